What follows belongs to an exercise in optimizing a design on an open flow for small area, a short achievable clock period and few clock cycles per item; a production flow would make more cautious choices. At most, simulation tests tie the RTL to the original design; equivalence was not proved. Runs are listed by start time; runs that overlapped did not see each other's results, and the first one shown may already differ from the original design. Some runs may be left out. An edit can pass the tests and still lose a function that they never use. No functional check of the RTL was part of run 2. Power and IR drop assume default switching activity.

==> constraint.sdc <==
create_clock -name core_clock -period 11.0 [get_ports {clk}]
set_input_delay 2.2000 -clock core_clock [delete_from_list [all_inputs] [get_ports {clk}]]
set_output_delay 2.2000 -clock core_clock [all_outputs]
set_load 0.01 [all_outputs]
==> design.v <==
module fp_codec (
    input  wire         clk,
    input  wire         rst,
    input  wire         in_valid,
    output wire         in_ready,
    input  wire         in_op,
    input  wire [31:0]  in_word,
    input  wire         in_neg,
    input  wire [135:0] in_num,
    input  wire [135:0] in_den,
    output reg          out_valid,
    output reg          out_op,
    output reg  [31:0]  out_word,
    output reg  [1:0]   out_fault,
    output reg  [136:0] out_dec
);
    localparam FAULT_NONE      = 2'd0;
    localparam FAULT_OVERFLOW  = 2'd1;
    localparam FAULT_UNDERFLOW = 2'd2;
    wire        d_sign = in_word[31];
    wire [7:0]  d_exp  = in_word[30:23];
    wire [23:0] d_mant = {1'b1, in_word[22:0]};
    wire [30:0] d_x    = d_mant * 7'd100;        
    reg  [135:0] d_mag;
    reg  [62:0]  d_shr;
    reg  [7:0]   d_rsh;
    reg  [30:0]  d_q;
    reg          d_guard, d_sticky;
    reg  [136:0] d_result;
    always @(*) begin
        d_mag   = 136'd0;
        d_shr   = 63'd0;
        d_rsh   = 8'd0;
        d_q     = 31'd0;
        d_guard = 1'b0;
        d_sticky = 1'b0;
        if (d_exp >= 8'd150) begin
            d_mag = {105'd0, d_x} << (d_exp - 8'd150);
        end else begin
            d_rsh = 8'd150 - d_exp;
            if (d_rsh > 8'd63)
                d_shr = 63'd0;
            else
                d_shr = {d_x, 32'd0} >> d_rsh;
            d_q      = d_shr[62:32];
            d_guard  = d_shr[31];
            d_sticky = |d_shr[30:0];
            d_mag = {105'd0, d_q} + {135'd0, (d_guard & (d_sticky | d_q[0]))};
        end
        if (in_word == 32'd0)
            d_mag = 136'd0;
        d_result = d_sign ? -{1'b0, d_mag} : {1'b0, d_mag};
    end
    function [143:0] norm136;
        input [135:0] v;
        reg [135:0] x;
        reg [7:0]   lz;
        begin
            x  = v;
            lz = 8'd0;
            if (x[135:8]   == 128'd0) begin x = x << 128; lz[7] = 1'b1; end
            if (x[135:72]  == 64'd0)  begin x = x << 64;  lz[6] = 1'b1; end
            if (x[135:104] == 32'd0)  begin x = x << 32;  lz[5] = 1'b1; end
            if (x[135:120] == 16'd0)  begin x = x << 16;  lz[4] = 1'b1; end
            if (x[135:128] == 8'd0)   begin x = x << 8;   lz[3] = 1'b1; end
            if (x[135:132] == 4'd0)   begin x = x << 4;   lz[2] = 1'b1; end
            if (x[135:134] == 2'd0)   begin x = x << 2;   lz[1] = 1'b1; end
            if (x[135]     == 1'b0)   begin x = x << 1;   lz[0] = 1'b1; end
            norm136 = {lz, x};
        end
    endfunction
    wire [143:0] e_nn   = norm136(in_num);
    wire [143:0] e_dn   = norm136(in_den);
    wire [7:0]   e_lzn  = e_nn[143:136];
    wire [7:0]   e_lzd  = e_dn[143:136];
    wire [135:0] e_nnrm = e_nn[135:0];
    wire [135:0] e_dnrm = e_dn[135:0];
    wire signed [9:0] e_base = $signed({2'b00, e_lzd}) - $signed({2'b00, e_lzn});
    localparam S_IDLE = 1'b0;
    localparam S_DIV  = 1'b1;
    reg          state;
    reg  [136:0] rem;
    reg  [135:0] div;
    reg  [24:0]  quo;
    reg  [4:0]   cnt;
    reg  signed [9:0] ebase;
    reg          eneg;
    assign in_ready = (state == S_IDLE);
    wire         step_bit = (rem >= {1'b0, div});
    wire [136:0] step_sub = step_bit ? (rem - {1'b0, div}) : rem;
    wire [136:0] rem_next = {step_sub[135:0], 1'b0};
    wire [24:0]  quo_next = {quo[23:0], step_bit};
    wire signed [9:0] fin_e = quo_next[24] ? ebase : (ebase - 10'sd1);
    wire [22:0]  fin_f = quo_next[24] ? quo_next[23:1] : quo_next[22:0];
    wire signed [9:0] fin_b = fin_e + 10'sd127;
    always @(posedge clk) begin
        if (rst) begin
            state     <= S_IDLE;
            out_valid <= 1'b0;
            cnt       <= 5'd0;
        end else begin
            out_valid <= 1'b0;
            case (state)
                S_IDLE: begin
                    if (in_valid) begin
                        if (!in_op) begin
                            out_valid <= 1'b1;
                            out_op    <= 1'b0;
                            out_dec   <= d_result;
                        end else if (in_num == 136'd0) begin
                            out_valid <= 1'b1;
                            out_op    <= 1'b1;
                            out_word  <= 32'd0;
                            out_fault <= FAULT_NONE;
                        end else begin
                            state <= S_DIV;
                            rem   <= {1'b0, e_nnrm};
                            div   <= e_dnrm;
                            quo   <= 25'd0;
                            cnt   <= 5'd0;
                            ebase <= e_base;
                            eneg  <= in_neg;
                        end
                    end
                end
                S_DIV: begin
                    rem <= rem_next;
                    quo <= quo_next;
                    cnt <= cnt + 5'd1;
                    if (cnt == 5'd24) begin
                        state     <= S_IDLE;
                        out_valid <= 1'b1;
                        out_op    <= 1'b1;
                        if (fin_b > 10'sd255) begin
                            out_word  <= 32'd0;
                            out_fault <= FAULT_OVERFLOW;
                        end else if (fin_b < 10'sd0) begin
                            out_word  <= 32'd0;
                            out_fault <= FAULT_UNDERFLOW;
                        end else begin
                            out_word  <= {eneg, fin_b[7:0], fin_f};
                            out_fault <= FAULT_NONE;
                        end
                    end
                end
            endcase
        end
    end
endmodule
==> run.sh <==
#!/bin/bash
# synth_recipe.tcl (not shown) runs the flow's synth.tcl, then flattens the netlist and writes it again
# the make line also repeats each setting of config.mk as NAME=value (left out here)
make -C /OpenROAD-flow-scripts/flow DESIGN_CONFIG=/design/flow/config.mk WORK_HOME=/design/flow/orfs CLKGATE_MAP_FILE= SYNTH_SCRIPT=/design/flow/synth_recipe.tcl finish
==> config.mk <==
export PLATFORM = sky130hd
export DESIGN_NAME = fp_codec
export DESIGN_NICKNAME = fp_codec
export VERILOG_FILES = /design/flow/design.v
export SDC_FILE = /design/flow/constraint.sdc
export NUM_CORES = 4
export LEC_CHECK = 0
export CAP_MARGIN = 20
export CORE_MARGIN = 2
export CORE_UTILIZATION = 40
export PLACE_DENSITY = 0.6
export SLEW_MARGIN = 20
==> results of run 1 <==
-- layer usage --
layer | up-vias | routed length, um | global-route usage [%]
met3 | 850 | 25300 | 7.44
li1 | 32200 | - | -
met5 | - | 42 | 0
met1 | 33300 | 115000 | 43.0
met2 | 3499 | 139000 | 59.1
met4 | 6 | 20500 | 20.6
-- cell families after synthesis --
family	after synthesis
buffers and inverters	921
AO/OA/AOI/OAI	2790
multiplexers	572
AND/OR/NAND/NOR	3277
adder cells (fa/ha/maj)	260
flip-flops	486
XOR/XNOR	304
-- cells in the final DEF, fill, tap and decap left out, drive strengths merged, types with 98 or more instances in the layout --
master and instances:
nor4 98, xnor2 174, buf 373, xor2 130, inv 271, nand3 149, o21ai 598, ha 240
a31oi 125, a21oi 977, a211oi 118, mux2i 480, edfxtp 479, nor2 1158, clkdlybuf4s50 479, nor3 200
a21o 162, nand2 1109, nand4 107
-- worst max-delay path, cell delays in order --
cell,delay (ns)
clkdlybuf4s50_1,0.57
inv_1,0.07
ha_1,0.29
ha_1,0.31
fa_1,0.46
ha_1,0.44
a21oi_2,0.29
o211ai_1,0.32
a21o_1,0.34
nor3_1,0.60
or3_1,0.45
a2bb2oi_1,0.35
a32oi_2,0.14
a221oi_2,0.35
nor3_1,0.11
ha_1,0.23
buf_4,0.16
nor2_1,0.10
o221ai_1,0.15
a21o_1,0.20
or3_1,0.30
o21ai_0,0.35
nand3_1,0.25
nor4_4,0.38
nand4_2,0.36
or3_1,0.64
o31ai_2,0.32
xor2_1,0.10
-- synthesized netlist by cell type (all sizes together) (32+ instances only) --
cell type,n
nand4,107
nor2,1158
buf,176
nand2,1109
nor3,200
clkbuf,474
nor4,98
a211oi,118
inv,266
o22ai,35
and3,59
a31oi,125
a21oi,977
o21ai,598
nand3,149
mux2,75
mux2i,480
or2,43
ha,240
and2,91
a21o,162
nand2b,55
a221oi,51
xnor2,174
xor2,130
o221ai,32
or3,67
o31ai,81
o21a,48
o21bai,59
o211ai,82
nor2b,39
a22oi,43
edfxtp,479
-- power groups by stage --
stage          Clock (W)  Sequential, W  Combinational [W]
2_1_floorplan          0        0.00226            0.00267
3_3_place_gp           0        0.00227            0.00454
3_5_place_dp           0        0.00227            0.00453
4_1_cts          0.00201        0.00223            0.00456
5_1_grt          0.00208        0.00224            0.00495
6_report         0.00197        0.00223            0.00470
-- flip-flops by register name, summed over array words and instances (netlist names) --
signal	cells
quo	24
rem	137
eneg	1
out_fault	2
cnt	5
out_valid	1
out_dec	137
out_op	1
state	1
div	136
ebase	9
out_word	32
-- per-stage QoR --
step           hold WS [ns]  setup WS, ns
2_1_floorplan         0.443         -1.40
3_3_place_gp          0.469         0.140
3_5_place_dp          0.490        0.0702
4_1_cts               0.523         0.773
5_1_grt               0.538         0.106
6_report              0.524         0.548
-- layout make-up --
class | instances | area [um2]
clock inverter | 42 | 509
antenna | 2 | 5.00
timing repair buffer | 852 | 7800
inverter | 270 | 1030
sequential | 486 | 14500
tap | 2058 | 2570
multi-input combinational | 7203 | 44900
fill | 15900 | 83100
clock buffer | 60 | 1420
-- path summary, 6_finish.rpt --
check | startpoint | to | slack [ns] | cells after the start
setup / recovery | in_word[4] | out_dec[73]$_DFFE_PP_ | 0.55 | 28
hold / removal | cnt[4]$_SDFFE_PP0P_ | cnt[4]$_SDFFE_PP0P_ | 0.52 | 1
setup reg to reg | div[1]$_DFFE_PP_ | rem[41]$_DFFE_PP_ | 3.48 | 22
hold reg to reg | cnt[4]$_SDFFE_PP0P_ | cnt[4]$_SDFFE_PP0P_ | 0.52 | 1
==> summary.txt, run 1 <==
### Detailed routing
* 8221 — First DRT Iteration DRCs
* 69900 — number of vias in the routed layout
* 6.37 — Avg Vias per Cell
* 300 mm — Routed WL
* 0 — ANT nets after route
* 0 — residual DRC count
* 9 — Detailed Routing Iterations Pass 1
* 27.3 um — routed len/inst

### Synthesis
* 486 — number of flip-flops and latches in the synthesized netlist
* 7.28 um2 — syn_area_per_cell
* edfxtp_1 — cell type contributing the most total cell area after synthesis
* 0% — FFs w/ async S/R, synth
* 479 — count of flip-flops with a built-in enable after synthesis
* 4.25% — share of the synthesized netlist area taken by xor and xnor gates
* edfxtp_1 23%, a21oi_1 7.8%, mux2i_1 7.7% — top cells by area, synth
* 8610 — cell count after synthesis
* 121 — number of distinct library cells after synthesis
* 1 — synthesis warning total
* 62700 um2 — synthesized area
* 23.5% — post-synthesis simple-gate area fraction
* compound AO/OA/AOI/OAI gates — main combinational cell family by area after synthesis
* 23.2% — Seq/Total Area, Yosys
* 22.9% — share of Yosys cell area claimed by the top area cell type
* 9179 — number of nets in the synthesized netlist
* 9.62% — post-synthesis mux area share
* edfxtp_1 — commonest register cell after synthesis
* 28.3% — complex-gate fraction of the synthesized area
* 5.43% — adder-cell share of the synthesized area

### Critical path
* input pin — category of the worst setup path launch point
* input pin to flop — critical path class
* 10.87 ns — Critical Path AT
* flop — kind of end point of the critical path
* 9 — maximum fanout encountered on the critical timing path
* 11.42 ns — required time of the critical path

### Power
* 0.00493 W — internal power contribution
* 44.7% — fraction of power spent switching nets
* 134 uV — largest vdd supply drop
* 122 nW/um2 — power per cell area
* 0.00891 W — Power, Total
* 28.1 nW — Lkg Pwr
* 22.1% — share of power burned in the clock network
* 25.1% — sequential share of power
* 52.8% — share of power burned in combinational logic
* 0.00398 W — net switching power

### CTS
* 3 — Longest Clk Path Bufs
* clkbuf_16 — CTS root buf
* built — CTS tree
* 0 — buffer count from post-CTS setup fixing
* 0.69 ns — insertion delay to the later sink of the worst-skew pair
* 2 — number of H-tree branching levels
* 486 — clock tree sinks
* 0 — CTS Hold Buffers Added
* 0 — number of cells upsized or downsized after cts
* 56 — CTS Buf Count
* 0.07 ns — clock-pin transition on the worst setup and hold timing paths

### GRT
* 6 — antenna violations before repair
* 66100 — number of global-route vias before repair
* 35.8% — overall track demand over capacity in global routing
* 156 — pin count of the biggest net entering global routing
* 0 — total gr overflow
* 432 mm — first-pass GRT wire length

### Place
* 1.07 — final estimated routing congestion in global placement
* 482 — number of I/O port buffers
* 237 mm — placed wire-length estimate
* 10900 — Cells after DPL
* 70800 um2 — placed instance area

### Outcome
* timing/DRC/antenna clean — status

### Finish
* 9438 — net count of the finished layout
* 46.7% — utilization after layout
* 72800 um2 — summed area of non-filler cells in the final layout
* 11000 — filler-free cell count of the finished design
* 16.1% — area delta synth->final
* 8.20% — layout cell share with drive strength beyond 1

### Timing
* 0 ns — total negative slack
* no — unrepaired setup endpoints after global routing
* 0 — number of failing setup endpoints in the final timing report
* 1.22 ns — transition time at the pin with the least slew margin
* 0.0413 ns — worst clock skew
* 0 — hold violation total from the final report
* 10.45 ns — post-route minimum period
* 95.7 MHz — Peak Freq
* 95.0% — Tcrit/Tclk final
* 18.9% — worst rel slew slack
* 0 — number of slew-limit violations in the final report

### Floorplan
* 483 — I/O pins
* 145 — number of placement rows
* 40.2% — initial core utilization
* 400 um — Chip Width
* 160000 um2 — Total Die Area
* 400 um — height of the die
* 156000 um2 — area of the placeable core

### Run
* 0 — number of max-capacitance violations reported

### Hold path
* flop to flop — type of the tightest min-delay check

Testbench counts, summed over its fixed seeds: cycles 44,675, items 4,800.
==> inputs of run 2 (changes only) <==
==> design.v (replaced) <==
module fp_codec (
    input  wire         clk,
    input  wire         rst,
    input  wire         in_valid,
    output wire         in_ready,
    input  wire         in_op,
    input  wire [31:0]  in_word,
    input  wire         in_neg,
    input  wire [135:0] in_num,
    input  wire [135:0] in_den,
    output reg          out_valid,
    output reg          out_op,
    output reg  [31:0]  out_word,
    output reg  [1:0]   out_fault,
    output reg  [136:0] out_dec
);
    localparam integer K = 2;               
    localparam integer NDIV = 24 / K;       
    localparam FAULT_NONE      = 2'd0;
    localparam FAULT_OVERFLOW  = 2'd1;
    localparam FAULT_UNDERFLOW = 2'd2;
    wire take = in_valid & in_ready & ~rst;
    reg  [31:0]  d1_word;
    reg          d1_v, d2_v, d3_v;
    always @(posedge clk) d1_word <= in_word;
    wire        d1_sign = d1_word[31];
    wire [7:0]  d1_exp  = d1_word[30:23];
    wire [30:0] d1_x    = {1'b1, d1_word[22:0]} * 7'd100;
    wire        d1_zero = (d1_word == 32'd0);
    reg  [30:0]  d2_x;
    reg  [7:0]   d2_exp;
    reg          d2_sign, d2_zero;
    always @(posedge clk) begin
        d2_x    <= d1_x;
        d2_exp  <= d1_exp;
        d2_sign <= d1_sign;
        d2_zero <= d1_zero;
    end
    wire        d2_left = (d2_exp >= 8'd150);
    wire [7:0]  d2_rsh  = 8'd150 - d2_exp;
    wire [62:0] d2_shr  = {d2_x, 32'd0} >> d2_rsh[4:0];
    wire        d2_far  = (d2_rsh[7:5] != 3'd0);
    wire [30:0] d2_q    = d2_far ? 31'd0 : d2_shr[62:32];
    wire        d2_g    = ~d2_far & d2_shr[31];
    wire        d2_st   = |d2_shr[30:0];
    wire        d2_rnd  = d2_g & (d2_st | d2_q[0]);
    wire [30:0] d2_base = d2_zero ? 31'd0 : (d2_left ? d2_x : d2_q);
    wire        d2_inc  = ~d2_zero & ~d2_left & d2_rnd;
    wire [32:0] d2_val  = ({2'b00, d2_base} ^ {33{d2_sign}}) + {32'd0, d2_sign ^ d2_inc};
    wire [6:0]  d2_lsh  = d2_left ? d2_exp[6:0] - 7'd22 : 7'd0;    
    reg  [32:0]  d3_val;
    reg  [6:0]   d3_lsh;
    always @(posedge clk) begin
        d3_val <= d2_val;
        d3_lsh <= d2_lsh;
    end
    wire [136:0] d3_out = {{104{d3_val[32]}}, d3_val} << d3_lsh;
    always @(posedge clk) out_dec <= d3_out;
    localparam [2:0] E_IDLE = 3'd0, E_NORMD = 3'd1, E_NORMN = 3'd2, E_DIV = 3'd3, E_FIN = 3'd4;
    reg  [2:0]   est;
    reg  [3:0]   ecnt;
    reg  [138:0] rs, rc;        
    reg  [135:0] rd;            
    reg          rp;            
    reg  [25:0]  rq, rqm;       
    reg  [7:0]   lzd;
    reg  signed [9:0] ebase;    
    reg          eneg, ezero;
    assign in_ready = (est == E_IDLE) | (est == E_FIN);
    wire [135:0] nrm_in = (est == E_NORMD) ? rd : rs[135:0];
    reg  [7:0]   nrm_lz;
    integer li;
    always @(*) begin
        nrm_lz = 8'd0;
        for (li = 0; li < 136; li = li + 1)
            if (nrm_in[li]) nrm_lz = 8'd135 - li[7:0];
    end
    wire [135:0] nrm_out = nrm_in << nrm_lz;
    reg  [138:0] ss [0:K];
    reg  [138:0] sc [0:K];
    reg  [25:0]  sq [0:K];
    reg  [25:0]  sqm[0:K];
    reg  [138:0] t_s, t_c, t_x;
    reg  [3:0]   t_y;
    reg          t_pin;
    integer si;
    always @(*) begin
        ss[0]  = rs;
        sc[0]  = rc;
        sq[0]  = rq;
        sqm[0] = rqm;
        for (si = 0; si < K; si = si + 1) begin
            t_pin = (si == 0) ? rp : 1'b0;
            t_s = {ss[si][137:0], t_pin};
            t_c = {sc[si][137:0], t_pin};
            t_y = t_s[138:135] + t_c[138:135];
            if (!t_y[3]) begin                       
                t_x = ~{3'b000, rd};
                ss[si+1]  = t_s ^ t_c ^ t_x;
                sc[si+1]  = {(t_s[137:0] & t_c[137:0]) | (t_s[137:0] & t_x[137:0]) | (t_c[137:0] & t_x[137:0]), 1'b1};
                sq[si+1]  = {sq[si][24:0], 1'b1};
                sqm[si+1] = {sq[si][24:0], 1'b0};
            end else if (t_y == 4'b1111) begin       
                ss[si+1]  = t_s ^ t_c;
                sc[si+1]  = {t_s[137:0] & t_c[137:0], 1'b0};
                sq[si+1]  = {sq[si][24:0], 1'b0};
                sqm[si+1] = {sqm[si][24:0], 1'b1};
            end else begin                           
                t_x = {3'b000, rd};
                ss[si+1]  = t_s ^ t_c ^ t_x;
                sc[si+1]  = {(t_s[137:0] & t_c[137:0]) | (t_s[137:0] & t_x[137:0]) | (t_c[137:0] & t_x[137:0]), 1'b0};
                sq[si+1]  = {sqm[si][24:0], 1'b1};
                sqm[si+1] = {sqm[si][24:0], 1'b0};
            end
        end
    end
    wire [138:0] f_rem  = rs + rc;
    wire [25:0]  f_q    = f_rem[138] ? rqm : rq;
    wire         f_top  = f_q[24];
    wire [22:0]  f_f    = f_top ? f_q[23:1] : f_q[22:0];
    wire signed [9:0] f_b = f_top ? ebase : (ebase - 10'sd1);
    always @(posedge clk) begin
        if (rst) begin
            est  <= E_IDLE;
            d1_v <= 1'b0;
            d2_v <= 1'b0;
            d3_v <= 1'b0;
            out_valid <= 1'b0;
            out_op <= 1'b0;
        end else begin
            d1_v <= take & ~in_op;
            d2_v <= d1_v;
            d3_v <= d2_v;
            out_valid <= d3_v | (est == E_FIN);
            out_op    <= (est == E_FIN);
            case (est)
                E_IDLE, E_FIN: if (take & in_op) est <= E_NORMD; else est <= E_IDLE;
                E_NORMD: est <= E_NORMN;
                E_NORMN: est <= E_DIV;
                E_DIV:   if (ecnt == NDIV - 1) est <= E_FIN;
                default: est <= E_IDLE;
            endcase
        end
    end
    always @(posedge clk) begin
        case (est)
            E_IDLE, E_FIN: begin
                rs   <= {3'b000, in_num};
                rd   <= in_den;
                eneg <= in_neg;
            end
            E_NORMD: begin
                rd  <= nrm_out;
                lzd <= nrm_lz;
            end
            E_NORMN: begin
                rs    <= {3'b000, nrm_out};
                rc    <= ~{3'b000, rd};
                rp    <= 1'b1;
                rq    <= 26'd1;
                rqm   <= 26'd0;
                ebase <= $signed({2'b00, lzd}) - $signed({2'b00, nrm_lz}) + 10'sd127;
                ezero <= (rs[135:0] == 136'd0);
                ecnt  <= 4'd0;
            end
            E_DIV: begin
                rs   <= ss[K];
                rc   <= sc[K];
                rq   <= sq[K];
                rqm  <= sqm[K];
                rp   <= 1'b0;
                ecnt <= ecnt + 4'd1;
            end
            default: ;
        endcase
        if (est == E_FIN) begin
            if (ezero) begin
                out_word  <= 32'd0;
                out_fault <= FAULT_NONE;
            end else if (f_b > 10'sd255) begin
                out_word  <= 32'd0;
                out_fault <= FAULT_OVERFLOW;
            end else if (f_b < 10'sd0) begin
                out_word  <= 32'd0;
                out_fault <= FAULT_UNDERFLOW;
            end else begin
                out_word  <= {eneg, f_b[7:0], f_f};
                out_fault <= FAULT_NONE;
            end
        end
    end
endmodule
==> run 2 against run 1 <==
Maximum frequency is 13% higher. Sequential share of layout area is 1.2 points higher. Cell area is 35% higher. Register-to-register slack worse by 1.8 ns. Area after synthesis is 38% higher. Wire length is 67% higher. Clock power is 85% higher. Utilization is 0.82 points lower. Critical path type is now flop to flop.
==> summary.txt, run 2 <==
### GRT
* 186 — pin count of the biggest net entering global routing
* 44.5% — overall track demand over capacity in global routing
* 0 — total gr overflow
* 684 mm — first-pass GRT wire length
* 83300 — number of global-route vias before repair
* 53 — antenna violations before repair

### Synthesis
* edfxtp_1 18%, fa_1 16%, nand2_1 6.0% — top cells by area, synth
* nand2_1 — library cell with the highest instance count after synthesis
* 111 — number of distinct library cells after synthesis
* 0% — FFs w/ async S/R, synth
* 10300 — cell count after synthesis
* 8.40 um2 — syn_area_per_cell
* 24.1% — Seq/Total Area, Yosys
* edfxtp_1 — commonest register cell after synthesis
* 1378 x nand2_1, 1014 x a21oi_1, 839 x inv_1 — commonest cells in the netlist
* 86400 um2 — synthesized area
* 779 — number of flip-flops and latches in the synthesized netlist
* 18.2% — share of Yosys cell area claimed by the top area cell type
* edfxtp_1 — cell type contributing the most total cell area after synthesis
* 5 — synthesis warning total
* 523 — count of flip-flops with a built-in enable after synthesis
* 11700 — number of nets in the synthesized netlist

### CTS
* 0 — buffer count from post-CTS setup fixing
* clkbuf_16 — CTS root buf
* 3 — number of H-tree branching levels
* 101 — CTS Buf Count
* 0.85 ns — insertion delay to the later sink of the worst-skew pair
* built — CTS tree
* 0 — CTS Hold Buffers Added
* 0.06 ns — clock-pin transition on the worst setup and hold timing paths
* 3 — Longest Clk Path Bufs
* 779 — clock tree sinks
* 0 — number of cells upsized or downsized after cts

### Critical path
* 11.52 ns — required time of the critical path
* 33 — maximum fanout encountered on the critical timing path
* flop — kind of end point of the critical path
* flop — category of the worst setup path launch point
* 9.80 ns — Critical Path AT
* flop to flop — critical path class

### Power
* 0.0121 W — internal power contribution
* 72.3% — share of power burned in combinational logic
* 15.6% — sequential share of power
* 398 uV — largest vdd supply drop
* 12.1% — share of power burned in the clock network
* 40.5 nW — Lkg Pwr
* 59.8% — fraction of power spent switching nets
* 0.0180 W — net switching power
* 306 nW/um2 — power per cell area

### Outcome
* timing/DRC/antenna clean — status

### Detailed routing
* 0 — ANT nets after route
* 12500 — First DRT Iteration DRCs
* 88200 — number of vias in the routed layout
* 6.58 — Avg Vias per Cell
* 37.4 um — routed len/inst
* 0 — residual DRC count
* 501 mm — Routed WL
* 9 — Detailed Routing Iterations Pass 1

### Place
* 482 — number of I/O port buffers
* 1.12 — final estimated routing congestion in global placement
* 2.31 ns — Post-Place Worst Slack
* 390 mm — placed wire-length estimate

### Finish
* nand2_1 — commonest non-fill, non-tap cell in the layout
* 20900 — Filler Cells Inserted
* 13.9% — area delta synth->final
* 11800 — net count of the finished layout
* rc x139, rs x139, out_dec x137 — top flop regs
* 20800 um2 — Register Area
* 59800 um2 — footprint of the multi-input gates
* 7.83% — layout cell share with drive strength beyond 1
* 1374 x nand2_1, 1010 x a21oi_1, 833 x inv_1, 789 x nor2_1, 693 x fa_1 — top library cells by usage in the layout, fill and taps aside

### Floorplan
* 220000 um2 — Total Die Area
* 215000 um2 — area of the placeable core
* 469 um — Chip Width
* 469 um — height of the die
* 483 — I/O pins
* 170 — number of placement rows
* 40.3% — initial core utilization

### Timing
* 0 — hold violation total from the final report
* 0 — number of failing setup endpoints in the final timing report
* 108 MHz — Peak Freq
* 84.4% — Tcrit/Tclk final
* 0.0720 ns — worst clock skew
* 12.7% — worst rel slew slack
* 0 ns — total negative slack
* no — unrepaired setup endpoints after global routing
* 0 — number of slew-limit violations in the final report
* 1.72 ns — final worst setup slack
* 9.28 ns — post-route minimum period
* 1.30 ns — transition time at the pin with the least slew margin
* 0.370 ns — hold slack final

### Hold path
* flop to flop — type of the tightest min-delay check

### Run
* 0 — number of max-capacitance violations reported

[run 2: changes by cell type after synthesis, sizes merged, moves of 80 or more]
cell / before / now
o21a: 48 / 163
inv: 266 / 843
fa: 20 / 693
xor2: 130 / 41
o22ai: 35 / 123
nand2: 1109 / 1378
nand3: 149 / 259
ha: 240 / 380
nor2: 1158 / 813
dfxtp: 7 / 256
o211ai: 82 / 162
nor3: 200 / 296
a211oi: 118 / 199
xnor2: 174 / 86
[run 2: final cells by class]
cell class                      count  area share (%)
Multi-Input combinational cell   7936            60.8
Inverter                          846            3.26
Timing Repair Buffer              787            7.52
Sequential cell                   779            21.2
Tap cell                         2838            3.61
Antenna cell                       28          0.0712
Clock buffer                      125            2.84
Clock inverter                     65           0.740
[run 2: kinds of logic (layout without fill, tap and decap cells)]
kind of cell	Yosys count	in the layout	share of synthesized area, %
simple gates	3148	3148	15.8
compound gates	2986	2986	21.9
buf+inv	1568	1823	7.14
fa+ha+maj	1073	1073	21.6
flops	779	779	24.1
mux	602	602	8.17
xor+xnor	127	127	1.30
other cells	0	28	0
[run 2: final timing paths]
path                        from                end  slack [ns]  cells past startpoint
max reg2reg  est[1]$_SDFFE_PP0P_  rd[105]$_DFFE_PP_        1.72                     19
min reg2reg  d1_word[24]$_DFF_P_  d2_exp[1]$_DFF_P_        0.37                      0
max          est[1]$_SDFFE_PP0P_  rd[105]$_DFFE_PP_        1.72                     19
min          d1_word[24]$_DFF_P_  d2_exp[1]$_DFF_P_        0.37                      0
[run 2: per-stage QoR]
stage	power [W]	std cells	area, um2	utilization (%)
after floorplan	0.0169	10300	86400	-
after global placement	0.0250	13200	94700	44.1
after detailed placement	0.0255	13200	94800	44.1
after CTS	0.0293	13400	98300	45.8
after global routing	0.0316	13400	98400	45.8
final	0.0302	13400	98400	45.9
[run 2: worst max-delay path: stages (launching register included)]
cell and delay [ns]:
dfxtp_1 0.54, or3b_4 0.64, buf_4 0.50, mux2i_1 0.93
and4_1 0.45, o21bai_1 0.09, a21oi_1 0.40, nand4_1 0.61
a31oi_4 0.65, buf_4 0.29, inv_4 0.22, nor2_2 0.59
buf_4 0.26, o21ai_0 0.31, nand4_1 0.70, nand2_1 0.12
o21ai_0 0.29, mux2i_1 0.42, a211oi_1 0.70, o21ai_0 0.14
[run 2: power groups by stage]
stage	registers [W]	logic, W	clock network, W
after floorplan	0.00424	0.0127	0
after global placement	0.00468	0.0203	0
after detailed placement	0.00467	0.0208	0
after CTS	0.00462	0.0210	0.00366
after global routing	0.00469	0.0232	0.00375
final	0.00471	0.0218	0.00364
[run 2: layer usage]
metal	up-vias	track usage [%]	routed length [um]	share of wire, %
li1	36700	-	-	-
met1	44300	57.9	197000	39
met2	5965	63.4	206000	41
met3	1336	13.7	57700	12
met4	26	29.5	40500	8.1
met5	-	0	163	0.033
==> inputs of run 3 (changes only) <==
==> design.v (replaced) <==
module fp_codec (
    input  wire         clk,
    input  wire         rst,
    input  wire         in_valid,
    output wire         in_ready,
    input  wire         in_op,
    input  wire [31:0]  in_word,
    input  wire         in_neg,
    input  wire [135:0] in_num,
    input  wire [135:0] in_den,
    output reg          out_valid,
    output reg          out_op,
    output reg  [31:0]  out_word,
    output reg  [1:0]   out_fault,
    output reg  [136:0] out_dec
);
    localparam integer K = 3;               
    localparam integer NDIV = 24 / K;       
    localparam FAULT_NONE      = 2'd0;
    localparam FAULT_OVERFLOW  = 2'd1;
    localparam FAULT_UNDERFLOW = 2'd2;
    wire take = in_valid & in_ready & ~rst;
    reg  [31:0]  d1_word;
    reg          d1_v, d2_v, d3_v;
    always @(posedge clk) d1_word <= in_word;
    wire        d1_sign = d1_word[31];
    wire [7:0]  d1_exp  = d1_word[30:23];
    wire [23:0] d1_m    = {1'b1, d1_word[22:0]};
    wire        d1_zero = (d1_word == 32'd0);
    wire [30:0] d1_a    = {1'b0, d1_m, 6'd0};
    wire [30:0] d1_b    = {2'b00, d1_m, 5'd0};
    wire [30:0] d1_c    = {5'd0, d1_m, 2'd0};
    wire [30:0] d1_cs   = d1_a ^ d1_b ^ d1_c;
    wire [30:0] d1_cc   = {(d1_a[29:0] & d1_b[29:0]) | (d1_a[29:0] & d1_c[29:0]) | (d1_b[29:0] & d1_c[29:0]), 1'b0};
    wire [30:0] d1_x;
    fpc_add #(.W(31), .L(5)) u_mul100 (.a(d1_cs), .b(d1_cc), .cin(1'b0), .s(d1_x));
    wire        d1_left = d1_exp[7] & (d1_exp[6:0] >= 7'd22);           
    wire [7:0]  d1_rsh  = 8'd150 - d1_exp;
    reg  [30:0]  d2_x;
    reg  [4:0]   d2_rsh;
    reg  [6:0]   d2_lsh;
    reg          d2_sign, d2_zero, d2_left, d2_far;
    always @(posedge clk) begin
        d2_x    <= d1_x;
        d2_rsh  <= d1_rsh[4:0];
        d2_far  <= (d1_rsh[7:5] != 3'd0);
        d2_lsh  <= d1_left ? d1_exp[6:0] - 7'd22 : 7'd0;    
        d2_sign <= d1_sign;
        d2_zero <= d1_zero;
        d2_left <= d1_left;
    end
    wire [62:0] d2_shr  = {d2_x, 32'd0} >> d2_rsh;
    wire [30:0] d2_q    = d2_shr[62:32];
    wire        d2_g    = d2_shr[31];
    wire        d2_st   = |d2_shr[30:0];
    wire        d2_rnd  = ~d2_far & d2_g & (d2_st | d2_q[0]);
    wire [30:0] d2_base = (d2_zero | (~d2_left & d2_far)) ? 31'd0 : (d2_left ? d2_x : d2_q);
    wire        d2_inc  = ~d2_zero & ~d2_left & d2_rnd;
    wire [32:0] d2_val;
    fpc_add #(.W(33), .L(6)) u_rnd (.a({2'b00, d2_base} ^ {33{d2_sign}}), .b(33'd0), .cin(d2_sign ^ d2_inc), .s(d2_val));
    reg  [32:0]  d3_val;
    reg  [6:0]   d3_lsh;
    always @(posedge clk) begin
        d3_val <= d2_val;
        d3_lsh <= d2_left ? d2_lsh : 7'd0;
    end
    wire [136:0] d3_out = {{104{d3_val[32]}}, d3_val} << d3_lsh;
    always @(posedge clk) out_dec <= d3_out;
    reg          e_busy;        
    reg          e_n1, e_n2, e_div, e_fin;
    reg  [3:0]   ecnt;
    reg  [138:0] rs, rc;        
    reg  [135:0] rd;            
    reg          rp;            
    reg  [25:0]  rq, rqm;       
    reg  [7:0]   lzd;
    reg  signed [9:0] eb1, eb0;  
    reg          eneg, ezero;
    assign in_ready = ~e_busy;
    wire [7:0]   nrm_lz;
    wire [135:0] nrm_out;
    wire         nrm_zero;
    fpc_norm u_norm (.x(rs[135:0]), .lz(nrm_lz), .y(nrm_out), .zero(nrm_zero));
    localparam integer FE = (K <= 2) ? 4 : (K == 3) ? 5 : (K == 4) ? 6 : (K == 5) ? 7 : 8;
    localparam integer WE = FE + 3;
    wire [138:0] dpos = {3'b000, rd};
    wire [138:0] dneg = ~dpos;
    wire [WE-1:0] e_dp = {3'b000, rd[135 -: FE]};
    wire [WE-1:0] e_dn = ~e_dp;
    reg  [WE-1:0] e_b [0:K];
    reg  [K-1:0]  qp, qn;
    reg  [WE-1:0] e_cp, e_cm;
    reg  [3:0]    e_t;
    integer ei;
    always @(*) begin
        e_b[0] = rs[137 -: WE] + rc[137 -: WE];
        for (ei = 0; ei < K; ei = ei + 1) begin
            e_t    = e_b[ei][WE-1 -: 4];
            qp[ei] = ~e_t[3];
            qn[ei] = e_t[3] & (e_t != 4'b1111);
            e_cp   = e_b[ei] + e_dn;
            e_cm   = e_b[ei] + e_dp;
            e_b[ei+1] = qp[ei] ? {e_cp[WE-2:0], 1'b0} : qn[ei] ? {e_cm[WE-2:0], 1'b0} : {e_b[ei][WE-2:0], 1'b0};
        end
    end
    reg  [138:0] ss [0:K];
    reg  [138:0] sc [0:K];
    reg  [25:0]  sq [0:K];
    reg  [25:0]  sqm[0:K];
    reg  [138:0] t_s, t_c, t_x;
    reg          t_pin;
    integer si;
    always @(*) begin
        ss[0]  = rs;
        sc[0]  = rc;
        sq[0]  = rq;
        sqm[0] = rqm;
        for (si = 0; si < K; si = si + 1) begin
            t_pin = (si == 0) ? rp : 1'b0;
            t_s = {ss[si][137:0], t_pin};
            t_c = {sc[si][137:0], t_pin};
            t_x = (dneg & {139{qp[si]}}) | (dpos & {139{qn[si]}});
            ss[si+1] = t_s ^ t_c ^ t_x;
            sc[si+1] = {(t_s[137:0] & t_c[137:0]) | (t_s[137:0] & t_x[137:0]) | (t_c[137:0] & t_x[137:0]), qp[si]};
            sq[si+1]  = qp[si] ? {sq[si][24:0], 1'b1} : qn[si] ? {sqm[si][24:0], 1'b1} : {sq[si][24:0], 1'b0};
            sqm[si+1] = qp[si] ? {sq[si][24:0], 1'b0} : qn[si] ? {sqm[si][24:0], 1'b0} : {sqm[si][24:0], 1'b1};
        end
    end
    wire         f_neg;
    fpc_sign #(.W(139), .L(8)) u_sign (.a(rs), .b(rc), .s(f_neg));
    wire [25:0]  f_q    = f_neg ? rqm : rq;
    wire         f_top  = f_q[24];
    wire [22:0]  f_f    = f_top ? f_q[23:1] : f_q[22:0];
    wire signed [9:0] f_b = f_top ? eb1 : eb0;
    wire e_take = take & in_op;
    always @(posedge clk) begin
        if (rst) begin
            e_busy <= 1'b0;
            e_n1   <= 1'b0;
            e_n2   <= 1'b0;
            e_div  <= 1'b0;
            e_fin  <= 1'b0;
            d1_v   <= 1'b0;
            d2_v   <= 1'b0;
            d3_v   <= 1'b0;
            out_valid <= 1'b0;
            out_op <= 1'b0;
        end else begin
            d1_v <= take & ~in_op;
            d2_v <= d1_v;
            d3_v <= d2_v;
            out_valid <= d3_v | e_fin;
            out_op    <= e_fin;
            e_n1  <= e_take;
            e_n2  <= e_n1;
            e_div <= e_n2 | (e_div & (ecnt != NDIV - 1));
            e_fin <= e_div & (ecnt == NDIV - 1);
            e_busy <= e_take | e_n1 | e_n2 | (e_div & (ecnt != NDIV - 1));
        end
    end
    always @(posedge clk) begin
        if (~e_busy)   rs <= {3'b000, in_den};
        else if (e_n1) rs <= rc;
        else if (e_n2) rs <= {3'b000, nrm_out};
        else           rs <= ss[K];
        if (~e_busy)   rc <= {3'b000, in_num};
        else if (e_n2) rc <= ~{3'b000, rd};
        else           rc <= sc[K];
        if (e_n1) begin
            rd  <= nrm_out;
            lzd <= nrm_lz;
        end
        if (~e_busy) eneg <= in_neg;
        rp   <= e_n2;
        rq   <= e_n2 ? 26'd1 : sq[K];
        rqm  <= e_n2 ? 26'd0 : sqm[K];
        ecnt <= e_n2 ? 4'd0 : ecnt + 4'd1;
        if (e_n2) begin
            eb1   <= $signed({2'b00, lzd}) - $signed({2'b00, nrm_lz}) + 10'sd127;
            eb0   <= $signed({2'b00, lzd}) - $signed({2'b00, nrm_lz}) + 10'sd126;
            ezero <= nrm_zero;
        end
        if (e_fin) begin
            if (ezero) begin
                out_word  <= 32'd0;
                out_fault <= FAULT_NONE;
            end else if (f_b > 10'sd255) begin
                out_word  <= 32'd0;
                out_fault <= FAULT_OVERFLOW;
            end else if (f_b < 10'sd0) begin
                out_word  <= 32'd0;
                out_fault <= FAULT_UNDERFLOW;
            end else begin
                out_word  <= {eneg, f_b[7:0], f_f};
                out_fault <= FAULT_NONE;
            end
        end
    end
endmodule
module fpc_add #(parameter integer W = 32, parameter integer L = 5) (
    input  wire [W-1:0] a,
    input  wire [W-1:0] b,
    input  wire         cin,
    output wire [W-1:0] s
);
    wire [W-1:0] p0 = a ^ b;
    wire [W-1:0] g0 = a & b;
    wire [(L+1)*W-1:0] G;
    wire [(L+1)*W-1:0] P;
    assign G[W-1:0] = {g0[W-1:1], g0[0] | (p0[0] & cin)};
    assign P[W-1:0] = p0;
    genvar l, i;
    generate
        for (l = 0; l < L; l = l + 1) begin : lv
            for (i = 0; i < W; i = i + 1) begin : bt
                if ((i >> l) % 2 == 1) begin : cmb
                    assign G[(l+1)*W+i] = G[l*W+i] | (P[l*W+i] & G[l*W+((i>>l)<<l)-1]);
                    assign P[(l+1)*W+i] = P[l*W+i] & P[l*W+((i>>l)<<l)-1];
                end else begin : pas
                    assign G[(l+1)*W+i] = G[l*W+i];
                    assign P[(l+1)*W+i] = P[l*W+i];
                end
            end
        end
    endgenerate
    assign s = p0 ^ {G[L*W+W-2:L*W], cin};
endmodule
module fpc_sign #(parameter integer W = 139, parameter integer L = 8) (
    input  wire [W-1:0] a,
    input  wire [W-1:0] b,
    output wire         s
);
    localparam integer N = W - 1;
    wire [N-1:0] p0 = a[N-1:0] ^ b[N-1:0];
    wire [N-1:0] g0 = a[N-1:0] & b[N-1:0];
    wire [(L+1)*N-1:0] G;
    wire [(L+1)*N-1:0] P;
    assign G[N-1:0] = g0;
    assign P[N-1:0] = p0;
    genvar l, k;
    generate
        for (l = 0; l < L; l = l + 1) begin : lv
            for (k = 0; k < N; k = k + 1) begin : nd
                if (2 * k + 1 < ((N + (1 << l) - 1) >> l)) begin : cmb
                    assign G[(l+1)*N+k] = G[l*N+2*k+1] | (P[l*N+2*k+1] & G[l*N+2*k]);
                    assign P[(l+1)*N+k] = P[l*N+2*k+1] & P[l*N+2*k];
                end else if (2 * k < ((N + (1 << l) - 1) >> l)) begin : one
                    assign G[(l+1)*N+k] = G[l*N+2*k];
                    assign P[(l+1)*N+k] = P[l*N+2*k];
                end else begin : non
                    assign G[(l+1)*N+k] = 1'b0;
                    assign P[(l+1)*N+k] = 1'b0;
                end
            end
        end
    endgenerate
    assign s = a[N] ^ b[N] ^ G[L*N];
endmodule
module fpc_norm (
    input  wire [135:0] x,
    output wire [7:0]   lz,
    output wire [135:0] y,
    output wire         zero
);
    wire [255:0] xp = {x, 120'd0};
    wire [255:0] z0 = ~xp;
    wire [511:0] Z;             
    wire [4095:0] C;            
    genvar l, k;
    generate
        for (k = 0; k < 256; k = k + 1) begin : lf
            assign Z[k] = z0[k];
            assign C[8*k +: 8] = 8'd0;
        end
        for (l = 1; l <= 8; l = l + 1) begin : lv
            for (k = 0; k < (256 >> l); k = k + 1) begin : nd
                wire zh = Z[(512 - (512 >> (l-1))) + 2*k + 1];
                wire zl = Z[(512 - (512 >> (l-1))) + 2*k];
                wire [7:0] ch = C[8*((512 - (512 >> (l-1))) + 2*k + 1) +: 8];
                wire [7:0] cl = C[8*((512 - (512 >> (l-1))) + 2*k) +: 8];
                assign Z[(512 - (512 >> l)) + k] = zh & zl;
                assign C[8*((512 - (512 >> l)) + k) +: 8] = zh ? (cl | (8'd1 << (l-1))) : ch;
            end
        end
    endgenerate
    wire x0 = Z[510];
    assign zero = x0;
    assign lz = x0 ? 8'd0 : C[8*510 +: 8];
    wire [135:0] s7 = lz[7] ? {x[7:0],   128'd0} : x;
    wire [135:0] s6 = lz[6] ? {s7[71:0],  64'd0} : s7;
    wire [135:0] s5 = lz[5] ? {s6[103:0], 32'd0} : s6;
    wire [135:0] s4 = lz[4] ? {s5[119:0], 16'd0} : s5;
    wire [135:0] s3 = lz[3] ? {s4[127:0],  8'd0} : s4;
    wire [135:0] s2 = lz[2] ? {s3[131:0],  4'd0} : s3;
    wire [135:0] s1 = lz[1] ? {s2[133:0],  2'd0} : s2;
    assign y        = lz[0] ? {s1[134:0],  1'd0} : s1;
endmodule
--- a/config.mk
+++ b/config.mk
@@ -9,4 +9,5 @@
 export CORE_MARGIN = 2
 export CORE_UTILIZATION = 40
 export PLACE_DENSITY = 0.6
+export SETUP_SLACK_MARGIN = 5
 export SLEW_MARGIN = 20
==> run 3 against run 2 <==
Clock-buffer cell count rose by 1. Register-to-register slack gained 3.2 ns. Critical path depth is 5 lower. Critical endpoint is now out_word[4]$_SDFFCE_PP0P_. Wire length is 47% lower. Highest routed layer unchanged. Sequential share of layout area is 2.4 points higher. Synthesized cell count shrank 26%. Global-route usage fell by 14 points. Still clean.
==> summary.txt, run 3 <==
### Outcome
* timing/DRC/antenna clean — status

### CTS
* 0.06 ns — clock-pin transition on the worst setup and hold timing paths
* built — CTS tree
* 3 — number of H-tree branching levels
* 0.76 ns — insertion delay to the later sink of the worst-skew pair
* clkbuf_16 — CTS root buf
* 797 — clock tree sinks
* 96 — CTS Buf Count
* 3 — Longest Clk Path Bufs

### Timing
* yes — unrepaired setup endpoints after global routing
* 0 — number of slew-limit violations in the final report
* 0 — hold violation total from the final report
* 0 — number of failing setup endpoints in the final timing report
* 55.1% — Tcrit/Tclk final
* 165 MHz — Peak Freq
* 0 ns — total negative slack
* 0.0489 ns — worst clock skew
* 14.8% — worst rel slew slack
* 1.28 ns — transition time at the pin with the least slew margin
* 6.06 ns — post-route minimum period

### Floorplan
* 40.4% — initial core utilization
* 147 — number of placement rows
* 407 um — height of the die
* 166000 um2 — Total Die Area
* 483 — I/O pins
* 407 um — Chip Width
* 161000 um2 — area of the placeable core

### Synthesis
* 797 — number of flip-flops and latches in the synthesized netlist
* 8.54 um2 — syn_area_per_cell
* 18.4% — share of Yosys cell area claimed by the top area cell type
* 839 x nor2_1, 773 x a21oi_1, 668 x inv_1 — commonest cells in the netlist
* dfxtp_1 — cell type contributing the most total cell area after synthesis
* 112 — number of distinct library cells after synthesis
* 0% — FFs w/ async S/R, synth
* dfxtp_1 — commonest register cell after synthesis
* nor2_1 — library cell with the highest instance count after synthesis
* 7607 — cell count after synthesis
* 27.7% — Seq/Total Area, Yosys
* 8563 — number of nets in the synthesized netlist
* dfxtp_1 18%, fa_1 13%, edfxtp_1 9.2% — top cells by area, synth
* 64900 um2 — synthesized area
* 200 — count of flip-flops with a built-in enable after synthesis
* 6 — synthesis warning total

### Finish
* 10100 — filler-free cell count of the finished design
* 17.4% — area delta synth->final
* nor2_1 — commonest non-fill, non-tap cell in the layout
* 76200 um2 — summed area of non-filler cells in the final layout
* 47.4% — utilization after layout
* rc x139, rs x139, out_dec x137 — top flop regs
* 9.22% — layout cell share with drive strength beyond 1
* 832 x nor2_1, 760 x a21oi_1, 666 x inv_1, 661 x nand2_1, 580 x dfxtp_1 — top library cells by usage in the layout, fill and taps aside
* 8830 — net count of the finished layout

### GRT
* 10 — antenna violations before repair
* 30.8% — overall track demand over capacity in global routing
* 149 — pin count of the biggest net entering global routing
* 0 — total gr overflow
* 385 mm — first-pass GRT wire length
* 58500 — number of global-route vias before repair

### Place
* 71500 um2 — placed instance area
* 482 — number of I/O port buffers
* 194 mm — placed wire-length estimate
* 1.03 — final estimated routing congestion in global placement
* 9872 — Cells after DPL

### Detailed routing
* 26.4 um — routed len/inst
* 0 — ANT nets after route
* 0 — residual DRC count
* 6.04 — Avg Vias per Cell
* 61200 — number of vias in the routed layout
* 7 — Detailed Routing Iterations Pass 1
* 268 mm — Routed WL
* 7101 — First DRT Iteration DRCs

### Run
* 0 — number of max-capacitance violations reported

### Critical path
* 6.52 ns — Critical Path AT
* 47 — maximum fanout encountered on the critical timing path
* flop — kind of end point of the critical path
* flop to flop — critical path class
* 11.46 ns — required time of the critical path
* flop — category of the worst setup path launch point

### Hold path
* flop to flop — type of the tightest min-delay check

run 3: area by class of cell:
class	count	area, um2
timing repair inverter	1	6.26
fill	15600	84700
antenna	6	15.0
tap	2160	2700
clock buffer	126	2700
timing repair buffer	691	6820
multi-input combinational	5608	42800
inverter	679	2570
clock inverter	55	573
sequential	797	18000
run 3: what timing repair did:
action | CTS | global route
setup buffers | 12 | 33
pin swaps | 9 | 30
gates cloned | 6 | 13
resized for setup | 65 | 94
endpoints found under the setup margin | 394 | 298
hold buffers | 0 | 0
run 3: per-layer routing:
| metal | share of wire, % | global-route usage [%] | up-vias |
|---|---|---|---|
| li1 | - | - | 27400 |
| met1 | 42 | 42.4 | 29700 |
| met2 | 43 | 46.6 | 3442 |
| met3 | 10 | 5.80 | 695 |
| met4 | 5.4 | 13.8 | 6 |
| met5 | 0.018 | 0 | - |
run 3: per-stage QoR:
step                worst slack, ns  hold WS (ns)
global route                   4.93         0.379
CTS                            4.99         0.369
detailed placement             3.79         0.360
global placement               3.88         0.361
finish                         4.94         0.371
floorplan                      5.08         0.331
run 3: path summary, 6_finish.rpt:
check | startpoint | endpoint | slack (ns) | cells past startpoint
worst max-delay path | rs[77]$_DFF_P_ | out_word[4]$_SDFFCE_PP0P_ | 4.94 | 14
worst min-delay path | d1_word[31]$_DFF_P_ | d2_sign$_DFF_P_ | 0.37 | 0
worst max register to register | rs[77]$_DFF_P_ | out_word[4]$_SDFFCE_PP0P_ | 4.94 | 14
worst min register to register | d1_word[31]$_DFF_P_ | d2_sign$_DFF_P_ | 0.37 | 0
run 3: kinds of logic (layout without fill, tap and decap cells):
family          Yosys count  in the layout  synth area share (%)
compound gates         2172           2173                  20.5
simple gates           2021           2023                  13.7
buf+inv                1205           1552                  7.48
flops                   797            797                  27.7
mux                     653            653                  11.7
fa+ha+maj               647            647                  17.4
xor+xnor                112            112                  1.51
other cells               0              6                     0
run 3: critical path: stages (launching register included):
cell       delay (ns)
dfxtp_1          0.68
ha_1             0.35
a2111oi_0        0.58
o221ai_1         0.25
a221oi_1         0.67
o21ai_0          0.53
a2111oi_4        0.78
a21oi_1          0.12
and3b_1          0.23
buf_4            0.41
mux2i_1          0.24
buf_4            0.24
mux2i_2          0.22
buf_4            0.30
a211oi_1         0.11
Testbench counts for the RTL of run 3, summed over its fixed seeds: cycles 20,766, items 4,800.
Power of run 3 is left out: the tool's default activity adds up to more than one toggle a clock period on the data nets, which glitch-free logic cannot reach.
==> inputs of run 4 (changes only) <==
--- a/config.mk
+++ b/config.mk
@@ -9,5 +9,4 @@
 export CORE_MARGIN = 2
 export CORE_UTILIZATION = 40
 export PLACE_DENSITY = 0.6
-export SETUP_SLACK_MARGIN = 5
 export SLEW_MARGIN = 20
==> run 4 against run 3 <==
Via count is 1.5% lower. Utilization decreased by 0.77 points. Die area stayed put. Synthesized cell count unchanged. Wire length down 3.7%. Area after synthesis unchanged. Sequential share of layout area up 0.36 points. First-iteration DRC count down 9.7%. Cell count is 0.56% lower. Highest routed layer unchanged. Critical endpoint is now rs[74]$_DFF_P_. Still clean. Critical path depth up 9.
==> summary.txt, run 4 <==
### Synthesis
* 6 — synthesis warning total
* dfxtp_1 — cell type contributing the most total cell area after synthesis
* 839 x nor2_1, 773 x a21oi_1, 668 x inv_1 — commonest cells in the netlist
* nor2_1 — library cell with the highest instance count after synthesis
* 8563 — number of nets in the synthesized netlist
* 18.4% — share of Yosys cell area claimed by the top area cell type
* 64900 um2 — synthesized area
* 27.7% — Seq/Total Area, Yosys
* dfxtp_1 — commonest register cell after synthesis
* 112 — number of distinct library cells after synthesis
* 8.54 um2 — syn_area_per_cell
* 7607 — cell count after synthesis
* dfxtp_1 18%, fa_1 13%, edfxtp_1 9.2% — top cells by area, synth
* 797 — number of flip-flops and latches in the synthesized netlist
* 200 — count of flip-flops with a built-in enable after synthesis
* 0% — FFs w/ async S/R, synth

### CTS
* 0 — buffer count from post-CTS setup fixing
* 94 — CTS Buf Count
* 0 — CTS Hold Buffers Added
* 797 — clock tree sinks
* 0.76 ns — insertion delay to the later sink of the worst-skew pair
* 3 — number of H-tree branching levels
* 0.06 ns — clock-pin transition on the worst setup and hold timing paths
* 0 — number of cells upsized or downsized after cts
* built — CTS tree
* clkbuf_16 — CTS root buf
* 3 — Longest Clk Path Bufs

### Critical path
* flop — kind of end point of the critical path
* ha_1 > a211oi_1 > o21ai_1 > xnor2_1 > or4_1 > o21ai_0 > a21oi_1 > ha_1 > or4_1 > a31oi_1 > o21ai_0 > xnor2_1 > a211oi_4 > buf_12 > nor2b_4 > buf_4 > buf_4 > nand2_1 > o21ai_0 > fa_1 > a22oi_1 > o21ai_0 > o22a_1 — cell-by-cell listing of the critical path
* compound AO/OA/AOI/OAI gates — Largest delay share family, worst path
* 23 — length in cells of the worst reg-to-reg path
* 3.02 ns — R2R Setup Slk
* rs[131]$_DFF_P_ — Critical R2R Launch
* flop — category of the worst setup path launch point
* 11.58 ns — required time of the critical path
* 8.57 ns — Critical Path AT
* 23 — Crit. path cell count
* 0.77 ns — crit-path max cell delay
* o21ai_0 — most numerous cell on the critical path
* rs[74]$_DFF_P_ — capturing point of the worst reg2reg path
* 3 — crit path buf inv count
* flop to flop — critical path class
* or4_1 — Slowest cell on crit path
* 146 — maximum fanout encountered on the critical timing path

### GRT
* 57700 — number of global-route vias before repair
* 381 mm — first-pass GRT wire length
* 0 — total gr overflow
* 147 — pin count of the biggest net entering global routing
* 30.4% — overall track demand over capacity in global routing
* 6 — antenna violations before repair

### Detailed routing
* 0 — residual DRC count
* 7 — Detailed Routing Iterations Pass 1
* 258 mm — Routed WL
* 0 — ANT nets after route
* 5.99 — Avg Vias per Cell
* 60300 — number of vias in the routed layout
* 6411 — First DRT Iteration DRCs
* 25.6 um — routed len/inst

### Finish
* nor2_1 — commonest non-fill, non-tap cell in the layout
* 831 x nor2_1, 773 x a21oi_1, 666 x inv_1, 660 x nand2_1, 588 x dfxtp_1 — top library cells by usage in the layout, fill and taps aside
* 42300 um2 — footprint of the multi-input gates
* 15.5% — area delta synth->final
* rc x139, rs x139, out_dec x137 — top flop regs
* 8778 — net count of the finished layout
* 7.51% — layout cell share with drive strength beyond 1
* 18000 um2 — Register Area
* 15700 — Filler Cells Inserted

### Hold path
* 0 — hold path depth
* d1_word[31]$_DFF_P_ — startpoint of the tightest hold check path
* d2_sign$_DFF_P_ — terminating pin of the worst hold path
* flop to flop — type of the tightest min-delay check

### Timing
* 72.6% — Tcrit/Tclk final
* 0.371 ns — hold slack final
* 125 MHz — Peak Freq
* no — unrepaired setup endpoints after global routing
* 7.98 ns — post-route minimum period
* 1.31 ns — transition time at the pin with the least slew margin
* 0 — number of slew-limit violations in the final report
* 0 — number of failing setup endpoints in the final timing report
* 0 ns — total negative slack
* 0.0737 ns — worst clock skew
* 0 — hold violation total from the final report
* 12.9% — worst rel slew slack

### Run
* 0 — number of max-capacitance violations reported

### Floorplan
* 147 — number of placement rows
* 161000 um2 — area of the placeable core
* 483 — I/O pins
* 40.4% — initial core utilization
* 166000 um2 — Total Die Area
* 407 um — height of the die
* 407 um — Chip Width

### Place
* 482 — number of I/O port buffers
* 1.00 — final estimated routing congestion in global placement
* 193 mm — placed wire-length estimate

### Outcome
* timing/DRC/antenna clean — status

## run 4: worst register-to-register path: stages, from the launching register on
cell      delay [ns]
dfxtp_1         0.49
ha_1            0.36
a211oi_1        0.39
o21ai_1         0.18
xnor2_1         0.27
or4_1           0.77
o21ai_0         0.23
a21oi_1         0.12
ha_1            0.23
or4_1           0.57
a31oi_1         0.28
o21ai_0         0.14
xnor2_1         0.17
a211oi_4        0.30
buf_12          0.56
nor2b_4         0.39
buf_4           0.42
buf_4           0.66
nand2_1         0.22
o21ai_0         0.14
fa_1            0.44
a22oi_1         0.16
o21ai_0         0.13
o22a_1          0.21
## run 4: area by class of cell
type | count | area share [%]
multi-input cells | 5605 | 56.5
flip-flops and latches | 797 | 24.0
repair buffers | 645 | 8.10
clock buffers | 136 | 3.72
well taps | 2160 | 3.60
inverters | 679 | 3.41
clock inverters | 39 | 0.719
diodes | 5 | 0.0167
## run 4: worst max-delay path by stage
stage | startpoint | to
4_1_cts | rs[131]$_DFF_P_ | rs[74]$_DFF_P_
5_1_grt | rs[131]$_DFF_P_ | rs[37]$_DFF_P_
6_report | rs[131]$_DFF_P_ | rs[74]$_DFF_P_
2_1_floorplan | rs[134]$_DFF_P_ | rs[128]$_DFF_P_
3_5_place_dp | rs[131]$_DFF_P_ | rs[37]$_DFF_P_
3_3_place_gp | rs[131]$_DFF_P_ | rs[37]$_DFF_P_
## run 4: logic make-up (layout without fill, tap and decap cells)
group                      count (synthesis)  in the layout  synth area share [%]
AOI/OAI and AO/OA                       2172           2172                  20.5
xor gates and xnor gates                 112            112                  1.51
adders and majority gates                647            647                  17.4
buffers and inverters                   1205           1499                  7.48
DFF                                      797            797                  27.7
muxes                                    653            653                  11.7
other                                      0              5                     0
and+or+nand+nor                         2021           2021                  13.7
## run 4: per-layer routing
metal	track usage [%]	part of all wire, %
met1	42.6	43
met2	46.0	43
met3	5.49	9.1
met4	12.6	4.5
met5	0	0.0058
## run 4: per-stage QoR
step / worst slack, ns / instances / utilization [%] / area [um2]
finish: 3.02 / 10100 / 46.6 / 75000
global route: 2.54 / 10100 / 46.6 / 75000
CTS: 3.08 / 10100 / 46.6 / 75000
detailed placement: 3.16 / 9886 / 44.5 / 71600
global placement: 3.18 / 9886 / 44.5 / 71600
floorplan: 4.77 / 7607 / - / 64900
Power of run 4 is left out for the same reason.
==> inputs of run 5 (changes only) <==
--- a/design.v
+++ b/design.v
@@ -14,15 +14,28 @@
     output reg  [1:0]   out_fault,
     output reg  [136:0] out_dec
 );
-    localparam integer K = 3;               
-    localparam integer NDIV = 24 / K;       
+    localparam integer K    = 3;           
+    localparam integer NDIV = 24 / K;      
     localparam FAULT_NONE      = 2'd0;
     localparam FAULT_OVERFLOW  = 2'd1;
     localparam FAULT_UNDERFLOW = 2'd2;
     wire take = in_valid & in_ready & ~rst;
-    reg  [31:0]  d1_word;
-    reg          d1_v, d2_v, d3_v;
-    always @(posedge clk) d1_word <= in_word;
+    reg          a_n1, a_n2, a_rdy;    
+    reg          b_div, b_fin, b_out;  
+    wire         a_has = a_n1 | a_n2 | a_rdy;
+    wire         a_go  = a_rdy & ~b_div;               
+    wire         a_free = ~a_n1 & ~a_n2 & (~a_rdy | a_go);
+    reg          d2_v, d3_v;
+    localparam integer QD = 6;
+    reg  [31:0]  qw [0:QD-1];
+    reg  [QD-1:0] qv;           
+    reg  [1:0]   qc [0:QD-1];   
+    wire         q_full  = qv[QD-1];
+    wire         q_head  = qv[0] & ((qc[0] == 2'd0) | ((qc[0] == 2'd1) & b_fin));
+    wire [1:0]   e_infl  = {1'b0, a_has} + {1'b0, b_div};    
+    wire         d_take  = take & ~in_op;
+    wire         d_issue = q_head | (d_take & ~qv[0] & (e_infl == 2'd0));
+    wire [31:0]  d1_word = qv[0] ? qw[0] : in_word;
     wire        d1_sign = d1_word[31];
     wire [7:0]  d1_exp  = d1_word[30:23];
     wire [23:0] d1_m    = {1'b1, d1_word[22:0]};
@@ -62,47 +75,58 @@
     reg  [6:0]   d3_lsh;
     always @(posedge clk) begin
         d3_val <= d2_val;
-        d3_lsh <= d2_left ? d2_lsh : 7'd0;
+        d3_lsh <= d2_lsh;
     end
-    wire [136:0] d3_out = {{104{d3_val[32]}}, d3_val} << d3_lsh;
-    always @(posedge clk) out_dec <= d3_out;
-    reg          e_busy;        
-    reg          e_n1, e_n2, e_div, e_fin;
+    always @(*) out_dec = {{104{d3_val[32]}}, d3_val} << d3_lsh;
+    reg  [135:0] na, nd;
+    reg  [7:0]   lzd;
+    reg  signed [9:0] ebf;      
+    reg          negf, zerof;
     reg  [3:0]   ecnt;
     reg  [138:0] rs, rc;        
     reg  [135:0] rd;            
     reg          rp;            
     reg  [25:0]  rq, rqm;       
-    reg  [7:0]   lzd;
-    reg  signed [9:0] eb1, eb0;  
+    reg  signed [9:0] eb;       
     reg          eneg, ezero;
-    assign in_ready = ~e_busy;
+    assign in_ready = in_op ? a_free : ~q_full;
     wire [7:0]   nrm_lz;
     wire [135:0] nrm_out;
     wire         nrm_zero;
-    fpc_norm u_norm (.x(rs[135:0]), .lz(nrm_lz), .y(nrm_out), .zero(nrm_zero));
-    localparam integer FE = (K <= 2) ? 4 : (K == 3) ? 5 : (K == 4) ? 6 : (K == 5) ? 7 : 8;
+    fpc_norm u_norm (.x(na), .lz(nrm_lz), .y(nrm_out), .zero(nrm_zero));
+    localparam integer FE = 5;
     localparam integer WE = FE + 3;
     wire [138:0] dpos = {3'b000, rd};
     wire [138:0] dneg = ~dpos;
-    wire [WE-1:0] e_dp = {3'b000, rd[135 -: FE]};
-    wire [WE-1:0] e_dn = ~e_dp;
-    reg  [WE-1:0] e_b [0:K];
-    reg  [K-1:0]  qp, qn;
-    reg  [WE-1:0] e_cp, e_cm;
-    reg  [3:0]    e_t;
-    integer ei;
-    always @(*) begin
-        e_b[0] = rs[137 -: WE] + rc[137 -: WE];
-        for (ei = 0; ei < K; ei = ei + 1) begin
-            e_t    = e_b[ei][WE-1 -: 4];
-            qp[ei] = ~e_t[3];
-            qn[ei] = e_t[3] & (e_t != 4'b1111);
-            e_cp   = e_b[ei] + e_dn;
-            e_cm   = e_b[ei] + e_dp;
-            e_b[ei+1] = qp[ei] ? {e_cp[WE-2:0], 1'b0} : qn[ei] ? {e_cm[WE-2:0], 1'b0} : {e_b[ei][WE-2:0], 1'b0};
-        end
-    end
+    wire [WE-1:0] xn = {3'b000, rd[135 -: FE]};
+    wire [WE-1:0] xp = ~xn;
+    wire [WE-1:0] x2p = {xp[WE-2:0], 1'b0}, x2n = {xn[WE-2:0], 1'b0};
+    wire [WE-1:0] x4p = {xp[WE-3:0], 2'b00}, x4n = {xn[WE-3:0], 2'b00};
+    wire [WE-1:0] c_pp = x4p + x2p, c_pn = x4p + x2n, c_np = x4n + x2p, c_nn = x4n + x2n;
+    wire [WE-1:0] e_a;
+    fpc_add #(.W(WE), .L(3)) u_ea (.a(rs[137 -: WE]), .b(rc[137 -: WE]), .cin(1'b0), .s(e_a));
+    wire [WE-1:0] e_2a = {e_a[WE-2:0], 1'b0};
+    wire [WE-1:0] e_4a = {e_a[WE-3:0], 2'b00};
+    wire [WE-1:0] b1_p = e_2a + x2p, b1_n = e_2a + x2n, b1_0 = e_2a;
+    wire [WE-1:0] b2_pp = e_4a + c_pp, b2_p0 = e_4a + x4p, b2_pn = e_4a + c_pn;
+    wire [WE-1:0] b2_0p = e_4a + x2p, b2_00 = e_4a,       b2_0n = e_4a + x2n;
+    wire [WE-1:0] b2_np = e_4a + c_np, b2_n0 = e_4a + x4n, b2_nn = e_4a + c_nn;
+    function [1:0] gsel;        
+        input [3:0] t;
+        gsel = {~t[3], t[3] & ~(t[2] & t[1] & t[0])};
+    endfunction
+    wire [1:0] g1 = gsel(e_a[WE-1 -: 4]);
+    wire [1:0] g2p = gsel(b1_p[WE-1 -: 4]), g20 = gsel(b1_0[WE-1 -: 4]), g2n = gsel(b1_n[WE-1 -: 4]);
+    wire [1:0] g3pp = gsel(b2_pp[WE-1 -: 4]), g3p0 = gsel(b2_p0[WE-1 -: 4]), g3pn = gsel(b2_pn[WE-1 -: 4]);
+    wire [1:0] g30p = gsel(b2_0p[WE-1 -: 4]), g300 = gsel(b2_00[WE-1 -: 4]), g30n = gsel(b2_0n[WE-1 -: 4]);
+    wire [1:0] g3np = gsel(b2_np[WE-1 -: 4]), g3n0 = gsel(b2_n0[WE-1 -: 4]), g3nn = gsel(b2_nn[WE-1 -: 4]);
+    wire [1:0] g2  = g1[1] ? g2p : g1[0] ? g2n : g20;
+    wire [1:0] g3p = g2p[1] ? g3pp : g2p[0] ? g3pn : g3p0;
+    wire [1:0] g30 = g20[1] ? g30p : g20[0] ? g30n : g300;
+    wire [1:0] g3n = g2n[1] ? g3np : g2n[0] ? g3nn : g3n0;
+    wire [1:0] g3  = g1[1] ? g3p : g1[0] ? g3n : g30;
+    wire [K-1:0] qp = {g3[1], g2[1], g1[1]};
+    wire [K-1:0] qn = {g3[0], g2[0], g1[0]};
     reg  [138:0] ss [0:K];
     reg  [138:0] sc [0:K];
     reg  [25:0]  sq [0:K];
@@ -126,75 +150,109 @@
             sqm[si+1] = qp[si] ? {sq[si][24:0], 1'b0} : qn[si] ? {sqm[si][24:0], 1'b0} : {sqm[si][24:0], 1'b1};
         end
     end
+    function [33:0] pack;       
+        input [25:0] q;
+        input signed [9:0] b1;
+        input        neg, zero;
+        reg signed [9:0] b;
+        begin
+            b = q[24] ? b1 : (b1 - 10'sd1);
+            if (zero)
+                pack = {FAULT_NONE, 32'd0};
+            else if (b > 10'sd255)
+                pack = {FAULT_OVERFLOW, 32'd0};
+            else if (b < 10'sd0)
+                pack = {FAULT_UNDERFLOW, 32'd0};
+            else
+                pack = {FAULT_NONE, neg, b[7:0], q[24] ? q[23:1] : q[22:0]};
+        end
+    endfunction
     wire         f_neg;
     fpc_sign #(.W(139), .L(8)) u_sign (.a(rs), .b(rc), .s(f_neg));
-    wire [25:0]  f_q    = f_neg ? rqm : rq;
-    wire         f_top  = f_q[24];
-    wire [22:0]  f_f    = f_top ? f_q[23:1] : f_q[22:0];
-    wire signed [9:0] f_b = f_top ? eb1 : eb0;
+    wire [33:0]  f_wq  = pack(rq, eb, eneg, ezero);
+    wire [33:0]  f_wqm = pack(rqm, eb, eneg, ezero);
+    always @(posedge clk) if (b_fin) {out_fault, out_word} <= f_neg ? f_wqm : f_wq;
     wire e_take = take & in_op;
     always @(posedge clk) begin
         if (rst) begin
-            e_busy <= 1'b0;
-            e_n1   <= 1'b0;
-            e_n2   <= 1'b0;
-            e_div  <= 1'b0;
-            e_fin  <= 1'b0;
-            d1_v   <= 1'b0;
-            d2_v   <= 1'b0;
-            d3_v   <= 1'b0;
-            out_valid <= 1'b0;
-            out_op <= 1'b0;
+            a_n1  <= 1'b0;
+            a_n2  <= 1'b0;
+            a_rdy <= 1'b0;
+            b_div <= 1'b0;
+            b_fin <= 1'b0;
+            b_out <= 1'b0;
+            d2_v  <= 1'b0;
+            d3_v  <= 1'b0;
         end else begin
-            d1_v <= take & ~in_op;
-            d2_v <= d1_v;
-            d3_v <= d2_v;
-            out_valid <= d3_v | e_fin;
-            out_op    <= e_fin;
-            e_n1  <= e_take;
-            e_n2  <= e_n1;
-            e_div <= e_n2 | (e_div & (ecnt != NDIV - 1));
-            e_fin <= e_div & (ecnt == NDIV - 1);
-            e_busy <= e_take | e_n1 | e_n2 | (e_div & (ecnt != NDIV - 1));
+            d2_v  <= d_issue;
+            d3_v  <= d2_v;
+            a_n1  <= e_take;
+            a_n2  <= a_n1;
+            a_rdy <= a_n2 | (a_rdy & ~a_go);
+            b_div <= a_go | (b_div & (ecnt != NDIV - 1));
+            b_fin <= b_div & (ecnt == NDIV - 1);
+            b_out <= b_fin;
         end
     end
     always @(posedge clk) begin
-        if (~e_busy)   rs <= {3'b000, in_den};
-        else if (e_n1) rs <= rc;
-        else if (e_n2) rs <= {3'b000, nrm_out};
-        else           rs <= ss[K];
-        if (~e_busy)   rc <= {3'b000, in_num};
-        else if (e_n2) rc <= ~{3'b000, rd};
-        else           rc <= sc[K];
-        if (e_n1) begin
-            rd  <= nrm_out;
-            lzd <= nrm_lz;
-        end
-        if (~e_busy) eneg <= in_neg;
-        rp   <= e_n2;
-        rq   <= e_n2 ? 26'd1 : sq[K];
-        rqm  <= e_n2 ? 26'd0 : sqm[K];
-        ecnt <= e_n2 ? 4'd0 : ecnt + 4'd1;
-        if (e_n2) begin
-            eb1   <= $signed({2'b00, lzd}) - $signed({2'b00, nrm_lz}) + 10'sd127;
-            eb0   <= $signed({2'b00, lzd}) - $signed({2'b00, nrm_lz}) + 10'sd126;
-            ezero <= nrm_zero;
-        end
-        if (e_fin) begin
-            if (ezero) begin
-                out_word  <= 32'd0;
-                out_fault <= FAULT_NONE;
-            end else if (f_b > 10'sd255) begin
-                out_word  <= 32'd0;
-                out_fault <= FAULT_OVERFLOW;
-            end else if (f_b < 10'sd0) begin
-                out_word  <= 32'd0;
-                out_fault <= FAULT_UNDERFLOW;
-            end else begin
-                out_word  <= {eneg, f_b[7:0], f_f};
-                out_fault <= FAULT_NONE;
+        if (a_n1)        na <= nd;
+        else if (a_n2)   na <= nrm_out;
+        else if (a_free) na <= in_den;
+        if (a_n1)        nd <= nrm_out;
+        else if (a_free) nd <= in_num;
+        if (a_free)      negf <= in_neg;
+        if (a_n1)        lzd <= nrm_lz;
+        if (a_n2) begin
+            ebf   <= $signed({2'b00, lzd}) - $signed({2'b00, nrm_lz}) + 10'sd127;
+            zerof <= nrm_zero;
+        end
+        rs   <= a_go ? {3'b000, na} : ss[K];
+        rc   <= a_go ? ~{3'b000, nd} : sc[K];
+        rp   <= a_go;
+        rq   <= a_go ? 26'd1 : sq[K];
+        rqm  <= a_go ? 26'd0 : sqm[K];
+        ecnt <= a_go ? 4'd0 : ecnt + 4'd1;
+        if (a_go) begin
+            rd    <= nd;
+            eb    <= ebf;
+            eneg  <= negf;
+            ezero <= zerof;
+        end
+    end
+    integer qi;
+    reg  [QD-1:0] nv;
+    reg  [1:0]    nc [0:QD-1];
+    reg           pushed;
+    always @(posedge clk) begin
+        nv = qv;
+        for (qi = 0; qi < QD; qi = qi + 1)
+            nc[qi] = (b_fin && qc[qi] != 2'd0) ? qc[qi] - 2'd1 : qc[qi];
+        if (q_head) begin
+            for (qi = 0; qi < QD - 1; qi = qi + 1) begin
+                qw[qi] <= qw[qi+1];
+                nv[qi] = nv[qi+1];
+                nc[qi] = nc[qi+1];
             end
+            nv[QD-1] = 1'b0;
         end
+        if (d_take & ~(d_issue & ~q_head)) begin
+            pushed = 1'b0;
+            for (qi = 0; qi < QD; qi = qi + 1)
+                if (!nv[qi] && !pushed) begin
+                    qw[qi] <= in_word;
+                    nv[qi] = 1'b1;
+                    nc[qi] = e_infl;
+                    pushed = 1'b1;
+                end
+        end
+        if (rst) qv <= {QD{1'b0}};
+        else     qv <= nv;
+        for (qi = 0; qi < QD; qi = qi + 1)
+            qc[qi] <= nc[qi];
+    end
+    always @(*) begin
+        out_valid = d3_v | b_out;
+        out_op    = b_out;
     end
 endmodule
 module fpc_add #(parameter integer W = 32, parameter integer L = 5) (
--- a/config.mk
+++ b/config.mk
@@ -9,4 +9,5 @@
 export CORE_MARGIN = 2
 export CORE_UTILIZATION = 40
 export PLACE_DENSITY = 0.6
+export SETUP_SLACK_MARGIN = 5
 export SLEW_MARGIN = 20
==> run 5 against run 4 <==
Register-to-register slack better by 2.0 ns. Cell count up 21%. Wire length is 26% higher. Still clean on timing, DRC and antenna. Hold slack worse by 0.042 ns. First-iteration DRC count increased by 34%. Worst setup slack better by 2.0 ns.
==> summary.txt, run 5 <==
### Place
* 482 — number of I/O port buffers
* 236 mm — placed wire-length estimate
* 1.02 — final estimated routing congestion in global placement
* 11800 — Cells after DPL

### Critical path
* 3.83 ns — Critical Path AT
* flop — category of the worst setup path launch point
* compound AO/OA/AOI/OAI gates — Largest delay share family, worst path
* 8.80 ns — required time of the critical path
* a21oi_1 — most numerous cell on the critical path
* 2 — crit path buf inv count
* output pin — kind of end point of the critical path
* mux4_2 — Slowest cell on crit path
* flop to output pin — critical path class
* buf_8 > mux4_2 > mux2i_1 > nand2_1 > o21ai_1 > o22ai_1 > a21oi_1 > a21oi_1 > clkdlybuf4s50_1 — cell-by-cell listing of the critical path
* 20 — maximum fanout encountered on the critical timing path
* 0.56 ns — crit-path max cell delay

### CTS
* 0 — CTS Hold Buffers Added
* clkbuf_16 — CTS root buf
* 4 — number of H-tree branching levels
* built — CTS tree
* 0.86 ns — insertion delay to the later sink of the worst-skew pair
* 0.06 ns — clock-pin transition on the worst setup and hold timing paths
* 1110 — clock tree sinks
* 3 — Longest Clk Path Bufs
* 134 — CTS Buf Count

### Detailed routing
* 0 — residual DRC count
* 325 mm — Routed WL
* 72800 — number of vias in the routed layout
* 9 — Detailed Routing Iterations Pass 1
* 8579 — First DRT Iteration DRCs
* 5.98 — Avg Vias per Cell
* 26.7 um — routed len/inst
* 0 — ANT nets after route

### Floorplan
* 205000 um2 — Total Die Area
* 200000 um2 — area of the placeable core
* 453 um — height of the die
* 164 — number of placement rows
* 40.3% — initial core utilization
* 453 um — Chip Width
* 483 — I/O pins

### Finish
* 19100 — Filler Cells Inserted
* 16.6% — area delta synth->final
* nand2_1 — commonest non-fill, non-tap cell in the layout
* 10400 — net count of the finished layout
* qw x192, rc x139, rs x139 — top flop regs
* 12200 — filler-free cell count of the finished design
* qw — register with the highest flop count
* 1332 x nand2_1, 757 x nor2_1, 707 x o21ai_0, 694 x inv_1, 678 x a21oi_1 — top library cells by usage in the layout, fill and taps aside
* 9.30% — layout cell share with drive strength beyond 1
* 192 — max reg flops
* 47.0% — utilization after layout

### Timing
* 166 MHz — Peak Freq
* yes — unrepaired setup endpoints after global routing
* 23.0% — worst rel slew slack
* 0 — hold violation total from the final report
* 0 ns — total negative slack
* 1.15 ns — transition time at the pin with the least slew margin
* 54.8% — Tcrit/Tclk final
* 6.03 ns — post-route minimum period
* 0.0539 ns — worst clock skew
* 0 — number of slew-limit violations in the final report
* 0 — number of failing setup endpoints in the final timing report

### Synthesis
* 80600 um2 — synthesized area
* 9173 — cell count after synthesis
* 1110 — number of flip-flops and latches in the synthesized netlist
* 8 — synthesis warning total
* 33.9% — Seq/Total Area, Yosys
* 18.9% — share of Yosys cell area claimed by the top area cell type
* edfxtp_1 19%, dfxtp_1 15%, fa_1 11% — top cells by area, synth
* dfxtp_1 — commonest register cell after synthesis
* edfxtp_1 — cell type contributing the most total cell area after synthesis
* 8.78 um2 — syn_area_per_cell
* 1338 x nand2_1, 775 x nor2_1, 729 x o21ai_0 — commonest cells in the netlist
* nand2_1 — library cell with the highest instance count after synthesis
* 10200 — number of nets in the synthesized netlist
* 0% — FFs w/ async S/R, synth
* 506 — count of flip-flops with a built-in enable after synthesis
* 107 — number of distinct library cells after synthesis

### GRT
* 468 mm — first-pass GRT wire length
* 195 — pin count of the biggest net entering global routing
* 46 — antenna violations before repair
* 69200 — number of global-route vias before repair
* 30.4% — overall track demand over capacity in global routing
* 0 — total gr overflow

### Hold path
* flop to flop — type of the tightest min-delay check

### Outcome
* timing/DRC/antenna clean — status

### Run
* 0 — number of max-capacitance violations reported

==> run 5: changes by cell type after synthesis, moves of 49 or more <==
cell	delta
a21oi_1	-73
clkbuf_1	+96
o21ai_0	+200
nand2_1	+672
nor2_1	-64
nand3_1	+49
a31oi_1	+68
edfxtp_1	+306
a22oi_1	+76
==> run 5: path summary, 6_finish.rpt <==
| check | start | endpoint | slack [ns] | cells after the start |
|---|---|---|---|---|
| min | d2_lsh[6]$_SDFF_PN0_ | d3_lsh[6]$_DFF_P_ | 0.33 | 0 |
| min reg2reg | d2_lsh[6]$_SDFF_PN0_ | d3_lsh[6]$_DFF_P_ | 0.33 | 0 |
| max | d3_lsh[0]$_DFF_P_ | out_dec[114] | 4.97 | 9 |
| max reg2reg | na[135]$_DFFE_PP_ | nd[84]$_DFFE_PP_ | 4.98 | 12 |
==> run 5: area by class of cell <==
| class | count | area [um2] | share of cell area (%) |
|---|---|---|---|
| multi-input cells | 6717 | 48800 | 52.0 |
| repair buffers | 717 | 7040 | 7.50 |
| clock inverters | 63 | 851 | 0.906 |
| repair inverters | 4 | 27.5 | 0.0293 |
| clock buffers | 185 | 3760 | 4.00 |
| well taps | 2656 | 3320 | 3.54 |
| flip-flops and latches | 1110 | 27300 | 29.1 |
| inverters | 711 | 2710 | 2.88 |
| diodes | 26 | 65.1 | 0.0693 |
==> run 5: through the flow <==
step	setup WS (ns)	area, um2	hold WS, ns
final	4.97	93900	0.328
after global routing	4.93	93900	0.340
after CTS	4.87	92900	0.329
after detailed placement	3.77	87700	0.316
after global placement	3.54	87700	0.313
after floorplan	5.15	80600	0.310
==> run 5: kinds of logic (layout without fill, tap and decap cells) <==
group           count (synthesis)  in the layout  synth area share (%)
other cells                     0             26                     0
buf+inv                      1353           1680                  6.58
fa+ha+maj                     691            691                  14.9
xor+xnor                      116            117                  1.26
simple gates                 2680           2685                  14.2
flops                        1110           1110                  33.9
mux                           714            714                  10.1
compound gates               2509           2510                  19.2
==> run 5: timing repair <==
item | 4_1_cts | 5_1_grt
setup endpoints to repair | 623 | 449
resized for setup | 91 | 111
pin swaps | 9 | 11
cloned | 7 | 9
setup buffers | 16 | 44
==> run 5: layer usage <==
layer	global-route usage [%]	wire length, um
met1	41.5	136000
met2	45.2	141000
met5	0	63
met3	6.28	29500
met4	15.8	18800
Testbench counts for the RTL of run 5, summed over its fixed seeds: cycles 15,111, items 4,800.
Power of run 5 is left out for the same reason.
--- run 6: outline of the changes from run 5 ---
design.v: 355 -> 4475 lines; modules unchanged: 3
  fp_codec: edited, 257 -> 269 lines
  fpc_qsel3: new, 4108 lines, shown in part
==> module fp_codec, changes in run 6 <==
@@ -14,7 +14,7 @@
     output reg  [1:0]   out_fault,
     output reg  [136:0] out_dec
 );
-    localparam integer K    = 3;           
+    localparam integer K    = 4;           
     localparam integer NDIV = 24 / K;      
     localparam FAULT_NONE      = 2'd0;
     localparam FAULT_OVERFLOW  = 2'd1;
@@ -94,39 +94,51 @@
     wire [135:0] nrm_out;
     wire         nrm_zero;
     fpc_norm u_norm (.x(na), .lz(nrm_lz), .y(nrm_out), .zero(nrm_zero));
-    localparam integer FE = 5;
+    localparam integer FE = 6;
     localparam integer WE = FE + 3;
     wire [138:0] dpos = {3'b000, rd};
     wire [138:0] dneg = ~dpos;
-    wire [WE-1:0] xn = {3'b000, rd[135 -: FE]};
-    wire [WE-1:0] xp = ~xn;
+    wire [WE-1:0] xn  = {3'b000, rd[135 -: FE]};
+    wire [WE-1:0] xp  = ~xn;
     wire [WE-1:0] x2p = {xp[WE-2:0], 1'b0}, x2n = {xn[WE-2:0], 1'b0};
     wire [WE-1:0] x4p = {xp[WE-3:0], 2'b00}, x4n = {xn[WE-3:0], 2'b00};
-    wire [WE-1:0] c_pp = x4p + x2p, c_pn = x4p + x2n, c_np = x4n + x2p, c_nn = x4n + x2n;
-    wire [WE-1:0] e_a;
-    fpc_add #(.W(WE), .L(3)) u_ea (.a(rs[137 -: WE]), .b(rc[137 -: WE]), .cin(1'b0), .s(e_a));
-    wire [WE-1:0] e_2a = {e_a[WE-2:0], 1'b0};
-    wire [WE-1:0] e_4a = {e_a[WE-3:0], 2'b00};
-    wire [WE-1:0] b1_p = e_2a + x2p, b1_n = e_2a + x2n, b1_0 = e_2a;
-    wire [WE-1:0] b2_pp = e_4a + c_pp, b2_p0 = e_4a + x4p, b2_pn = e_4a + c_pn;
-    wire [WE-1:0] b2_0p = e_4a + x2p, b2_00 = e_4a,       b2_0n = e_4a + x2n;
-    wire [WE-1:0] b2_np = e_4a + c_np, b2_n0 = e_4a + x4n, b2_nn = e_4a + c_nn;
+    wire [WE-1:0] c_pp, c_pn, c_np, c_nn;
+    fpc_add #(.W(WE), .L(4)) u_cpp (.a(x4p), .b(x2p), .cin(1'b0), .s(c_pp));
+    fpc_add #(.W(WE), .L(4)) u_cpn (.a(x4p), .b(x2n), .cin(1'b0), .s(c_pn));
+    fpc_add #(.W(WE), .L(4)) u_cnp (.a(x4n), .b(x2p), .cin(1'b0), .s(c_np));
+    fpc_add #(.W(WE), .L(4)) u_cnn (.a(x4n), .b(x2n), .cin(1'b0), .s(c_nn));
     function [1:0] gsel;        
         input [3:0] t;
         gsel = {~t[3], t[3] & ~(t[2] & t[1] & t[0])};
     endfunction
-    wire [1:0] g1 = gsel(e_a[WE-1 -: 4]);
-    wire [1:0] g2p = gsel(b1_p[WE-1 -: 4]), g20 = gsel(b1_0[WE-1 -: 4]), g2n = gsel(b1_n[WE-1 -: 4]);
-    wire [1:0] g3pp = gsel(b2_pp[WE-1 -: 4]), g3p0 = gsel(b2_p0[WE-1 -: 4]), g3pn = gsel(b2_pn[WE-1 -: 4]);
-    wire [1:0] g30p = gsel(b2_0p[WE-1 -: 4]), g300 = gsel(b2_00[WE-1 -: 4]), g30n = gsel(b2_0n[WE-1 -: 4]);
-    wire [1:0] g3np = gsel(b2_np[WE-1 -: 4]), g3n0 = gsel(b2_n0[WE-1 -: 4]), g3nn = gsel(b2_nn[WE-1 -: 4]);
-    wire [1:0] g2  = g1[1] ? g2p : g1[0] ? g2n : g20;
-    wire [1:0] g3p = g2p[1] ? g3pp : g2p[0] ? g3pn : g3p0;
-    wire [1:0] g30 = g20[1] ? g30p : g20[0] ? g30n : g300;
-    wire [1:0] g3n = g2n[1] ? g3np : g2n[0] ? g3nn : g3n0;
-    wire [1:0] g3  = g1[1] ? g3p : g1[0] ? g3n : g30;
-    wire [K-1:0] qp = {g3[1], g2[1], g1[1]};
-    wire [K-1:0] qn = {g3[0], g2[0], g1[0]};
+    wire [WE-1:0] e_a;
+    fpc_add #(.W(WE), .L(4)) u_ea (.a(rs[137 -: WE]), .b(rc[137 -: WE]), .cin(1'b0), .s(e_a));
+    wire [2:0] t_qp, t_qn;
+    fpc_qsel3 u_qsel (.a(e_a[WE-1:1]), .d(rd[134:131]), .qp(t_qp), .qn(t_qn));
+    wire [1:0]    g1 = gsel(e_a[WE-1 -: 4]);
+    wire [WE-1:0] e1p, e1n;
+    fpc_add #(.W(WE), .L(4)) u_e1p (.a(e_a), .b(xp), .cin(1'b0), .s(e1p));
+    fpc_add #(.W(WE), .L(4)) u_e1n (.a(e_a), .b(xn), .cin(1'b0), .s(e1n));
+    wire [WE-1:0] e1  = g1[1] ? e1p : g1[0] ? e1n : e_a;
+    wire [WE-1:0] e8  = {e1[WE-4:0], 3'b000};
+    wire [WE-1:0] f_pp, f_p0, f_pn, f_0p, f_0n, f_np, f_n0, f_nn;
+    fpc_add #(.W(WE), .L(4)) u_fpp (.a(e8), .b(c_pp), .cin(1'b0), .s(f_pp));
+    fpc_add #(.W(WE), .L(4)) u_fp0 (.a(e8), .b(x4p),  .cin(1'b0), .s(f_p0));
+    fpc_add #(.W(WE), .L(4)) u_fpn (.a(e8), .b(c_pn), .cin(1'b0), .s(f_pn));
+    fpc_add #(.W(WE), .L(4)) u_f0p (.a(e8), .b(x2p),  .cin(1'b0), .s(f_0p));
+    fpc_add #(.W(WE), .L(4)) u_f0n (.a(e8), .b(x2n),  .cin(1'b0), .s(f_0n));
+    fpc_add #(.W(WE), .L(4)) u_fnp (.a(e8), .b(c_np), .cin(1'b0), .s(f_np));
+    fpc_add #(.W(WE), .L(4)) u_fn0 (.a(e8), .b(x4n),  .cin(1'b0), .s(f_n0));
+    fpc_add #(.W(WE), .L(4)) u_fnn (.a(e8), .b(c_nn), .cin(1'b0), .s(f_nn));
+    wire [1:0] h_pp = gsel(f_pp[WE-1 -: 4]), h_p0 = gsel(f_p0[WE-1 -: 4]), h_pn = gsel(f_pn[WE-1 -: 4]);
+    wire [1:0] h_0p = gsel(f_0p[WE-1 -: 4]), h_00 = gsel(e8[WE-1 -: 4]),   h_0n = gsel(f_0n[WE-1 -: 4]);
+    wire [1:0] h_np = gsel(f_np[WE-1 -: 4]), h_n0 = gsel(f_n0[WE-1 -: 4]), h_nn = gsel(f_nn[WE-1 -: 4]);
+    wire [1:0] h_p = t_qp[2] ? h_pp : t_qn[2] ? h_pn : h_p0;
+    wire [1:0] h_0 = t_qp[2] ? h_0p : t_qn[2] ? h_0n : h_00;
+    wire [1:0] h_n = t_qp[2] ? h_np : t_qn[2] ? h_nn : h_n0;
+    wire [1:0] g4  = t_qp[1] ? h_p : t_qn[1] ? h_n : h_0;
+    wire [K-1:0] qp = {g4[1], t_qp};
+    wire [K-1:0] qn = {g4[0], t_qn};
     reg  [138:0] ss [0:K];
     reg  [138:0] sc [0:K];
     reg  [25:0]  sq [0:K];
==> module fpc_qsel3 as of run 6, first 38 of 4108 lines <==
module fpc_qsel3 (
    input  wire [7:0] a,
    input  wire [3:0] d,
    output reg  [2:0] qp,
    output reg  [2:0] qn
);
    always @(*) begin
        case ({a, d})
            12'h000: begin qp = 3'd1; qn = 3'd6; end
            12'h001: begin qp = 3'd1; qn = 3'd6; end
            12'h002: begin qp = 3'd1; qn = 3'd6; end
            12'h003: begin qp = 3'd1; qn = 3'd6; end
            12'h004: begin qp = 3'd1; qn = 3'd6; end
            12'h005: begin qp = 3'd1; qn = 3'd6; end
            12'h006: begin qp = 3'd1; qn = 3'd6; end
            12'h007: begin qp = 3'd1; qn = 3'd6; end
            12'h008: begin qp = 3'd1; qn = 3'd6; end
            12'h009: begin qp = 3'd1; qn = 3'd6; end
            12'h00a: begin qp = 3'd1; qn = 3'd6; end
            12'h00b: begin qp = 3'd1; qn = 3'd6; end
            12'h00c: begin qp = 3'd1; qn = 3'd6; end
            12'h00d: begin qp = 3'd1; qn = 3'd6; end
            12'h00e: begin qp = 3'd1; qn = 3'd6; end
            12'h00f: begin qp = 3'd1; qn = 3'd6; end
            12'h010: begin qp = 3'd1; qn = 3'd6; end
            12'h011: begin qp = 3'd1; qn = 3'd6; end
            12'h012: begin qp = 3'd1; qn = 3'd6; end
            12'h013: begin qp = 3'd1; qn = 3'd6; end
            12'h014: begin qp = 3'd1; qn = 3'd6; end
            12'h015: begin qp = 3'd1; qn = 3'd6; end
            12'h016: begin qp = 3'd1; qn = 3'd6; end
            12'h017: begin qp = 3'd1; qn = 3'd6; end
            12'h018: begin qp = 3'd1; qn = 3'd6; end
            12'h019: begin qp = 3'd1; qn = 3'd6; end
            12'h01a: begin qp = 3'd1; qn = 3'd6; end
            12'h01b: begin qp = 3'd1; qn = 3'd6; end
            12'h01c: begin qp = 3'd1; qn = 3'd6; end
            12'h01d: begin qp = 3'd1; qn = 3'd6; end
--- a/config.mk
+++ b/config.mk
@@ -11,3 +11,4 @@
 export PLACE_DENSITY = 0.6
 export SETUP_SLACK_MARGIN = 5
 export SLEW_MARGIN = 20
+export SYNTH_MEMORY_MAX_BITS = 32768
==> run 6 against run 5 <==
Die area rose by 9.1%. Wire length rose by 5.6%. Still clean. Cell area rose by 12%. Register-to-register slack got worse by 0.38 ns. Cell count rose by 6.8%. Clock skew rose by 0.0040 ns. Area after synthesis rose by 9.2%. Non-clock buffer count rose by 93. Global-route usage fell by 1.0 points. Utilization rose by 1.1 points. Hold slack improved by 0.00080 ns.
==> summary.txt, run 6 <==
### Critical path
* fa_2 — Slowest cell on crit path
* 0.63 ns — crit-path max cell delay
* 7.13 ns — Critical Path AT
* flop — kind of end point of the critical path
* 28 — length in cells of the worst reg-to-reg path
* 9 — maximum fanout encountered on the critical timing path
* flop to flop — critical path class
* flop — category of the worst setup path launch point
* 11.72 ns — required time of the critical path

### GRT
* 74200 — number of global-route vias before repair
* 29.4% — overall track demand over capacity in global routing
* 0 — total gr overflow
* 139 — pin count of the biggest net entering global routing
* 497 mm — first-pass GRT wire length
* 26 — antenna violations before repair

### Synthesis
* 16.8% — complex-gate fraction of the synthesized area
* 9.01 um2 — syn_area_per_cell
* edfxtp_1 — cell type contributing the most total cell area after synthesis
* 1416 x nand2_1, 876 x o21ai_0, 762 x mux2i_1 — commonest cells in the netlist
* 506 — count of flip-flops with a built-in enable after synthesis
* 0% — FFs w/ async S/R, synth
* 31.0% — Seq/Total Area, Yosys
* 1.46% — share of the synthesized netlist area taken by xor and xnor gates
* adder cells — main combinational cell family by area after synthesis
* nand2_1 — library cell with the highest instance count after synthesis
* dfxtp_1 — commonest register cell after synthesis
* 10900 — number of nets in the synthesized netlist
* 14.2% — post-synthesis mux area share
* 13.1% — post-synthesis simple-gate area fraction
* 17.3% — share of Yosys cell area claimed by the top area cell type
* 102 — number of distinct library cells after synthesis
* 88000 um2 — synthesized area
* 9 — synthesis warning total
* edfxtp_1 17%, dfxtp_1 14%, fa_1 13% — top cells by area, synth
* 1110 — number of flip-flops and latches in the synthesized netlist
* 9763 — cell count after synthesis
* 17.1% — adder-cell share of the synthesized area

### Place
* 2.84 ns — Post-Place Worst Slack
* 238 mm — placed wire-length estimate
* 0.990 — final estimated routing congestion in global placement
* 95600 um2 — placed instance area
* 482 — number of I/O port buffers

### Timing
* 4.60 ns — final worst setup slack
* 25.3% — worst rel slew slack
* 6.40 ns — post-route minimum period
* 156 MHz — Peak Freq
* 1.12 ns — transition time at the pin with the least slew margin
* 0 — number of slew-limit violations in the final report
* 0.0579 ns — worst clock skew
* 0 ns — total negative slack
* 58.2% — Tcrit/Tclk final
* yes — unrepaired setup endpoints after global routing
* 0 — hold violation total from the final report
* 0 — number of failing setup endpoints in the final timing report

### Finish
* 19.8% — area delta synth->final
* qw — register with the highest flop count
* 105000 um2 — summed area of non-filler cells in the final layout
* 13.3% — layout cell share with drive strength beyond 1
* nand2_1 — commonest non-fill, non-tap cell in the layout
* qw x192, rc x139, rs x139 — top flop regs
* 192 — max reg flops
* 11200 — net count of the finished layout
* 1409 x nand2_1, 820 x o21ai_0, 716 x inv_1, 641 x nor2_1, 626 x mux2i_1 — top library cells by usage in the layout, fill and taps aside

### CTS
* 4 — number of H-tree branching levels
* 0.06 ns — clock-pin transition on the worst setup and hold timing paths
* clkbuf_16 — CTS root buf
* built — CTS tree
* 137 — CTS Buf Count
* 3 — Longest Clk Path Bufs
* 0.85 ns — insertion delay to the later sink of the worst-skew pair
* 1110 — clock tree sinks

### Hold path
* flop to flop — type of the tightest min-delay check
* 0 — hold path depth

### Detailed routing
* 0 — residual DRC count
* 33.8 mm — routed length on met3
* 77800 — number of vias in the routed layout
* 5.97 — Avg Vias per Cell
* 344 mm — Routed WL
* met5 — highest signal layer in the routed design
* 148 mm — wire length on met2
* 6 — Detailed Routing Iterations Pass 1
* 9079 — First DRT Iteration DRCs
* 0 — ANT nets after route
* 144 mm — met1 WL
* 26.4 um — routed len/inst

### Floorplan
* 219000 um2 — area of the placeable core
* 224000 um2 — Total Die Area
* 172 — number of placement rows
* 473 um — Chip Width
* 473 um — height of the die
* 40.2% — initial core utilization
* 483 — I/O pins

### Outcome
* timing/DRC/antenna clean — status

### Run
* 0 — number of max-capacitance violations reported

run 6: cell types whose count changed after synthesis, moves of 30 or more:
cell,change
o22ai_1,-36
mux2_2,+123
o21ai_1,-32
buf_1,+30
clkbuf_1,+74
fa_1,+131
nor2_1,-120
buf_2,-32
a22oi_1,-46
o21ai_0,+147
nand2_1,+78
a21oi_1,-160
ha_1,+33
mux2i_1,+278
run 6: repair_timing:
| action | CTS | global route |
|---|---|---|
| endpoints found under the setup margin | 690 | 478 |
| setup buffers | 65 | 52 |
| pin swaps | 72 | 32 |
| gates resized for setup | 386 | 186 |
| gates cloned | 32 | 17 |
| hold buffers | 0 | 0 |
run 6: area by class of cell:
type | count | area [um2]
tap | 2871 | 3590
antenna | 17 | 42.5
clock buffer | 173 | 3660
multi-input combinational | 7213 | 57900
clock inverter | 82 | 1250
sequential | 1110 | 27300
timing repair buffer | 810 | 8770
fill | 20500 | 114000
timing repair inverter | 3 | 23.8
inverter | 742 | 2870
run 6: kinds of logic after synthesis:
group | after synthesis
DFF | 1110
xor gates and xnor gates | 146
buffers and inverters | 1443
adders and majority gates | 854
muxes | 1123
AOI/OAI and AO/OA | 2403
and+or+nand+nor | 2684
run 6: final timing paths:
kind,start,endpoint,slack (ns)
hold / removal,d2_lsh[5]$_SDFF_PN0_,d3_lsh[5]$_DFF_P_,0.33
hold reg to reg,d2_lsh[5]$_SDFF_PN0_,d3_lsh[5]$_DFF_P_,0.33
setup / recovery,rs[129]$_DFF_P_,rs[76]$_DFF_P_,4.60
setup reg to reg,rs[129]$_DFF_P_,rs[76]$_DFF_P_,4.60
run 6: critical path: cells and delay by family, from the launching register on:
| family | cells | cell delay (ns) |
|---|---|---|
| fa+ha+maj | 7 | 2.63 |
| simple gates | 7 | 0.63 |
| buf+inv | 6 | 0.76 |
| xor+xnor | 1 | 0.17 |
| flops | 1 | 0.35 |
| mux | 2 | 0.46 |
| compound gates | 5 | 1.22 |
run 6: routing by layer:
layer | vias to the layer above | GRT usage, %
li1 | 34900 | -
met1 | 38200 | 40.8
met2 | 3986 | 43.8
met3 | 731 | 6.55
met4 | 10 | 12.6
met5 | - | 0
run 6: per-stage QoR:
step                std cells  util (%)  hold WS [ns]
detailed placement      12600      43.6         0.317
global placement        12600      43.6         0.315
global route            13000      48.1         0.338
floorplan                9763         -         0.310
finish                  13000      48.1         0.329
CTS                     12900      47.3         0.329
Testbench counts for the RTL of run 6, summed over its fixed seeds: cycles 11,934, items 4,800.
Power of run 6 is left out for the same reason.
==> inputs of run 7 (changes only) <==
--- a/design.v
+++ b/design.v
@@ -22,11 +22,13 @@
     wire take = in_valid & in_ready & ~rst;
     reg          a_n1, a_n2, a_rdy;    
     reg          b_div, b_fin, b_out;  
+    reg  [3:0]   ecnt;
+    wire         b_last = b_div & (ecnt == NDIV - 1);
     wire         a_has = a_n1 | a_n2 | a_rdy;
-    wire         a_go  = a_rdy & ~b_div;               
+    wire         a_go  = a_rdy & (~b_div | b_last);    
     wire         a_free = ~a_n1 & ~a_n2 & (~a_rdy | a_go);
     reg          d2_v, d3_v;
-    localparam integer QD = 6;
+    localparam integer QD = 5;
     reg  [31:0]  qw [0:QD-1];
     reg  [QD-1:0] qv;           
     reg  [1:0]   qc [0:QD-1];   
@@ -82,7 +84,6 @@
     reg  [7:0]   lzd;
     reg  signed [9:0] ebf;      
     reg          negf, zerof;
-    reg  [3:0]   ecnt;
     reg  [138:0] rs, rc;        
     reg  [135:0] rd;            
     reg          rp;            
@@ -179,10 +180,23 @@
                 pack = {FAULT_NONE, neg, b[7:0], q[24] ? q[23:1] : q[22:0]};
         end
     endfunction
+    reg  [138:0] fs, fc;
+    reg  [25:0]  fq, fqm;
+    reg  signed [9:0] feb;
+    reg          fneg, fzero;
+    always @(posedge clk) if (b_last) begin
+        fs    <= ss[K];
+        fc    <= sc[K];
+        fq    <= sq[K];
+        fqm   <= sqm[K];
+        feb   <= eb;
+        fneg  <= eneg;
+        fzero <= ezero;
+    end
     wire         f_neg;
-    fpc_sign #(.W(139), .L(8)) u_sign (.a(rs), .b(rc), .s(f_neg));
-    wire [33:0]  f_wq  = pack(rq, eb, eneg, ezero);
-    wire [33:0]  f_wqm = pack(rqm, eb, eneg, ezero);
+    fpc_sign #(.W(139), .L(8)) u_sign (.a(fs), .b(fc), .s(f_neg));
+    wire [33:0]  f_wq  = pack(fq, feb, fneg, fzero);
+    wire [33:0]  f_wqm = pack(fqm, feb, fneg, fzero);
     always @(posedge clk) if (b_fin) {out_fault, out_word} <= f_neg ? f_wqm : f_wq;
     wire e_take = take & in_op;
     always @(posedge clk) begin
@@ -201,8 +215,8 @@
             a_n1  <= e_take;
             a_n2  <= a_n1;
             a_rdy <= a_n2 | (a_rdy & ~a_go);
-            b_div <= a_go | (b_div & (ecnt != NDIV - 1));
-            b_fin <= b_div & (ecnt == NDIV - 1);
+            b_div <= a_go | (b_div & ~b_last);
+            b_fin <= b_last;
             b_out <= b_fin;
         end
     end
--- a/config.mk
+++ b/config.mk
@@ -7,8 +7,8 @@
 export LEC_CHECK = 0
 export CAP_MARGIN = 20
 export CORE_MARGIN = 2
-export CORE_UTILIZATION = 40
-export PLACE_DENSITY = 0.6
+export CORE_UTILIZATION = 55
+export PLACE_DENSITY = 0.72
 export SETUP_SLACK_MARGIN = 5
 export SLEW_MARGIN = 20
 export SYNTH_MEMORY_MAX_BITS = 32768
==> run 7 against run 6 <==
Still clean. Synthesized cell count grew 2.7%. Clock-buffer cell count grew 42. Cell count shrank 1.6%.
==> summary.txt, run 7 <==
### Outcome
* timing/DRC/antenna clean — status

### GRT
* 31 — antenna violations before repair
* 563 mm — first-pass GRT wire length
* 43.0% — overall track demand over capacity in global routing
* 81500 — number of global-route vias before repair
* 0 — total gr overflow
* 152 — pin count of the biggest net entering global routing

### Timing
* 0 ns — total negative slack
* 1.32 ns — transition time at the pin with the least slew margin
* 11.7% — worst rel slew slack
* 59.1% — Tcrit/Tclk final
* 0 — hold violation total from the final report
* 6.50 ns — post-route minimum period
* 0 — number of slew-limit violations in the final report
* 0 — number of failing setup endpoints in the final timing report
* 0.0491 ns — worst clock skew
* 154 MHz — Peak Freq
* yes — unrepaired setup endpoints after global routing
* 0.327 ns — hold slack final
* 4.50 ns — final worst setup slack

### Hold path
* d2_lsh[6]$_SDFF_PN0_ — startpoint of the tightest hold check path
* flop to flop — type of the tightest min-delay check
* d3_lsh[6]$_DFF_P_ — terminating pin of the worst hold path
* 0 — hold path depth

### Critical path
* rs[129]$_DFF_P_ — Critical R2R Launch
* 4.50 ns — R2R Setup Slk
* rs[71]$_DFF_P_ — capturing point of the worst reg2reg path
* 7.26 ns — Critical Path AT
* 31 — length in cells of the worst reg-to-reg path
* flop to flop — critical path class
* flop — kind of end point of the critical path
* flop — category of the worst setup path launch point
* buf_12 — most numerous cell on the critical path
* 0.59 ns — crit-path max cell delay
* fa_2 — Slowest cell on crit path
* 11.76 ns — required time of the critical path
* 5 — maximum fanout encountered on the critical timing path
* 10 — crit path buf inv count
* adder cells — Largest delay share family, worst path

### Synthesis
* 96100 um2 — synthesized area
* 11200 — number of nets in the synthesized netlist
* 1404 — number of flip-flops and latches in the synthesized netlist
* 1352 x nand2_1, 872 x nor2_1, 845 x edfxtp_1 — commonest cells in the netlist
* 9 — synthesis warning total
* edfxtp_1 — commonest register cell after synthesis
* nand2_1 — library cell with the highest instance count after synthesis
* 9.59 um2 — syn_area_per_cell
* 0% — FFs w/ async S/R, synth
* 26.4% — share of Yosys cell area claimed by the top area cell type
* edfxtp_1 26%, fa_1 12%, dfxtp_1 12% — top cells by area, synth
* 92 — number of distinct library cells after synthesis
* edfxtp_1 — cell type contributing the most total cell area after synthesis
* 10000 — cell count after synthesis
* 845 — count of flip-flops with a built-in enable after synthesis
* 38.0% — Seq/Total Area, Yosys

### Finish
* qw — register with the highest flop count
* 1294 x nand2_1, 845 x edfxtp_1, 825 x nor2_1, 753 x mux2i_1, 677 x inv_1 — top library cells by usage in the layout, fill and taps aside
* 160 — max reg flops
* 20.5% — area delta synth->final
* 15.7% — layout cell share with drive strength beyond 1
* qw x160, fs x139 — top flop regs
* 11500 — net count of the finished layout
* nand2_1 — commonest non-fill, non-tap cell in the layout

### Detailed routing
* 12000 — First DRT Iteration DRCs
* 14 — Detailed Routing Iterations Pass 1
* 84100 — number of vias in the routed layout
* 0 — ANT nets after route
* 0 — residual DRC count
* 395 mm — Routed WL
* 30.9 um — routed len/inst
* 6.56 — Avg Vias per Cell

### CTS
* clkbuf_16 — CTS root buf
* 0.06 ns — clock-pin transition on the worst setup and hold timing paths
* 4 — number of H-tree branching levels
* 153 — CTS Buf Count
* 3 — Longest Clk Path Bufs
* 1404 — clock tree sinks
* 0.85 ns — insertion delay to the later sink of the worst-skew pair
* built — CTS tree

### Floorplan
* 55.3% — initial core utilization
* 153 — number of placement rows
* 178000 um2 — Total Die Area
* 422 um — height of the die
* 174000 um2 — area of the placeable core
* 422 um — Chip Width
* 483 — I/O pins

### Place
* 482 — number of I/O port buffers
* 1.05 — final estimated routing congestion in global placement
* 258 mm — placed wire-length estimate
* 2.50 ns — Post-Place Worst Slack

### Run
* 0 — number of max-capacitance violations reported

## run 7: changes by cell type after synthesis, sizes merged, moves of 55 or more
cell,delta
mux2,-76
clkbuf,+116
nand2,-65
a22o,+55
nand3,-57
o21ai,-195
a21oi,+167
edfxtp,+339
nor2,+214
## run 7: how the worst max path moves through the flow
stage | from | end | cells past startpoint
after global placement | rs[129]$_DFF_P_ | fs[1]$_DFFE_PP_ | 20
after detailed placement | rs[129]$_DFF_P_ | rs[78]$_DFF_P_ | 26
final | rs[129]$_DFF_P_ | rs[71]$_DFF_P_ | 31
after CTS | rc[129]$_DFF_P_ | rs[19]$_DFF_P_ | 30
after floorplan | a_n1$_SDFF_PP0_ | na[0]$_DFFE_PP_ | 5
after global routing | rs[129]$_DFF_P_ | rs[1]$_DFF_P_ | 29
## run 7: stage by stage
stage	instances	area [um2]	util [%]
finish	12800	116000	66.6
global route	12800	116000	66.6
CTS	12700	114000	65.5
detailed placement	12200	102000	59.0
global placement	12200	102000	59.0
floorplan	10000	96300	-
## run 7: area by class of cell
class / instances / area, um2
fillers: 13600 / 58000
multi-input cells: 7136 / 57800
flip-flops and latches: 1404 / 36600
repair buffers: 928 / 10600
clock buffers: 215 / 4390
well taps: 2325 / 2910
inverters: 707 / 2760
clock inverters: 71 / 687
diodes: 28 / 70.1
repair inverters: 2 / 23.8
## run 7: logic make-up (layout without fill, tap and decap cells)
kind of cell             count (synthesis)  after routing  share of synthesized area (%)
AO/OA/AOI/OAI                         2307           2312                           14.7
XOR/XNOR                               154            155                           1.40
adder cells (fa/ha/maj)                858            858                           15.7
buffers and inverters                 1495           1923                           5.94
flip-flops                            1404           1404                           38.0
multiplexers                          1064           1064                           12.2
other                                    0             28                              0
AND/OR/NAND/NOR                       2744           2747                           12.0
## run 7: metal layers
| metal | vias to the layer above | GRT usage (%) | routed length [um] |
|---|---|---|---|
| met2 | 5818 | 62.2 | 168000 |
| met1 | 41200 | 55.4 | 146000 |
| li1 | 35700 | - | - |
| met5 | - | 0.134 | 106 |
| met3 | 1344 | 14.1 | 51200 |
| met4 | 14 | 27.6 | 30800 |
## run 7: what timing repair did
item / in CTS / in global routing
pin swaps: 297 / 154
setup buffers: 159 / 55
gates cloned: 63 / 9
hold buffers: 0 / 0
endpoints found under the setup margin: 1030 / 845
gates resized for setup: 844 / 303
Testbench counts for the RTL of run 7, summed over its fixed seeds: cycles 10,918, items 4,800.
Power of run 7 is left out for the same reason.
==> inputs of run 8 (changes only) <==
--- a/design.v
+++ b/design.v
@@ -22,13 +22,11 @@
     wire take = in_valid & in_ready & ~rst;
     reg          a_n1, a_n2, a_rdy;    
     reg          b_div, b_fin, b_out;  
-    reg  [3:0]   ecnt;
-    wire         b_last = b_div & (ecnt == NDIV - 1);
     wire         a_has = a_n1 | a_n2 | a_rdy;
-    wire         a_go  = a_rdy & (~b_div | b_last);    
+    wire         a_go  = a_rdy & ~b_div;               
     wire         a_free = ~a_n1 & ~a_n2 & (~a_rdy | a_go);
     reg          d2_v, d3_v;
-    localparam integer QD = 5;
+    localparam integer QD = 6;
     reg  [31:0]  qw [0:QD-1];
     reg  [QD-1:0] qv;           
     reg  [1:0]   qc [0:QD-1];   
@@ -84,6 +82,7 @@
     reg  [7:0]   lzd;
     reg  signed [9:0] ebf;      
     reg          negf, zerof;
+    reg  [3:0]   ecnt;
     reg  [138:0] rs, rc;        
     reg  [135:0] rd;            
     reg          rp;            
@@ -180,23 +179,10 @@
                 pack = {FAULT_NONE, neg, b[7:0], q[24] ? q[23:1] : q[22:0]};
         end
     endfunction
-    reg  [138:0] fs, fc;
-    reg  [25:0]  fq, fqm;
-    reg  signed [9:0] feb;
-    reg          fneg, fzero;
-    always @(posedge clk) if (b_last) begin
-        fs    <= ss[K];
-        fc    <= sc[K];
-        fq    <= sq[K];
-        fqm   <= sqm[K];
-        feb   <= eb;
-        fneg  <= eneg;
-        fzero <= ezero;
-    end
     wire         f_neg;
-    fpc_sign #(.W(139), .L(8)) u_sign (.a(fs), .b(fc), .s(f_neg));
-    wire [33:0]  f_wq  = pack(fq, feb, fneg, fzero);
-    wire [33:0]  f_wqm = pack(fqm, feb, fneg, fzero);
+    fpc_sign #(.W(139), .L(8)) u_sign (.a(rs), .b(rc), .s(f_neg));
+    wire [33:0]  f_wq  = pack(rq, eb, eneg, ezero);
+    wire [33:0]  f_wqm = pack(rqm, eb, eneg, ezero);
     always @(posedge clk) if (b_fin) {out_fault, out_word} <= f_neg ? f_wqm : f_wq;
     wire e_take = take & in_op;
     always @(posedge clk) begin
@@ -215,8 +201,8 @@
             a_n1  <= e_take;
             a_n2  <= a_n1;
             a_rdy <= a_n2 | (a_rdy & ~a_go);
-            b_div <= a_go | (b_div & ~b_last);
-            b_fin <= b_last;
+            b_div <= a_go | (b_div & (ecnt != NDIV - 1));
+            b_fin <= b_div & (ecnt == NDIV - 1);
             b_out <= b_fin;
         end
     end
==> run 8 against run 7 <==
Still clean. Synthesized cell count is 2.6% lower. Hold slack worse by 0.0013 ns. Worst setup slack better by 0.054 ns. Cell count is 4.7% lower. Area after synthesis is 8.5% lower. Critical path type unchanged. Critical endpoint is now rs[57]$_DFF_P_. Highest routed layer unchanged.
==> summary.txt, run 8 <==
### Synthesis
* nand2_1 — library cell with the highest instance count after synthesis
* 1416 x nand2_1, 876 x o21ai_0, 762 x mux2i_1 — commonest cells in the netlist
* 102 — number of distinct library cells after synthesis
* 10900 — number of nets in the synthesized netlist
* 506 — count of flip-flops with a built-in enable after synthesis
* 88000 um2 — synthesized area
* 31.0% — Seq/Total Area, Yosys
* 0% — FFs w/ async S/R, synth
* 9763 — cell count after synthesis
* edfxtp_1 — cell type contributing the most total cell area after synthesis
* dfxtp_1 — commonest register cell after synthesis
* 9.01 um2 — syn_area_per_cell
* 9 — synthesis warning total
* edfxtp_1 17%, dfxtp_1 14%, fa_1 13% — top cells by area, synth
* 17.3% — share of Yosys cell area claimed by the top area cell type
* 1110 — number of flip-flops and latches in the synthesized netlist

### CTS
* clkbuf_16 — CTS root buf
* 0.06 ns — clock-pin transition on the worst setup and hold timing paths
* 0.82 ns — insertion delay to the later sink of the worst-skew pair
* built — CTS tree
* 3 — Longest Clk Path Bufs
* 4 — number of H-tree branching levels
* 1110 — clock tree sinks
* 131 — CTS Buf Count

### Critical path
* 30 — length in cells of the worst reg-to-reg path
* rc[129]$_DFF_P_ — Critical R2R Launch
* 7.14 ns — Critical Path AT
* flop — kind of end point of the critical path
* flop — category of the worst setup path launch point
* 11.70 ns — required time of the critical path
* rs[57]$_DFF_P_ — capturing point of the worst reg2reg path
* 0.58 ns — crit-path max cell delay
* fa_2 — Slowest cell on crit path
* flop to flop — critical path class
* 4.55 ns — R2R Setup Slk
* 7 — maximum fanout encountered on the critical timing path

### Timing
* 0.0861 ns — worst clock skew
* 0 — hold violation total from the final report
* yes — unrepaired setup endpoints after global routing
* 0 ns — total negative slack
* 155 MHz — Peak Freq
* 23.6% — worst rel slew slack
* 58.6% — Tcrit/Tclk final
* 1.15 ns — transition time at the pin with the least slew margin
* 0 — number of failing setup endpoints in the final timing report
* 0 — number of slew-limit violations in the final report
* 6.45 ns — post-route minimum period

### Floorplan
* 404 um — Chip Width
* 159000 um2 — area of the placeable core
* 146 — number of placement rows
* 163000 um2 — Total Die Area
* 404 um — height of the die
* 483 — I/O pins
* 55.5% — initial core utilization

### GRT
* 30 — antenna violations before repair
* 0 — total gr overflow
* 187 — pin count of the biggest net entering global routing
* 40.1% — overall track demand over capacity in global routing
* 495 mm — first-pass GRT wire length
* 76700 — number of global-route vias before repair

### Place
* 236 mm — placed wire-length estimate
* 482 — number of I/O port buffers
* 1.02 — final estimated routing congestion in global placement
* 94500 um2 — placed instance area

### Hold path
* 0 — hold path depth
* d3_lsh[1]$_DFF_P_ — terminating pin of the worst hold path
* d2_lsh[1]$_SDFF_PN0_ — startpoint of the tightest hold check path
* flop to flop — type of the tightest min-delay check

### Detailed routing
* 9819 — First DRT Iteration DRCs
* 11 — Detailed Routing Iterations Pass 1
* 337 mm — Routed WL
* 79500 — number of vias in the routed layout
* 27.6 um — routed len/inst
* 0 — residual DRC count
* 0 — ANT nets after route
* 6.51 — Avg Vias per Cell

### Finish
* 18.3% — area delta synth->final
* 11200 — net count of the finished layout
* 104000 um2 — summed area of non-filler cells in the final layout
* qw — register with the highest flop count
* nand2_1 — commonest non-fill, non-tap cell in the layout
* 13.4% — layout cell share with drive strength beyond 1
* 1408 x nand2_1, 812 x o21ai_0, 711 x inv_1, 639 x nor2_1, 626 x mux2i_1 — top library cells by usage in the layout, fill and taps aside
* qw x192, rc x139, rs x139 — top flop regs
* 192 — max reg flops

### Outcome
* timing/DRC/antenna clean — status

### Run
* 0 — number of max-capacitance violations reported

-- run 8: cell count changes after synthesis, moves of 55 or more --
| cell | change |
|---|---|
| edfxtp_1 | -339 |
| nor2_1 | -217 |
| mux2_2 | +76 |
| a22o_1 | -55 |
| o21ai_0 | +192 |
| nand2_1 | +64 |
| clkbuf_1 | -115 |
| nand3_1 | +57 |
| a21oi_1 | -167 |
-- run 8: area by class of cell --
cell class | instances | area (um2)
timing repair buffer | 804 | 8900
inverter | 742 | 2880
timing repair inverter | 4 | 28.8
multi-input combinational | 7216 | 57800
antenna | 16 | 40.0
fill | 12800 | 54500
clock inverter | 67 | 891
clock buffer | 177 | 3660
tap | 2072 | 2590
sequential | 1110 | 27300
-- run 8: worst max path at each step --
stage / end / startpoint / slack [ns] / cells after the start
after floorplan: rs[102]$_DFF_P_ / rc[129]$_DFF_P_ / 4.88 / 29
after global placement: rs[61]$_DFF_P_ / rc[129]$_DFF_P_ / 2.75 / 28
after detailed placement: rs[75]$_DFF_P_ / rc[129]$_DFF_P_ / 3.13 / 23
after CTS: rs[73]$_DFF_P_ / rc[129]$_DFF_P_ / 4.74 / 30
after global routing: rs[57]$_DFF_P_ / rc[129]$_DFF_P_ / 4.39 / 30
final: rs[57]$_DFF_P_ / rc[129]$_DFF_P_ / 4.55 / 30
-- run 8: repair_timing --
item / CTS / global route
hold buffers: 0 / 0
pin swaps: 128 / 18
resized for setup: 442 / 148
cloned: 34 / 15
setup buffers: 92 / 40
endpoints found under the setup margin: 659 / 481
-- run 8: worst max-delay path: cells and delay by family, from the launching register on --
kind / cells / cell delay, ns
muxes: 2 / 0.46
DFF: 1 / 0.36
AOI/OAI and AO/OA: 5 / 1.32
and+or+nand+nor: 7 / 0.50
adders and majority gates: 7 / 2.53
xor gates and xnor gates: 1 / 0.16
buffers and inverters: 8 / 0.96
-- run 8: cell families (layout without fill, tap and decap cells) --
| kind of cell | count (synthesis) | after routing | share of synthesized area, % |
|---|---|---|---|
| simple gates | 2684 | 2687 | 13.1 |
| buf+inv | 1443 | 1794 | 6.30 |
| other cells | 0 | 16 | 0 |
| mux | 1123 | 1124 | 14.2 |
| fa+ha+maj | 854 | 854 | 17.1 |
| compound gates | 2403 | 2405 | 16.8 |
| xor+xnor | 146 | 146 | 1.46 |
| flops | 1110 | 1110 | 31.0 |
-- run 8: routing by layer --
metal	vias to the layer above	wire length, um	GRT usage [%]
li1	34900	-	-
met1	38800	132000	53.9
met2	4767	143000	59.0
met3	1045	39600	10.8
met4	20	21100	21.1
met5	-	117	0
-- run 8: through the flow --
stage | hold slack [ns] | setup slack, ns | utilization (%) | cells
final | 0.326 | 4.55 | 65.6 | 12200
after global routing | 0.326 | 4.39 | 65.6 | 12200
after CTS | 0.327 | 4.74 | 64.9 | 12100
after detailed placement | 0.313 | 3.13 | 59.6 | 11800
after global placement | 0.316 | 2.75 | 59.6 | 11800
after floorplan | 0.310 | 4.88 | - | 9763
Testbench counts for the RTL of run 8, summed over its fixed seeds: cycles 11,934, items 4,800.
Power of run 8 is left out for the same reason.
==> inputs of run 9 (changes only) <==
--- a/design.v
+++ b/design.v
@@ -116,9 +116,14 @@
     wire [2:0] t_qp, t_qn;
     fpc_qsel3 u_qsel (.a(e_a[WE-1:1]), .d(rd[134:131]), .qp(t_qp), .qn(t_qn));
     wire [1:0]    g1 = gsel(e_a[WE-1 -: 4]);
+    wire [WE-1:0] u_ts = rs[137 -: WE], u_tc = rc[137 -: WE];
     wire [WE-1:0] e1p, e1n;
-    fpc_add #(.W(WE), .L(4)) u_e1p (.a(e_a), .b(xp), .cin(1'b0), .s(e1p));
-    fpc_add #(.W(WE), .L(4)) u_e1n (.a(e_a), .b(xn), .cin(1'b0), .s(e1n));
+    wire [WE-1:0] u_ps = u_ts ^ u_tc ^ xp;
+    wire [WE-1:0] u_pc = {(u_ts[WE-2:0] & u_tc[WE-2:0]) | (u_ts[WE-2:0] & xp[WE-2:0]) | (u_tc[WE-2:0] & xp[WE-2:0]), 1'b0};
+    wire [WE-1:0] u_ns = u_ts ^ u_tc ^ xn;
+    wire [WE-1:0] u_nc = {(u_ts[WE-2:0] & u_tc[WE-2:0]) | (u_ts[WE-2:0] & xn[WE-2:0]) | (u_tc[WE-2:0] & xn[WE-2:0]), 1'b0};
+    fpc_add #(.W(WE), .L(4)) u_e1p (.a(u_ps), .b(u_pc), .cin(1'b0), .s(e1p));
+    fpc_add #(.W(WE), .L(4)) u_e1n (.a(u_ns), .b(u_nc), .cin(1'b0), .s(e1n));
     wire [WE-1:0] e1  = g1[1] ? e1p : g1[0] ? e1n : e_a;
     wire [WE-1:0] e8  = {e1[WE-4:0], 3'b000};
     wire [WE-1:0] f_pp, f_p0, f_pn, f_0p, f_0n, f_np, f_n0, f_nn;
--- a/config.mk
+++ b/config.mk
@@ -7,8 +7,8 @@
 export LEC_CHECK = 0
 export CAP_MARGIN = 20
 export CORE_MARGIN = 2
-export CORE_UTILIZATION = 55
-export PLACE_DENSITY = 0.72
+export CORE_UTILIZATION = 40
+export PLACE_DENSITY = 0.6
 export SETUP_SLACK_MARGIN = 5
 export SLEW_MARGIN = 20
 export SYNTH_MEMORY_MAX_BITS = 32768
==> run 9 against run 8 <==
Non-clock buffer count rose by 87. Flip-flop and latch count stayed put. Maximum frequency fell by 0.88%. Cell area grew 3.0%. Cell count up 7.8%. Worst setup slack lost 0.057 ns. Global-route usage shrank 8.4 points. Sequential share of layout area down 0.75 points. Utilization shrank 17 points. Largest cell class unchanged.
==> summary.txt, run 9 <==
### Detailed routing
* 6.02 — Avg Vias per Cell
* 364 mm — Routed WL
* 27.7 um — routed len/inst
* 9277 — First DRT Iteration DRCs
* 0 — residual DRC count
* 79300 — number of vias in the routed layout
* 7 — Detailed Routing Iterations Pass 1
* 0 — ANT nets after route

### Floorplan
* 172 — number of placement rows
* 224000 um2 — Total Die Area
* 473 um — Chip Width
* 219000 um2 — area of the placeable core
* 483 — I/O pins
* 473 um — height of the die
* 40.2% — initial core utilization

### GRT
* 46.0% — global-route track usage on met2
* 76500 — number of global-route vias before repair
* 179 — pin count of the biggest net entering global routing
* 43.9% — met1 routing resource usage after global routing
* 7.55% — met3 usage
* met2 — grt peak-use layer
* 31.7% — overall track demand over capacity in global routing
* 0 — total gr overflow
* 47 — antenna violations before repair
* 528 mm — first-pass GRT wire length

### Synthesis
* 107 — number of distinct library cells after synthesis
* edfxtp_1 17%, dfxtp_1 14%, fa_1 13% — top cells by area, synth
* 9 — synthesis warning total
* 1110 — number of flip-flops and latches in the synthesized netlist
* 8.86 um2 — syn_area_per_cell
* 506 — count of flip-flops with a built-in enable after synthesis
* 31.0% — Seq/Total Area, Yosys
* 0% — FFs w/ async S/R, synth
* 88100 um2 — synthesized area
* 17.2% — share of Yosys cell area claimed by the top area cell type
* dfxtp_1 — commonest register cell after synthesis
* 11100 — number of nets in the synthesized netlist
* 1407 x nand2_1, 836 x nor2_1, 730 x mux2i_1 — commonest cells in the netlist
* edfxtp_1 — cell type contributing the most total cell area after synthesis
* 9942 — cell count after synthesis
* nand2_1 — library cell with the highest instance count after synthesis

### Timing
* 59.1% — Tcrit/Tclk final
* 4.50 ns — final worst setup slack
* 1.38 ns — transition time at the pin with the least slew margin
* 0 — number of slew-limit violations in the final report
* 0 — hold violation total from the final report
* 0.322 ns — hold slack final
* 6.50 ns — post-route minimum period
* 7.92% — worst rel slew slack
* 154 MHz — Peak Freq
* 0 ns — total negative slack
* 0 — number of failing setup endpoints in the final timing report
* 0.0816 ns — worst clock skew
* yes — unrepaired setup endpoints after global routing

### Finish
* qw x192, rc x139, rs x139 — top flop regs
* qw — register with the highest flop count
* 192 — max reg flops
* 11300 — net count of the finished layout
* 14.5% — layout cell share with drive strength beyond 1
* 21.6% — area delta synth->final
* 1379 x nand2_1, 816 x nor2_1, 691 x inv_1, 663 x a21oi_1, 589 x dfxtp_1 — top library cells by usage in the layout, fill and taps aside
* 107000 um2 — summed area of non-filler cells in the final layout
* nand2_1 — commonest non-fill, non-tap cell in the layout

### Place
* 94800 um2 — placed instance area
* 1.02 — final estimated routing congestion in global placement
* 250 mm — placed wire-length estimate
* 3.18 ns — Post-Place Worst Slack
* 482 — number of I/O port buffers

### CTS
* built — CTS tree
* clkbuf_16 — CTS root buf
* 4 — number of H-tree branching levels
* 1110 — clock tree sinks
* 0.06 ns — clock-pin transition on the worst setup and hold timing paths
* 0.87 ns — insertion delay to the later sink of the worst-skew pair
* 3 — Longest Clk Path Bufs
* 0 — CTS Hold Buffers Added
* 133 — CTS Buf Count

### Critical path
* 11.76 ns — required time of the critical path
* 7.26 ns — Critical Path AT
* flop — category of the worst setup path launch point
* flop to flop — critical path class
* 0.52 ns — crit-path max cell delay
* flop — kind of end point of the critical path
* buf_12 — most numerous cell on the critical path
* 8 — maximum fanout encountered on the critical timing path
* 34 — length in cells of the worst reg-to-reg path
* fa_2 — Slowest cell on crit path

### Hold path
* 0 — hold path depth
* flop to flop — type of the tightest min-delay check

### Run
* 0 — number of max-capacitance violations reported

### Outcome
* timing/DRC/antenna clean — status

[run 9: cell count changes after synthesis, moves of 22 or more]
cell / before / now
mux2_2: 288 / 209
nand3_1: 131 / 84
o22ai_1: 50 / 75
or3_1: 22 / 55
a21oi_1: 540 / 704
and3_1: 52 / 30
inv_1: 728 / 705
o31ai_1: 59 / 31
o21ai_0: 876 / 707
nor2_1: 655 / 836
mux2i_1: 762 / 730
clkbuf_1: 527 / 617
[run 9: final timing paths]
kind	startpoint	to	slack [ns]
hold / removal	d2_lsh[2]$_SDFF_PN0_	d3_lsh[2]$_DFF_P_	0.32
setup reg to reg	rs[129]$_DFF_P_	rs[34]$_DFF_P_	4.50
setup / recovery	rs[129]$_DFF_P_	rs[34]$_DFF_P_	4.50
hold reg to reg	d2_lsh[2]$_SDFF_PN0_	d3_lsh[2]$_DFF_P_	0.32
[run 9: logic make-up (layout without fill, tap and decap cells)]
| family | Yosys count | after routing | synth area share, % |
|---|---|---|---|
| compound gates | 2436 | 2440 | 16.9 |
| other cells | 0 | 24 | 0 |
| flops | 1110 | 1110 | 31.0 |
| buf+inv | 1541 | 1857 | 6.80 |
| simple gates | 2825 | 2827 | 13.7 |
| fa+ha+maj | 861 | 861 | 17.2 |
| mux | 1008 | 1008 | 12.8 |
| xor+xnor | 161 | 161 | 1.62 |
[run 9: layer usage]
| layer | vias up | part of all wire (%) |
|---|---|---|
| li1 | 35200 | - |
| met1 | 39000 | 42 |
| met3 | 850 | 11 |
| met4 | 8 | 5.4 |
| met5 | - | 0.013 |
| met2 | 4262 | 42 |
[run 9: final cells by class]
type                    count  area [um2]
diodes                     24        60.1
clock buffers             174        3610
clock inverters            71         882
fillers                 20200      112000
inverters                 718        2780
multi-input cells        7297       58400
flip-flops and latches   1110       27300
well taps                2871        3590
repair buffers            891       10500
repair inverters            3        21.3
[run 9: per-stage QoR]
step	util [%]	cells
2_1_floorplan	-	9942
3_3_place_gp	43.2	12600
5_1_grt	48.9	13200
3_5_place_dp	43.3	12600
4_1_cts	48.2	13100
6_report	48.9	13200
[run 9: worst max-delay path: cells and delay by family, from the launching register on]
| kind | cells | cell delay [ns] |
|---|---|---|
| AO/OA/AOI/OAI | 9 | 1.96 |
| adder cells (fa/ha/maj) | 5 | 1.66 |
| multiplexers | 1 | 0.06 |
| XOR/XNOR | 1 | 0.15 |
| buffers and inverters | 8 | 1.08 |
| AND/OR/NAND/NOR | 10 | 1.14 |
| flip-flops | 1 | 0.35 |
[run 9: what timing repair did]
action | 4_1_cts | 5_1_grt
setup buffers | 153 | 43
resized for setup | 866 | 218
setup endpoints to repair | 724 | 534
pin swaps | 250 | 76
cloned | 62 | 4
Testbench counts for the RTL of run 9, summed over its fixed seeds: cycles 11,934, items 4,800.
Power of run 9 is left out for the same reason.

## port drivers added, routing unchanged
The flow's constraints put no driver on any port. The routed layouts listed below were extracted and timed again, unchanged, in two steps.
Step 1: set_driving_cell puts a clkbuf_16 on clk and a buf_2 on each other input, an assumption about the parent block.
Step 2, shift: input delay + t, output delay - t, t = (earliest + latest rising clock arrival at the registers) / 2. This alone moves slack from input paths to output paths.
Slacks: no drivers / after step 1 / after step 2; pairs: no drivers / after step 1.
run	t (ns)	setup slack, ns	hold WS [ns]	pins driven straight from the clock port
run 1	0.739	0.548 / 0.603 / -0.137	0.524 / 0.524 / 0.524	1
run 2	0.901	1.717 / 1.717 / 1.717	0.370 / 0.370 / 0.370	1
run 3	0.824	4.942 / 4.942 / 4.942	0.371 / 0.371 / 0.371	1
run 4	0.823	3.015 / 3.015 / 3.015	0.371 / 0.371 / 0.371	1
run 5	0.927	4.973 / 4.880 / 4.366	0.328 / 0.328 / 0.328	1
run 6	0.920	4.597 / 4.597 / 4.456	0.329 / 0.329 / 0.329	1
run 7	0.916	4.501 / 4.501 / 4.445	0.327 / 0.327 / 0.327	1
run 8	0.869	4.554 / 4.554 / 4.449	0.326 / 0.326 / 0.326	1
run 9	0.912	4.497 / 4.497 / 4.478	0.322 / 0.322 / 0.322	1
Met with ideal ports but missed after step 2: setup timing in run 1. For run 1, which loses most, drivers alone change the setup slack by +0.055 ns; drivers and shift together by -0.685 ns.
